Background: an optimization exercise with open tools, aiming at a short achievable clock period and few clock cycles. Do not read the settings as production practice.
In this exercise RTL edits were held to simulation tests only and were not proved equivalent to the original.
The runs stand in the order in which they began. Some may have run side by side, so a run need not build on the results above it, and the first need not be the original design.
Some runs may be left out. An edit can pass the tests and still lose a function that they never use.
Power and IR drop assume default switching activity.

**constraint.sdc**
```tcl
create_clock -name core_clock -period 12.0 [get_ports {clk}]
set_input_delay 2.4000 -clock core_clock [delete_from_list [all_inputs] [get_ports {clk}]]
set_output_delay 2.4000 -clock core_clock [all_outputs]
set_load 0.01 [all_outputs]
```
**config.mk**
```make
export PLATFORM = sky130hd
export DESIGN_NAME = cm3_engine
export DESIGN_NICKNAME = cm3_engine
export VERILOG_FILES = /design/flow/design.v
export SDC_FILE = /design/flow/constraint.sdc
export NUM_CORES = 4
export LEC_CHECK = 0
export CAP_MARGIN = 20
export CORE_MARGIN = 2
export CORE_UTILIZATION = 40
export SLEW_MARGIN = 20
```
**design.v**
```verilog
module cm3_engine (
    input  wire        clk,
    input  wire        rst,           
    input  wire        start,         
    input  wire        bound_en,      
    input  wire [15:0] max_steps,     
    output wire        done,          
    output wire        halt_reason,   
    output wire [16:0] pc_out,
    output wire [14:0] executed,
    input  wire [4:0]  reg_sel,
    output wire [31:0] reg_rdata,
    output reg         mem_re,
    output reg         mem_we,
    output reg  [15:0] mem_addr,
    output reg  [7:0]  mem_wdata,
    input  wire [7:0]  mem_rdata
);
    localparam OP_LOAD  = 6'h06;
    localparam OP_READ  = 6'h16;
    localparam OP_WRITE = 6'h1A;
    localparam OP_POW   = 6'h2A;
    localparam S_IDLE   = 4'd0;
    localparam S_DISP   = 4'd1;    
    localparam S_FETCH  = 4'd2;    
    localparam S_EXEC   = 4'd3;
    localparam S_RDWAIT = 4'd4;    
    localparam S_POWB   = 4'd5;    
    localparam S_POWE   = 4'd6;    
    localparam S_POWL   = 4'd7;    
    localparam S_DONE   = 4'd8;
    reg [3:0]  state;
    reg [16:0] pc;
    reg [15:0] steps;
    reg [14:0] exec_cnt;
    reg        reason;
    reg [31:0] x [0:31];
    reg [7:0]  ib [0:5];          
    reg [2:0]  k;                 
    reg        base_ok, exp_ok;   
    reg [7:0]  pbase;
    reg [7:0]  pcnt;
    reg [31:0] acc;
    integer i;
    wire [47:0] w = {ib[5], ib[4], ib[3], ib[2], ib[1], ib[0]};
    wire [5:0]  op = w[5:0];
    wire [12:0] ld_const = w[18:6];
    wire [4:0]  ld_rd    = w[23:19];
    wire [4:0]  rd_rd    = w[10:6];
    wire [7:0]  rd_off   = w[18:11];
    wire [4:0]  rd_ar    = w[23:19];
    wire [4:0]  wr_vr    = w[10:6];
    wire [4:0]  wr_ar    = w[15:11];
    wire [7:0]  wr_off   = w[23:16];
    wire [4:0]  pw_v2    = w[10:6];
    wire [4:0]  pw_rd    = w[15:11];
    wire [25:0] pw_addr  = w[41:16];
    wire [32:0] rd_t = {1'b0, x[rd_ar]} + {25'd0, rd_off};
    wire [32:0] wr_t = {1'b0, x[wr_ar]} + {25'd0, wr_off};
    wire [31:0] exp_a = x[pw_v2];
    wire [5:0] op_in = mem_rdata[5:0];
    wire op_known = (op_in == OP_LOAD) || (op_in == OP_READ) ||
                    (op_in == OP_WRITE) || (op_in == OP_POW);
    wire [2:0] len_in = (ib[0][5:0] == OP_POW) ? 3'd6 : 3'd3;
    wire [16:0] fa_next = pc + {14'd0, k} + 17'd1;
    wire [16:0] fa_cur  = pc + {14'd0, k};
    wire [39:0] prod = acc * pbase;
    wire [31:0] prod_sat = (prod[39:32] != 8'd0) ? 32'hFFFF_FFFF : prod[31:0];
    assign done        = (state == S_DONE);
    assign halt_reason = reason;
    assign pc_out      = pc;
    assign executed    = exec_cnt;
    assign reg_rdata   = x[reg_sel];
    always @(*) begin
        mem_re    = 1'b0;
        mem_we    = 1'b0;
        mem_addr  = 16'd0;
        mem_wdata = 8'd0;
        case (state)
            S_DISP: begin
                if (pc < 17'd65534 && !(bound_en && steps >= max_steps)) begin
                    mem_re   = 1'b1;
                    mem_addr = pc[15:0];
                end
            end
            S_FETCH: begin
                if (k == 3'd0) begin
                    if (op_known && !fa_next[16]) begin
                        mem_re   = 1'b1;
                        mem_addr = fa_next[15:0];
                    end
                end else if (k + 3'd1 < len_in && !fa_next[16]) begin
                    mem_re   = 1'b1;
                    mem_addr = fa_next[15:0];
                end
            end
            S_EXEC: begin
                case (op)
                    OP_READ: if (rd_t < 33'd65536) begin
                        mem_re   = 1'b1;
                        mem_addr = rd_t[15:0];
                    end
                    OP_WRITE: if (wr_t < 33'd65536) begin
                        mem_we    = 1'b1;
                        mem_addr  = wr_t[15:0];
                        mem_wdata = x[wr_vr][7:0];
                    end
                    OP_POW: if (pw_addr < 26'd65536) begin
                        mem_re   = 1'b1;
                        mem_addr = pw_addr[15:0];
                    end
                    default: ;
                endcase
            end
            S_POWB: begin
                if (exp_a < 32'd65536) begin
                    mem_re   = 1'b1;
                    mem_addr = exp_a[15:0];
                end
            end
            default: ;
        endcase
    end
    always @(posedge clk) begin
        if (rst) begin
            state    <= S_IDLE;
            pc       <= 17'd0;
            steps    <= 16'd0;
            exec_cnt <= 15'd0;
            reason   <= 1'b0;
        end else begin
            case (state)
                S_IDLE, S_DONE: begin
                    if (start) begin
                        state    <= S_DISP;
                        pc       <= 17'd0;
                        steps    <= 16'd0;
                        exec_cnt <= 15'd0;
                        reason   <= 1'b0;
                        for (i = 0; i < 32; i = i + 1)
                            x[i] <= 32'd0;
                    end
                end
                S_DISP: begin
                    if (pc >= 17'd65534) begin
                        reason <= 1'b0;
                        state  <= S_DONE;
                    end else if (bound_en && steps >= max_steps) begin
                        reason <= 1'b1;
                        state  <= S_DONE;
                    end else begin
                        k     <= 3'd0;
                        state <= S_FETCH;
                    end
                end
                S_FETCH: begin
                    ib[k] <= fa_cur[16] ? 8'd0 : mem_rdata;
                    if (k == 3'd0) begin
                        if (!op_known) begin
                            pc    <= pc + 17'd3;
                            steps <= steps + 16'd1;
                            state <= S_DISP;
                        end else begin
                            k <= 3'd1;
                        end
                    end else if (k + 3'd1 < len_in) begin
                        k <= k + 3'd1;
                    end else begin
                        state <= S_EXEC;
                    end
                end
                S_EXEC: begin
                    case (op)
                        OP_LOAD: begin
                            x[ld_rd] <= {19'd0, ld_const};
                            pc       <= pc + 17'd3;
                            exec_cnt <= exec_cnt + 15'd1;
                            steps    <= steps + 16'd1;
                            state    <= S_DISP;
                        end
                        OP_READ: begin
                            if (rd_t < 33'd65536) begin
                                state <= S_RDWAIT;
                            end else begin
                                pc       <= pc + 17'd3;
                                exec_cnt <= exec_cnt + 15'd1;
                                steps    <= steps + 16'd1;
                                state    <= S_DISP;
                            end
                        end
                        OP_WRITE: begin
                            pc       <= pc + 17'd3;
                            exec_cnt <= exec_cnt + 15'd1;
                            steps    <= steps + 16'd1;
                            state    <= S_DISP;
                        end
                        default: begin  
                            base_ok <= (pw_addr < 26'd65536);
                            state   <= S_POWB;
                        end
                    endcase
                end
                S_RDWAIT: begin
                    x[rd_rd] <= {24'd0, mem_rdata};
                    pc       <= pc + 17'd3;
                    exec_cnt <= exec_cnt + 15'd1;
                    steps    <= steps + 16'd1;
                    state    <= S_DISP;
                end
                S_POWB: begin
                    pbase  <= base_ok ? mem_rdata : 8'd0;
                    exp_ok <= (exp_a < 32'd65536);
                    state  <= S_POWE;
                end
                S_POWE: begin
                    pcnt  <= exp_ok ? mem_rdata : 8'd0;
                    acc   <= 32'd1;
                    state <= S_POWL;
                end
                S_POWL: begin
                    if (pcnt == 8'd0) begin
                        x[pw_rd] <= acc;
                        pc       <= pc + 17'd6;
                        exec_cnt <= exec_cnt + 15'd1;
                        steps    <= steps + 16'd1;
                        state    <= S_DISP;
                    end else begin
                        acc  <= prod_sat;
                        pcnt <= pcnt - 8'd1;
                    end
                end
                default: state <= S_IDLE;
            endcase
        end
    end
endmodule
```
**run.sh**
```bash
#!/bin/bash
# synth_recipe.tcl (not shown) runs the flow's synth.tcl, then flattens the netlist and writes it again
# the make line also repeats each setting of config.mk as NAME=value (left out here)
make -C /OpenROAD-flow-scripts/flow DESIGN_CONFIG=/design/flow/config.mk WORK_HOME=/design/flow/orfs CLKGATE_MAP_FILE= SYNTH_SCRIPT=/design/flow/synth_recipe.tcl finish
```
==> results of run 1 <==
-- cell usage after synthesis (all sizes together), types with 13 or more instances --
library cell and instances:
nor3b 15, or4 36, xnor2 61, a21o 49
nor2b 21, nand2 390, nor4 82, o211ai 16
nand2b 32, and3 29, mux2 60, nand4 31
nand3 101, o21bai 14, or3 18, mux2i 109
a221oi 23, inv 252, o31ai 18, o22ai 13
dfxtp 53, o41ai 13, o21ai 106, edfxtp 1119
and2 191, a22oi 68, a31oi 22, ha 108
a211oi 16, o21a 27, fa 183, nor2 1179
buf 182, xor2 36, nor3 75, mux4 1062
clkbuf 410, a21oi 165
-- report_power, final --
part	total (W)	switching (W)	internal (W)	leakage, nW
combinational	0.00164	0.000981	0.000654	17.2
clock	0.00435	0.00191	0.00244	2.22
sequential	0.00509	0.000322	0.00477	11.1
-- routing by layer --
layer | global-route usage, % | part of all wire [%] | up-vias
li1 | - | - | 24980
met1 | 41.82 | 33 | 33490
met2 | 48.52 | 42 | 6433
met3 | 13.87 | 16 | 1484
met4 | 22.10 | 8.3 | 22
met5 | 0 | 0.036 | -
-- layout make-up --
type,count,area [um2],area share [%]
multi-input combinational,4517,46600,50.06
sequential,1172,34660,37.23
clock buffer,155,3560,3.824
tap,2805,3510,3.770
timing repair buffer,308,2836,3.047
clock inverter,97,958.4,1.030
inverter,252,948.4,1.019
antenna,8,20.02,0.02150
-- metrics by stage --
stage	worst slack (ns)	instances
finish	1.303	9314
global route	1.097	9306
CTS	1.560	9304
detailed placement	2.450	9052
global placement	2.561	9051
floorplan	2.703	6533
-- cells by family after synthesis --
kind of cell	after synthesis	synth area share, %
buffers and inverters	844	4.248
adders and majority gates	291	5.935
AOI/OAI and AO/OA	643	5.140
and+or+nand+nor	2255	12.09
DFF	1172	41.02
muxes	1231	30.56
xor gates and xnor gates	97	1.005
-- registers in the layout, indices dropped and copies added (netlist names), 3 cells and up --
signal    count
acc          32
exec_cnt     15
ib           42
k             3
pbase         8
pc           17
pcnt          8
state         4
steps        16
x          1024
-- worst max-delay path, stage by stage, from the launching register on --
cell             delay [ns]
edfxtp_1               0.92
buf_12                 0.33
buf_4                  0.45
mux4_2                 0.39
mux4_2                 0.46
mux2_2                 0.36
ha_1                   0.37
a21boi_0               0.26
o21ai_0                0.20
a21oi_1                0.77
nand3_1                0.32
o31ai_1                0.43
nand4_2                0.49
nor2_1                 0.77
a221oi_1               0.22
nand2_1                0.12
clkdlybuf4s50_1        0.55
-- path summary, 6_finish.rpt --
path	depth (start not counted)	end	from
setup / recovery	16	mem_addr[12]	ib[2][4]$_DFFE_PP_
hold / removal	2	exec_cnt[14]$_SDFFE_PP0P_	exec_cnt[14]$_SDFFE_PP0P_
setup reg to reg	16	pc[14]$_SDFFE_PP0P_	ib[2][4]$_DFFE_PP_
hold reg to reg	2	exec_cnt[14]$_SDFFE_PP0P_	exec_cnt[14]$_SDFFE_PP0P_
==> results.txt, run 1 <==
- The run finished with no timing, DRC or antenna violations.
- Number of placement rows: 168
* TritonCTS Buffers: 138
- The die is 463.6 um tall.
* CTS HTree Levels: 4
- The worst setup path is captured at a primary output.
- For this design, the CTS-stage hold fixing added 0 buffers.
- Layout cell share with drive strength beyond 1: 25.20%
- Final weighted congestion in routability-driven placement: 1.020
- Clock edge transition at the registers on the reported setup and hold paths: roughly 0.060 ns
- FFs w/ async S/R, synth: 0%
* Worst Path Max Fanout: 39
* Count of final hold-check violations: 0
* Dominant cell type by area after synthesis: edfxtp_1
- Antenna violations before repair: 23
- Net count after synthesis: 6857
* Library cell used as clock root buffer: clkbuf_16
* Summed negative setup slack over all endpoints: 0 ns
- Least-Margin Pin Slew: 1.252 ns
- I/O Buffers: ~120
* TritonCTS clock tree: built
* Post-route DRC violation count: 0
- Entering global routing, the biggest net connects 118 pins.
* Maximum buffer depth of the clock tree: 3
- Static leakage power: 30.56 nW
- Cell Area, Synth: between 0.08 and 0.09 mm2
* Final HPWL DP: roughly 240000 um
- Routed vias/inst: 7.129
- Cells resized by post-CTS repair: 0
* Average wire per cell in the routed design: 39.58 um
- With fillers left out, the area of the finished cells amounts to 0.09309 mm2.
- Average cell area after synthesis: 12.93 um2
* Top library cells by usage in the layout, fill and taps aside: nor2_1, edfxtp_1, mux4_2
* Power density normalized to cell area: 118.9 mW/mm2
* Placeable core region: 0.2098 mm2
- Tightest hold margin: a little under 0.5 ns
- The library cell used most frequently in the layout, excluding fill and tap cells, is nor2_1.
- Arrival @ worst endpoint: about 8.3 ns
- Vias in the first global route: 64060
- Share of synthesized area occupied by flip-flops and latches: 41.02%
* Max Clk Rate: 93.48 MHz
* Maximum capacitance violations: 0
- Number of endpoints failing setup at the final stage: 0
- Yosys warning total: 1
- Number of synthesized flops with an enable pin: 1119
- In the synthesized netlist, the number of instances is 6533.
- Final min period: between 10 and 15 ns
* Min-delay worst type: reg -> reg
- In the finished design, the share of the clock period the worst path needs comes to 89.15%.
* DRT Wirelength: 368700 um
* Slew headroom: 15.76%
- Iteration count of the initial detailed-routing pass: 7
- At the end of the flow, the number of nets in the layout was 6713.
- Post-Route Skew: 0.03434 ns
* Sinks on Clock Net: 1172
* Post-synthesis to final-layout area growth: 10.17%
- DRT iter0 DRCs: approximately 13000
* First-pass GRT wire length: 511200 um
* Total via count after detailed routing: 66400
* Total Power Consumption: 0.01107 W
- All-layer global routing usage: 33.76%
- Synthesis inferred 1172 register bits.
* Kind of start point of the critical path: register
- IR analysis of the VDD net gives a maximum drop of roughly 0.00013 V.
* Count of pins over their slew limit: 0
- Starting Density: slightly above 40%
- 125 I/O pins were placed.
- The critical path is of the reg -> out type.
* Unrepaired setup endpoints after global routing: false
* Latest clock arrival within the worst-skew pair: 0.84 ns
* Setup slack of the most critical reg-to-reg path: 4.93 ns
- Antenna violation net count after detailed routing: 0
- Sorting the synthesized cells by area gives the leading types as edfxtp_1, mux4_2, nor2_1.
- DP Area: 0.08848 mm2
- Counting the fill cells in the layout gives 18870.
- Global-route congestion overflow total: 0
* Die width: 463.6 um
* Worst Path Required: 9.60 ns
- In the synthesized netlist the dominant register cell turns out to be edfxtp_1.
* Count of different cell masters after synthesis: 103
- The number of setup buffers added after CTS is 0.
- Summed over its instances, the top area cell type makes up 39.77% of the synthesized netlist area.
- Die area: 0.2149 mm2
- Cells fill between 40% and 50% of the core in the end.
Testbench counts, summed over its fixed seeds: cycles 230,659.
==> run 2, diff against run 1 <==
==> design.v (replaced) <==
module cm3_engine (
    input  wire        clk,
    input  wire        rst,           
    input  wire        start,         
    input  wire        bound_en,      
    input  wire [15:0] max_steps,     
    output wire        done,          
    output wire        halt_reason,   
    output wire [16:0] pc_out,
    output wire [14:0] executed,
    input  wire [4:0]  reg_sel,
    output wire [31:0] reg_rdata,
    output wire        mem_re,
    output wire        mem_we,
    output wire [15:0] mem_addr,
    output wire [7:0]  mem_wdata,
    input  wire [7:0]  mem_rdata
);
    localparam OP_LOAD  = 6'h06;
    localparam OP_READ  = 6'h16;
    localparam OP_WRITE = 6'h1A;
    localparam OP_POW   = 6'h2A;
    localparam NS = 5;           
    localparam N  = 3 * NS;      
    reg        running;          
    reg        first;            
    reg        done_r;           
    reg        end_f;            
    reg        bnd_f;            
    reg [16:0] pc;               
    reg [15:0] steps;
    reg [14:0] exec_cnt;
    reg [31:0] x [0:31];
    reg [8*N-1:0] wb;            
    reg [N-1:0]   wv;            
    reg [2:0]  ph;               
    reg        bre, bwe;
    reg [15:0] baddr;
    reg [7:0]  bwdata;
    reg        tb_f, ta_f;
    reg [4:0]  tb_i, ta_i;
    reg [7:0]  pe;               
    reg [7:0]  pb;               
    reg [31:0] acc;
    reg [4:0]  pcnt;
    integer i;
    reg [N-1:0]   ev;
    reg [8*N-1:0] eb;
    reg [16:0]    tmp_a;
    always @(*) begin
        for (i = 0; i < N; i = i + 1) begin
            tmp_a = pc + i;
            ev[i]        = wv[i] | tmp_a[16];
            eb[8*i +: 8] = tmp_a[16] ? 8'd0 : wb[8*i +: 8];
        end
    end
    reg [NS-1:0] st, hf, kn, pw;
    reg [N-1:0]  need, cand;
    reg [5:0]    opk;
    always @(*) begin
        for (i = 0; i < NS; i = i + 1) begin
            opk   = eb[24*i +: 6];
            kn[i] = (opk == OP_LOAD) || (opk == OP_READ) ||
                    (opk == OP_WRITE) || (opk == OP_POW);
            pw[i] = (opk == OP_POW);
        end
        st = {NS{1'b0}};
        hf = {NS{1'b0}};
        st[0] = 1'b1;
        for (i = 1; i < NS; i = i + 1) begin
            st[i] = (st[i-1] & ev[3*(i-1)] & ~pw[i-1]) |
                    ((i >= 2) ? (st[i-2] & ev[3*(i-2)] & pw[i-2]) : 1'b0);
            hf[i] = st[i-1] & ev[3*(i-1)] & pw[i-1];
        end
        for (i = 0; i < NS; i = i + 1) begin
            need[3*i]   = 1'b1;
            need[3*i+1] = (st[i] & ev[3*i] & kn[i]) | hf[i];
            need[3*i+2] = (st[i] & ev[3*i] & kn[i]) |
                          (hf[i] & ev[3*i+1] & (eb[8*(3*i+1) +: 8] == 8'd0));
        end
        for (i = 0; i < N; i = i + 1)
            cand[i] = need[i] & ~ev[i] & ~(ta_f && ta_i == i) & ~(tb_f && tb_i == i);
    end
    reg       f_any;
    reg [4:0] f_idx;
    always @(*) begin
        f_any = 1'b0;
        f_idx = 5'd0;
        for (i = N - 1; i >= 0; i = i - 1)
            if (cand[i]) begin
                f_any = 1'b1;
                f_idx = i;
            end
    end
    wire [47:0] w  = eb[47:0];
    wire [5:0]  op = w[5:0];
    wire h_known = kn[0];
    wire h_rdy3  = ev[0] & ev[1] & ev[2];
    wire h_rdyp  = ev[0] & ev[1] & ev[2] & ev[3] & ev[4] & (ev[5] | (w[39:32] != 8'd0));
    wire [12:0] ld_const = w[18:6];
    wire [4:0]  ld_rd    = w[23:19];
    wire [4:0]  rd_rd    = w[10:6];
    wire [7:0]  rd_off   = w[18:11];
    wire [4:0]  rd_ar    = w[23:19];
    wire [4:0]  wr_vr    = w[10:6];
    wire [4:0]  wr_ar    = w[15:11];
    wire [7:0]  wr_off   = w[23:16];
    wire [4:0]  pw_re    = w[10:6];
    wire [4:0]  pw_rd    = w[15:11];
    wire [25:0] pw_addr  = w[41:16];
    wire        base_ok  = (pw_addr[25:16] == 10'd0);
    wire [4:0]  a_sel  = (op == OP_READ) ? rd_ar : wr_ar;
    wire [31:0] a_val  = x[a_sel];
    wire [31:0] v_val  = x[w[10:6]];           
    wire [7:0]  a_off  = (op == OP_READ) ? rd_off : wr_off;
    wire [16:0] a_sum  = {1'b0, a_val[15:0]} + {9'd0, a_off};
    wire        a_ok   = (a_val[31:16] == 16'd0) && !a_sum[16];
    wire        e_ok   = (v_val[31:16] == 16'd0);
    reg [4:0] emax;
    always @(*) begin
        if      (mem_rdata >= 8'd85) emax = 5'd4;
        else if (mem_rdata >= 8'd41) emax = 5'd5;
        else if (mem_rdata >= 8'd24) emax = 5'd6;
        else if (mem_rdata >= 8'd16) emax = 5'd7;
        else if (mem_rdata >= 8'd12) emax = 5'd8;
        else if (mem_rdata >= 8'd10) emax = 5'd9;
        else if (mem_rdata >= 8'd8)  emax = 5'd10;
        else if (mem_rdata == 8'd7)  emax = 5'd11;
        else if (mem_rdata == 8'd6)  emax = 5'd12;
        else if (mem_rdata == 8'd5)  emax = 5'd13;
        else if (mem_rdata == 8'd4)  emax = 5'd15;
        else if (mem_rdata == 8'd3)  emax = 5'd20;
        else                         emax = 5'd31;
    end
    wire [31:0] prod = acc * pb;
    wire halt_cond = end_f | bnd_f;
    wire active    = running & ~halt_cond;
    reg        rf_we;
    reg [4:0]  rf_wa;
    reg [31:0] rf_wd;
    reg [2:0]  sh;               
    reg        rt_exec;          
    reg [2:0]  ph_n;
    reg        d_re, d_we;       
    reg [15:0] d_addr;
    reg [7:0]  d_wdata;
    reg        snoop;
    reg        pe_ld, loop_ld;
    always @(*) begin
        rf_we = 1'b0; rf_wa = 5'd0; rf_wd = 32'd0;
        sh = 3'd0; rt_exec = 1'b0; ph_n = ph;
        d_re = 1'b0; d_we = 1'b0; d_addr = 16'd0; d_wdata = 8'd0;
        snoop = 1'b0; pe_ld = 1'b0; loop_ld = 1'b0;
        if (active) begin
            case (ph)
                3'd0: if (ev[0]) begin
                    if (!h_known) begin
                        sh = 3'd3;
                    end else if (op == OP_LOAD) begin
                        if (h_rdy3) begin
                            rf_we = 1'b1; rf_wa = ld_rd; rf_wd = {19'd0, ld_const};
                            sh = 3'd3; rt_exec = 1'b1;
                        end
                    end else if (op == OP_READ) begin
                        if (h_rdy3) begin
                            if (a_ok) begin
                                d_re = 1'b1; d_addr = a_sum[15:0]; ph_n = 3'd1;
                            end else begin
                                sh = 3'd3; rt_exec = 1'b1;
                            end
                        end
                    end else if (op == OP_WRITE) begin
                        if (h_rdy3) begin
                            if (a_ok) begin
                                d_we = 1'b1; d_addr = a_sum[15:0];
                                d_wdata = v_val[7:0]; ph_n = 3'd1;
                            end else begin
                                sh = 3'd3; rt_exec = 1'b1;
                            end
                        end
                    end else begin  
                        if (h_rdyp) begin
                            if (e_ok) begin
                                d_re = 1'b1; d_addr = v_val[15:0]; ph_n = 3'd1;
                            end else begin
                                rf_we = 1'b1; rf_wa = pw_rd; rf_wd = 32'd1;
                                sh = 3'd6; rt_exec = 1'b1;
                            end
                        end
                    end
                end
                3'd1: begin
                    if (op == OP_READ) begin
                        ph_n = 3'd2;
                    end else if (op == OP_WRITE) begin
                        snoop = 1'b1;
                        sh = 3'd3; rt_exec = 1'b1; ph_n = 3'd0;
                    end else begin  
                        if (base_ok) begin
                            d_re = 1'b1; d_addr = pw_addr[15:0];
                        end
                        ph_n = 3'd2;
                    end
                end
                3'd2: begin
                    if (op == OP_READ) begin
                        rf_we = 1'b1; rf_wa = rd_rd; rf_wd = {24'd0, mem_rdata};
                        sh = 3'd3; rt_exec = 1'b1; ph_n = 3'd0;
                    end else begin  
                        if (mem_rdata == 8'd0) begin
                            rf_we = 1'b1; rf_wa = pw_rd; rf_wd = 32'd1;
                            sh = 3'd6; rt_exec = 1'b1; ph_n = 3'd0;
                        end else if (!base_ok) begin
                            rf_we = 1'b1; rf_wa = pw_rd; rf_wd = 32'd0;
                            sh = 3'd6; rt_exec = 1'b1; ph_n = 3'd0;
                        end else begin
                            pe_ld = 1'b1; ph_n = 3'd3;
                        end
                    end
                end
                3'd3: begin  
                    if (mem_rdata == 8'd0 || mem_rdata == 8'd1 || pe == 8'd1 ||
                        pe > {3'd0, emax}) begin
                        rf_we = 1'b1; rf_wa = pw_rd;
                        if (mem_rdata == 8'd0)      rf_wd = 32'd0;
                        else if (mem_rdata == 8'd1) rf_wd = 32'd1;
                        else if (pe == 8'd1)        rf_wd = {24'd0, mem_rdata};
                        else                        rf_wd = 32'hFFFF_FFFF;
                        sh = 3'd6; rt_exec = 1'b1; ph_n = 3'd0;
                    end else begin
                        loop_ld = 1'b1; ph_n = 3'd4;
                    end
                end
                default: begin  
                    if (pcnt == 5'd1) begin
                        rf_we = 1'b1; rf_wa = pw_rd; rf_wd = prod;
                        sh = 3'd6; rt_exec = 1'b1; ph_n = 3'd0;
                    end
                end
            endcase
        end
    end
    wire        f_go   = active && !d_re && !d_we && f_any && (f_idx >= {2'b00, sh});
    wire [16:0] f_addr = pc + {12'd0, f_idx};
    wire [16:0] sn_d   = {1'b0, baddr} - pc;
    wire        sn_hit = snoop && (sn_d >= 17'd3) && (sn_d < N);
    wire [4:0]  sn_i   = sn_d[4:0] - 5'd3;    
    wire done_w = done_r | (running & halt_cond & ~first);
    wire accept = start & (~running | done_w);    
    assign done        = done_w;
    assign halt_reason = ~end_f;
    assign pc_out      = pc;
    assign executed    = exec_cnt;
    assign reg_rdata   = x[reg_sel];
    assign mem_re      = (bre & ~done_w) | accept;
    assign mem_we      = bwe & ~done_w;
    assign mem_addr    = baddr;
    assign mem_wdata   = bwdata;
    reg [8*N-1:0] wb_n;
    reg [N-1:0]   wv_n;
    reg [4:0]     ja;
    wire [16:0] pc_n    = pc + {14'd0, sh};
    wire [15:0] steps_n = steps + 16'd1;
    wire        end_n   = (pc_n >= 17'd65534);
    wire        bnd_n   = bound_en && (steps_n >= max_steps);
    wire        halt_n  = end_n | bnd_n;
    always @(*) begin
        case (sh)
            3'd3:    begin wb_n = wb >> 24; wv_n = wv >> 3; end
            3'd6:    begin wb_n = wb >> 48; wv_n = wv >> 6; end
            default: begin wb_n = wb;       wv_n = wv;      end
        endcase
        ja = ta_i - {2'b00, sh};
        for (i = 0; i < N; i = i + 1) begin
            if (ta_f && ta_i >= {2'b00, sh} && ja == i) begin
                wb_n[8*i +: 8] = mem_rdata;
                wv_n[i] = 1'b1;
            end
            if (sn_hit && sn_i == i) begin
                wb_n[8*i +: 8] = bwdata;
                wv_n[i] = 1'b1;
            end
        end
    end
    always @(posedge clk) begin
        if (rst) begin
            running <= 1'b0;
            first   <= 1'b0;
            done_r  <= 1'b0;
            end_f   <= 1'b0;
            bnd_f   <= 1'b0;
            pc      <= 17'd0;
            steps   <= 16'd0;
            exec_cnt <= 15'd0;
            bre     <= 1'b0;
            bwe     <= 1'b0;
            baddr   <= 16'd0;
            bwdata  <= 8'd0;
            tb_f    <= 1'b0;
            ta_f    <= 1'b0;
            ph      <= 3'd0;
            wv      <= {N{1'b0}};
        end else if (accept || !running) begin
            if (accept) begin
                running  <= 1'b1;
                first    <= 1'b1;
                done_r   <= 1'b0;
                end_f    <= 1'b0;
                bnd_f    <= bound_en && (max_steps == 16'd0);
                pc       <= 17'd0;
                steps    <= 16'd0;
                exec_cnt <= 15'd0;
                ph       <= 3'd0;
                wv       <= {N{1'b0}};
                ta_f     <= 1'b1; ta_i <= 5'd0;
                tb_f     <= 1'b1; tb_i <= 5'd3;
                bre      <= 1'b1; bwe <= 1'b0;
                baddr    <= 16'd3;
                for (i = 0; i < 32; i = i + 1)
                    x[i] <= 32'd0;
            end
        end else if (halt_cond) begin
            running <= 1'b0;
            first   <= 1'b0;
            done_r  <= 1'b1;
            bre     <= 1'b0;
            bwe     <= 1'b0;
            baddr   <= 16'd0;
            tb_f    <= 1'b0;
            ta_f    <= 1'b0;
        end else begin
            first <= 1'b0;
            ph    <= ph_n;
            if (rf_we)
                x[rf_wa] <= rf_wd;
            if (sh != 3'd0) begin
                pc    <= pc_n;
                steps <= steps_n;
                end_f <= end_n;
                bnd_f <= bnd_n;
                if (rt_exec)
                    exec_cnt <= exec_cnt + 15'd1;
            end
            wb <= wb_n;
            wv <= wv_n;
            ta_f <= tb_f && (tb_i >= {2'b00, sh});
            ta_i <= tb_i - {2'b00, sh};
            if (d_re || d_we) begin
                bre    <= d_re;
                bwe    <= d_we;
                baddr  <= d_addr;
                bwdata <= d_wdata;
                tb_f   <= 1'b0;
            end else if (f_go) begin
                bre    <= 1'b1;
                bwe    <= 1'b0;
                baddr  <= f_addr[15:0];
                tb_f   <= 1'b1;
                tb_i   <= f_idx - {2'b00, sh};
            end else begin
                bre    <= 1'b0;
                bwe    <= 1'b0;
                tb_f   <= 1'b0;
            end
            if (sh != 3'd0 && halt_n) begin
                bre    <= 1'b0;
                bwe    <= 1'b0;
                baddr  <= 16'd0;
                tb_f   <= 1'b0;
            end
            if (pe_ld)
                pe <= mem_rdata;
            if (loop_ld) begin
                acc  <= {24'd0, mem_rdata};
                pb   <= mem_rdata;
                pcnt <= pe[4:0] - 5'd1;
            end else if (ph == 3'd4) begin
                acc  <= prod;
                pcnt <= pcnt - 5'd1;
            end
        end
    end
endmodule
--- a/config.mk
+++ b/config.mk
@@ -5,7 +5,9 @@
 export SDC_FILE = /design/flow/constraint.sdc
 export NUM_CORES = 4
 export LEC_CHECK = 0
+export ABC_CLOCK_PERIOD_IN_PS = 5000
 export CAP_MARGIN = 20
 export CORE_MARGIN = 2
 export CORE_UTILIZATION = 40
+export SETUP_SLACK_MARGIN = 5
 export SLEW_MARGIN = 20
==> results.txt, run 2 <==
- Largest cells by area after synthesis: edfxtp_1, mux4_2, nor2_1 (unchanged)
- The area of the multi-input gates came to 0.04421 mm2 (was 0.04660 mm2).
- Final HPWL DP: 213200 um (was 238100 um)
- The area of the core region came to 0.2050 mm2 (was 0.2098 mm2).
- The worst clock skew was 0.06241 ns (was 0.03434 ns).
* Top library cells by usage in the layout, fill and taps aside: nor2_1, edfxtp_1, nand2_1 (was nor2_1, edfxtp_1, mux4_2)
- Share of synthesized area occupied by flip-flops and latches: 46.25% (was 41.02%)
* Main synth FF type: edfxtp_1 (unchanged)
- The root buffer cell was clkbuf_16 (unchanged).
* Number of placement rows: 166 (was 168)
- Combinational family with the most area after synthesis: simple AND/OR/NAND/NOR gates (was multiplexers)
- The class of the most critical hold timing path was reg -> reg (unchanged).
- Starting Density: 40.32% (was 40.28%)
- The synthesized netlist cell count came to 7757 (was 6533).
- Sink of the worst hold path: done_r$_SDFFE_PP0P_ (was exec_cnt[14]$_SDFFE_PP0P_)
- CP max-delay cell: or4_1 (was edfxtp_1)
- The count of unresolved DRC violations after routing was 0 (unchanged).
* First-pass GRT wire length: 495500 um (was 511200 um)
- FILL cells: 17780 (was 18870)
- CTS HTree Levels: 4 (unchanged)
* Yosys warning total: 1 (unchanged)
* TritonCTS clock tree: built (unchanged)
- The final net count came to 8340 (was 6713).
- Largest regs: x: 1024 flops, wb: 120 flops, acc: 32 flops (was x: 1024 flops, ib: 42 flops, acc: 32 flops).
* FFs w/ async S/R, synth: 0% (unchanged)
* Number of endpoints failing setup at the final stage: 0 (unchanged)
- The power after layout came to 0.01082 W (was 0.01107 W).
- Antenna violation net count after detailed routing: 0 (unchanged)
* DR WL met3: 47760 um (was 59540 um)
- The fraction of the mapped netlist area in compound gates is 9.561% (was 5.139%).
- The number of antenna violations at the first check in global routing came to 16 (was 23).
* DRT Wirelength: 354300 um (was 368700 um)
* Sinks on Clock Net: 1306 (was 1172)
- Sequential Area: 0.03829 mm2 (was 0.03466 mm2)
- Post-placement cell count: 10090 (was 9052)
- Kind of start point of the critical path: register (unchanged)
- Leading cell type in the layout, fill and taps excluded: nor2_1 (unchanged)
- Post-synthesis register bit count: 1306 (was 1172)
- The overall die area is 0.2103 mm2 (was 0.2149 mm2).
* Power density normalized to cell area: 107.1 mW/mm2 (was 118.9 mW/mm2)
* All-layer global routing usage: 32.23% (was 33.76%)
* Flip-flop count of the largest register after layout: 1024 (unchanged)
- Count of pins over their slew limit: 0 (unchanged)
- Global-route congestion overflow total: 0 (unchanged)
* Fraction of the cycle the final worst path needs: 68.72% (was 89.15%)
- Crit path kind: reg -> reg (was reg -> out)
- The area share of the largest cell type after synthesis is 43.85% (was 39.77%).
* RR Endpoint: wb[71]$_DFFE_PP_ (was pc[14]$_SDFFE_PP0P_)
* Register with the most flip-flops: x (unchanged)
- Most repeated library cell on the critical path: buf_12 (was mux4_2)
- The worst hold slack across all endpoints is 0.4723 ns (was 0.4947 ns).
- Arrival @ worst endpoint: 8.83 ns (was 8.30 ns)
- Slew headroom: 14.09% (was 15.76%)
* Worst Path Max Fanout: 88 (was 39)
- Count of final hold-check violations: 0 (unchanged)
- Net count after synthesis: 8060 (was 6857)
* Post-synthesis to final-layout area growth: 22.18% (was 10.17%)
* Worst stage delay on the critical path: 0.73 ns (was 0.92 ns)
* Summed negative setup slack over all endpoints: 0 ns (unchanged)
- Max Clk Rate: 121.3 MHz (was 93.48 MHz)
- Clock edge transition at the registers on the reported setup and hold paths: 0.06 ns (about the same)
- Vias in the first global route: 69020 (was 64060)
- DR top layer: met5 (unchanged)
* Hold_sp: done_r$_SDFFE_PP0P_ (was exec_cnt[14]$_SDFFE_PP0P_)
- DRT iter0 DRCs: 12210 (was 12620)
* Total via count after detailed routing: 72800 (was 66400)
* Top-Level Pins: 125 (unchanged)
- The nature of the critical path endpoint is a register (was primary output).
* Fraction of the mapped netlist area in adder cells: 5.567% (was 5.935%)
* I/O Buffers: 124 (unchanged)
- The number of cells on the worst hold path came to 2 (unchanged).
- Average cell area after synthesis: 10.66 um2 (was 12.93 um2)
- Status: complete, no violations (unchanged).
- Routed vias/inst: 6.708 (was 7.129)
- Non-filler cells, final: 10850 (was 9314)
- The actual slew at the worst max-slew pin is 1.289 ns (was 1.252 ns).
- Post-synthesis xor/xnor area fraction: 1.314% (was 1.005%)
- Die width: 458.6 um (was 463.6 um)
- Wire length the detailed router placed on met1: 123000 um (was 122700 um)
* Unrepaired setup endpoints after global routing: true (was false)
- Origin of the critical flop-to-flop path: pc[15]$_SDFFE_PP0P_ (was ib[2][4]$_DFFE_PP_)
* Count of different cell masters after synthesis: 101 (was 103)
- The library cell occupying the most area in the post-synthesis netlist is edfxtp_1 (unchanged).
- The insertion delay of the later-clocked pin in the worst-skew pair is 0.86 ns (was 0.84 ns).
* Layout cell share with drive strength beyond 1: 24.34% (was 25.20%)
* Post-synthesis simple-gate area fraction: 18.02% (was 12.09%)
- The number of buffers created by CTS is 149 (was 138).
- Most frequent cells after synthesis: nor2_1, edfxtp_1, nand2_1 (was nor2_1, edfxtp_1, mux4_2).
- The maximum buffer depth of the clock tree was 3 (unchanged).
- Share of cell area taken by muxes after synthesis: 14.96% (was 30.56%)
- Maximum capacitance violations: 0 (unchanged)
- The clock period minus worst slack is 8.246 ns (was 10.70 ns).
* Iteration count of the initial detailed-routing pass: 7 (unchanged)
* Static leakage power: 34.97 nW (was 30.56 nW)
* Top-count cell post-synth: nor2_1 (unchanged)
- Cell Area, Synth: 0.08266 mm2 (was 0.08450 mm2)
* Average wire per cell in the routed design: 32.64 um (was 39.58 um)
- Setup slack of the most critical reg-to-reg path: 3.75 ns (was 4.93 ns)
- The height of the chip came to 458.6 um (was 463.6 um).
* Maximum number of pins on one net before global-route repair: 95 (was 118)
* Reg2Reg Depth: 37 (was 16)
- Met2 Routed Length: 155600 um (was 155800 um)
- Post-CTS Hold Fix Bufs: 0 (unchanged)
* Final cell utilization of the core: 49.26% (was 44.38%)
* Worst voltage drop across the vdd grid: 0.0001561 V (was 0.0001264 V)
- Final weighted congestion in routability-driven placement: 0.9771 (was 1.020)
- Worst Path Required: 12.58 ns (was 9.60 ns)
- The count of flip-flops with a built-in enable after synthesis is 1207 (was 1119).
run 2: changes by cell type after synthesis, moves of 88 or more:
cell,before,now
nand2_1,390,846
nor2_1,1170,1279
nand3_1,99,256
edfxtp_1,1119,1207
mux4_2,1024,416
a21oi_1,163,349
run 2: report_power, final:
group | switching [W] | internal [W] | total [W]
clock | 0.00206 | 0.00246 | 0.00453
combinational | 0.000604 | 0.000456 | 0.00106
sequential | 0.000124 | 0.00511 | 0.00523
total | 0.00279 | 0.00803 | 0.0108
run 2: worst max path at each step:
| stage | from | to | slack [ns] |
|---|---|---|---|
| floorplan | mem_rdata[6] | baddr[5]$_SDFFE_PP0P_ | 4.21 |
| detailed placement | pc[11]$_SDFFE_PP0P_ | baddr[0]$_SDFFE_PP0P_ | 1.39 |
| CTS | pc[10]$_SDFFE_PP0P_ | baddr[0]$_SDFFE_PP0P_ | 4.06 |
| finish | pc[15]$_SDFFE_PP0P_ | wb[71]$_DFFE_PP_ | 3.75 |
| global placement | pc[11]$_SDFFE_PP0P_ | baddr[0]$_SDFFE_PP0P_ | 1.68 |
| global route | pc[12]$_SDFFE_PP0P_ | baddr[0]$_SDFFE_PP0P_ | 3.59 |
run 2: cell type report:
cell class | instances | share of cell area, %
tap | 2688 | 3.330
multi-input combinational | 5560 | 43.78
sequential | 1306 | 37.91
antenna | 6 | 0.01487
timing repair inverter | 1 | 0.006195
clock buffer | 182 | 3.877
timing repair buffer | 798 | 9.427
inverter | 221 | 0.8437
clock inverter | 91 | 0.8127
run 2: repair_timing:
action	in CTS	in global routing
gates resized for setup	536	460
endpoints found under the setup margin	2429	1376
setup buffers	266	138
pin swaps	116	170
cloned	67	16
run 2: kinds of logic after synthesis:
| group | count (synthesis) |
|---|---|
| buffers and inverters | 904 |
| adders and majority gates | 270 |
| and+or+nand+nor | 3261 |
| xor gates and xnor gates | 124 |
| AOI/OAI and AO/OA | 1191 |
| muxes | 701 |
| DFF | 1306 |
run 2: routing by layer:
metal | vias up | global-route usage [%]
li1 | 29350 | -
met2 | 6027 | 49.49
met1 | 35860 | 40.13
met5 | - | 0
met4 | 18 | 19.20
met3 | 1541 | 9.678
run 2: worst max-delay path, delay by kind of cell, from the launching register on:
kind / cells / cell delay [ns]
AND/OR/NAND/NOR: 14 / 2.94
buffers and inverters: 14 / 2.39
flip-flops: 1 / 0.38
multiplexers: 2 / 0.68
AO/OA/AOI/OAI: 5 / 1.06
adder cells (fa/ha/maj): 2 / 0.41
run 2: per-stage QoR:
step / setup WS [ns] / instance area, um2
final: 3.754 / 101000
after global routing: 3.592 / 101000
after CTS: 4.056 / 97850
after detailed placement: 1.392 / 87020
after global placement: 1.682 / 86910
after floorplan: 4.206 / 83920
Testbench counts for the RTL of run 2, summed over its fixed seeds: cycles 45,604.
==> run 3, diff against run 2 <==
--- a/design.v
+++ b/design.v
@@ -37,23 +37,17 @@
     reg        bre, bwe;
     reg [15:0] baddr;
     reg [7:0]  bwdata;
-    reg        tb_f, ta_f;
-    reg [4:0]  tb_i, ta_i;
+    reg [N-1:0] tb_oh, ta_oh;
     reg [7:0]  pe;               
     reg [7:0]  pb;               
     reg [31:0] acc;
     reg [4:0]  pcnt;
+    reg        aok_r;            
+    reg        ploop;            
+    reg [31:0] pres;             
     integer i;
-    reg [N-1:0]   ev;
-    reg [8*N-1:0] eb;
-    reg [16:0]    tmp_a;
-    always @(*) begin
-        for (i = 0; i < N; i = i + 1) begin
-            tmp_a = pc + i;
-            ev[i]        = wv[i] | tmp_a[16];
-            eb[8*i +: 8] = tmp_a[16] ? 8'd0 : wb[8*i +: 8];
-        end
-    end
+    wire [N-1:0]   ev = wv;
+    wire [8*N-1:0] eb = wb;
     reg [NS-1:0] st, hf, kn, pw;
     reg [N-1:0]  need, cand;
     reg [5:0]    opk;
@@ -78,18 +72,21 @@
             need[3*i+2] = (st[i] & ev[3*i] & kn[i]) |
                           (hf[i] & ev[3*i+1] & (eb[8*(3*i+1) +: 8] == 8'd0));
         end
-        for (i = 0; i < N; i = i + 1)
-            cand[i] = need[i] & ~ev[i] & ~(ta_f && ta_i == i) & ~(tb_f && tb_i == i);
+        cand = need & ~ev & ~ta_oh & ~tb_oh;
     end
-    reg       f_any;
-    reg [4:0] f_idx;
+    reg         f_any;
+    reg [4:0]   f_idx;
+    reg [N-1:0] f_oh;
     always @(*) begin
         f_any = 1'b0;
         f_idx = 5'd0;
+        f_oh  = {N{1'b0}};
         for (i = N - 1; i >= 0; i = i - 1)
             if (cand[i]) begin
                 f_any = 1'b1;
                 f_idx = i;
+                f_oh  = {N{1'b0}};
+                f_oh[i] = 1'b1;
             end
     end
     wire [47:0] w  = eb[47:0];
@@ -146,11 +143,14 @@
     reg [7:0]  d_wdata;
     reg        snoop;
     reg        pe_ld, loop_ld;
+    reg        d_bus;            
+    reg        ok_ld, ok_d;
     always @(*) begin
         rf_we = 1'b0; rf_wa = 5'd0; rf_wd = 32'd0;
         sh = 3'd0; rt_exec = 1'b0; ph_n = ph;
         d_re = 1'b0; d_we = 1'b0; d_addr = 16'd0; d_wdata = 8'd0;
         snoop = 1'b0; pe_ld = 1'b0; loop_ld = 1'b0;
+        d_bus = 1'b0; ok_ld = 1'b0; ok_d = 1'b0;
         if (active) begin
             case (ph)
                 3'd0: if (ev[0]) begin
@@ -161,45 +161,44 @@
                             rf_we = 1'b1; rf_wa = ld_rd; rf_wd = {19'd0, ld_const};
                             sh = 3'd3; rt_exec = 1'b1;
                         end
-                    end else if (op == OP_READ) begin
-                        if (h_rdy3) begin
-                            if (a_ok) begin
-                                d_re = 1'b1; d_addr = a_sum[15:0]; ph_n = 3'd1;
-                            end else begin
-                                sh = 3'd3; rt_exec = 1'b1;
-                            end
-                        end
-                    end else if (op == OP_WRITE) begin
+                    end else if (op == OP_READ || op == OP_WRITE) begin
                         if (h_rdy3) begin
-                            if (a_ok) begin
-                                d_we = 1'b1; d_addr = a_sum[15:0];
-                                d_wdata = v_val[7:0]; ph_n = 3'd1;
-                            end else begin
-                                sh = 3'd3; rt_exec = 1'b1;
-                            end
+                            d_bus = 1'b1;
+                            d_re = (op == OP_READ) & a_ok;
+                            d_we = (op == OP_WRITE) & a_ok;
+                            d_addr = a_sum[15:0];
+                            d_wdata = v_val[7:0];
+                            ok_ld = 1'b1; ok_d = a_ok;
+                            ph_n = 3'd1;
                         end
                     end else begin  
                         if (h_rdyp) begin
-                            if (e_ok) begin
-                                d_re = 1'b1; d_addr = v_val[15:0]; ph_n = 3'd1;
-                            end else begin
-                                rf_we = 1'b1; rf_wa = pw_rd; rf_wd = 32'd1;
-                                sh = 3'd6; rt_exec = 1'b1;
-                            end
+                            d_bus = 1'b1;
+                            d_re = e_ok; d_addr = v_val[15:0];
+                            ok_ld = 1'b1; ok_d = e_ok;
+                            ph_n = 3'd1;
                         end
                     end
                 end
                 3'd1: begin
                     if (op == OP_READ) begin
-                        ph_n = 3'd2;
+                        if (!aok_r) begin
+                            sh = 3'd3; rt_exec = 1'b1; ph_n = 3'd0;
+                        end else
+                            ph_n = 3'd2;
                     end else if (op == OP_WRITE) begin
-                        snoop = 1'b1;
+                        snoop = bwe;
                         sh = 3'd3; rt_exec = 1'b1; ph_n = 3'd0;
                     end else begin  
-                        if (base_ok) begin
-                            d_re = 1'b1; d_addr = pw_addr[15:0];
+                        if (!aok_r) begin
+                            rf_we = 1'b1; rf_wa = pw_rd; rf_wd = 32'd1;
+                            sh = 3'd6; rt_exec = 1'b1; ph_n = 3'd0;
+                        end else begin
+                            if (base_ok) begin
+                                d_bus = 1'b1; d_re = 1'b1; d_addr = pw_addr[15:0];
+                            end
+                            ph_n = 3'd2;
                         end
-                        ph_n = 3'd2;
                     end
                 end
                 3'd2: begin
@@ -219,20 +218,18 @@
                     end
                 end
                 3'd3: begin  
-                    if (mem_rdata == 8'd0 || mem_rdata == 8'd1 || pe == 8'd1 ||
-                        pe > {3'd0, emax}) begin
-                        rf_we = 1'b1; rf_wa = pw_rd;
-                        if (mem_rdata == 8'd0)      rf_wd = 32'd0;
-                        else if (mem_rdata == 8'd1) rf_wd = 32'd1;
-                        else if (pe == 8'd1)        rf_wd = {24'd0, mem_rdata};
-                        else                        rf_wd = 32'hFFFF_FFFF;
+                    if (mem_rdata == 8'd0 || mem_rdata == 8'd1) begin
+                        rf_we = 1'b1; rf_wa = pw_rd; rf_wd = {31'd0, mem_rdata[0]};
                         sh = 3'd6; rt_exec = 1'b1; ph_n = 3'd0;
                     end else begin
                         loop_ld = 1'b1; ph_n = 3'd4;
                     end
                 end
                 default: begin  
-                    if (pcnt == 5'd1) begin
+                    if (!ploop) begin
+                        rf_we = 1'b1; rf_wa = pw_rd; rf_wd = pres;
+                        sh = 3'd6; rt_exec = 1'b1; ph_n = 3'd0;
+                    end else if (pcnt == 5'd1) begin
                         rf_we = 1'b1; rf_wa = pw_rd; rf_wd = prod;
                         sh = 3'd6; rt_exec = 1'b1; ph_n = 3'd0;
                     end
@@ -240,7 +237,7 @@
             endcase
         end
     end
-    wire        f_go   = active && !d_re && !d_we && f_any && (f_idx >= {2'b00, sh});
+    wire        f_go   = active && !d_bus && f_any;
     wire [16:0] f_addr = pc + {12'd0, f_idx};
     wire [16:0] sn_d   = {1'b0, baddr} - pc;
     wire        sn_hit = snoop && (sn_d >= 17'd3) && (sn_d < N);
@@ -251,17 +248,25 @@
     assign halt_reason = ~end_f;
     assign pc_out      = pc;
     assign executed    = exec_cnt;
-    assign reg_rdata   = x[reg_sel];
+    reg [31:0] rb_or;
+    always @(*) begin
+        rb_or = 32'd0;
+        for (i = 0; i < 32; i = i + 1)
+            rb_or = rb_or | (x[i] & {32{reg_sel == i}});
+    end
+    assign reg_rdata   = rb_or;
     assign mem_re      = (bre & ~done_w) | accept;
     assign mem_we      = bwe & ~done_w;
     assign mem_addr    = baddr;
     assign mem_wdata   = bwdata;
     reg [8*N-1:0] wb_n;
     reg [N-1:0]   wv_n;
-    reg [4:0]     ja;
+    reg [N-1:0]   ta_sh;
+    reg [N-1:0]   bz_n;
+    reg [N+5:0]   bz_c;          
     wire [16:0] pc_n    = pc + {14'd0, sh};
     wire [15:0] steps_n = steps + 16'd1;
-    wire        end_n   = (pc_n >= 17'd65534);
+    wire        end_n   = (sh == 3'd6) ? (pc >= 17'd65528) : (pc >= 17'd65531);
     wire        bnd_n   = bound_en && (steps_n >= max_steps);
     wire        halt_n  = end_n | bnd_n;
     always @(*) begin
@@ -270,9 +275,24 @@
             3'd6:    begin wb_n = wb >> 48; wv_n = wv >> 6; end
             default: begin wb_n = wb;       wv_n = wv;      end
         endcase
-        ja = ta_i - {2'b00, sh};
+        case (sh)
+            3'd3:    ta_sh = ta_oh >> 3;
+            3'd6:    ta_sh = ta_oh >> 6;
+            default: ta_sh = ta_oh;
+        endcase
+        for (i = 0; i < N + 6; i = i + 1)
+            bz_c[i] = (pc >= 17'd65536 - i);
+        case (sh)
+            3'd3:    bz_n = bz_c[N+2:3];
+            3'd6:    bz_n = bz_c[N+5:6];
+            default: bz_n = bz_c[N-1:0];
+        endcase
         for (i = 0; i < N; i = i + 1) begin
-            if (ta_f && ta_i >= {2'b00, sh} && ja == i) begin
+            if (bz_n[i]) begin
+                wb_n[8*i +: 8] = 8'd0;
+                wv_n[i] = 1'b1;
+            end
+            if (ta_sh[i]) begin
                 wb_n[8*i +: 8] = mem_rdata;
                 wv_n[i] = 1'b1;
             end
@@ -296,8 +316,8 @@
             bwe     <= 1'b0;
             baddr   <= 16'd0;
             bwdata  <= 8'd0;
-            tb_f    <= 1'b0;
-            ta_f    <= 1'b0;
+            tb_oh   <= {N{1'b0}};
+            ta_oh   <= {N{1'b0}};
             ph      <= 3'd0;
             wv      <= {N{1'b0}};
         end else if (accept || !running) begin
@@ -312,8 +332,8 @@
                 exec_cnt <= 15'd0;
                 ph       <= 3'd0;
                 wv       <= {N{1'b0}};
-                ta_f     <= 1'b1; ta_i <= 5'd0;
-                tb_f     <= 1'b1; tb_i <= 5'd3;
+                ta_oh    <= {{(N-1){1'b0}}, 1'b1};
+                tb_oh    <= {{(N-4){1'b0}}, 4'b1000};
                 bre      <= 1'b1; bwe <= 1'b0;
                 baddr    <= 16'd3;
                 for (i = 0; i < 32; i = i + 1)
@@ -326,8 +346,8 @@
             bre     <= 1'b0;
             bwe     <= 1'b0;
             baddr   <= 16'd0;
-            tb_f    <= 1'b0;
-            ta_f    <= 1'b0;
+            tb_oh   <= {N{1'b0}};
+            ta_oh   <= {N{1'b0}};
         end else begin
             first <= 1'b0;
             ph    <= ph_n;
@@ -343,37 +363,47 @@
             end
             wb <= wb_n;
             wv <= wv_n;
-            ta_f <= tb_f && (tb_i >= {2'b00, sh});
-            ta_i <= tb_i - {2'b00, sh};
-            if (d_re || d_we) begin
+            case (sh)
+                3'd3:    ta_oh <= tb_oh >> 3;
+                3'd6:    ta_oh <= tb_oh >> 6;
+                default: ta_oh <= tb_oh;
+            endcase
+            if (d_bus) begin
                 bre    <= d_re;
                 bwe    <= d_we;
                 baddr  <= d_addr;
                 bwdata <= d_wdata;
-                tb_f   <= 1'b0;
+                tb_oh  <= {N{1'b0}};
             end else if (f_go) begin
                 bre    <= 1'b1;
                 bwe    <= 1'b0;
                 baddr  <= f_addr[15:0];
-                tb_f   <= 1'b1;
-                tb_i   <= f_idx - {2'b00, sh};
+                case (sh)
+                    3'd3:    tb_oh <= f_oh >> 3;
+                    3'd6:    tb_oh <= f_oh >> 6;
+                    default: tb_oh <= f_oh;
+                endcase
             end else begin
                 bre    <= 1'b0;
                 bwe    <= 1'b0;
-                tb_f   <= 1'b0;
+                tb_oh  <= {N{1'b0}};
             end
             if (sh != 3'd0 && halt_n) begin
                 bre    <= 1'b0;
                 bwe    <= 1'b0;
                 baddr  <= 16'd0;
-                tb_f   <= 1'b0;
+                tb_oh  <= {N{1'b0}};
             end
             if (pe_ld)
                 pe <= mem_rdata;
+            if (ok_ld)
+                aok_r <= ok_d;
             if (loop_ld) begin
-                acc  <= {24'd0, mem_rdata};
-                pb   <= mem_rdata;
-                pcnt <= pe[4:0] - 5'd1;
+                acc   <= {24'd0, mem_rdata};
+                pb    <= mem_rdata;
+                pcnt  <= pe[4:0] - 5'd1;
+                ploop <= (pe != 8'd1) && (pe <= {3'd0, emax});
+                pres  <= (pe == 8'd1) ? {24'd0, mem_rdata} : 32'hFFFF_FFFF;
             end else if (ph == 3'd4) begin
                 acc  <= prod;
                 pcnt <= pcnt - 5'd1;
==> results.txt, run 3 <==
- The area growth from synthesis to final layout is 14.45% (was 22.18%).
- The fraction of final layout cells with drive strength greater than 1 is 13.19% (was 24.34%).
- Final HPWL DP: 296700 um (was 213200 um)
* Global-route congestion overflow total: 0 (unchanged)
- The final weighted congestion in routability-driven placement was 1.050 (was 0.9771).
- The clock period minus worst slack came to 7.114 ns (was 8.246 ns).
- CTS HTree Levels: 4 (unchanged)
* First-pass GRT wire length: 591500 um (was 495500 um)
- Maximum capacitance violations: 0 (unchanged)
* I/O Buffers: 124 (unchanged)
- Number of placement rows: 163 (was 166)
* Maximum buffer depth of the clock tree: 3 (unchanged)
- Capturing instance or port of the critical path: x[18][20]$_SDFFCE_PN0P_ (was wb[71]$_DFFE_PP_)
* Post-synth top area share: 45.58% (was 43.85%)
- The overall die area is 0.2025 mm2 (was 0.2103 mm2).
- Die width: 450.0 um (was 458.6 um)
- Origin of the critical flop-to-flop path: wb[5]$_DFFE_PP_ (was pc[15]$_SDFFE_PP0P_)
- Slew headroom: 9.628% (was 14.09%)
- The maximum frequency from static timing analysis was 140.6 MHz (was 121.3 MHz).
* TritonCTS Buffers: 156 (was 149)
- Top-Level Pins: 125 (unchanged)
* Summed negative setup slack over all endpoints: 0 ns (unchanged)
- The flip-flop count of the largest register after layout came to 1024 (unchanged).
- The final instance area came to 0.09107 mm2 (was 0.1010 mm2).
- Iteration count of the initial detailed-routing pass: 8 (was 7)
* Dominant cell type by area after synthesis: edfxtp_1 (unchanged)
- The detailed-route wire length per cell was 41.45 um (was 32.64 um).
* Top-count cell post-synth: nor2_1 (unchanged)
- FFs w/ async S/R, synth: 0% (unchanged)
- The nature of the critical path endpoint is a register (unchanged).
* Cell Area, Synth: 0.07958 mm2 (was 0.08266 mm2)
- Worst Path Required: 12.54 ns (was 12.58 ns)
* Worst Path Max Fanout: 25 (was 88)
- Yosys warning total: 1 (unchanged)
- The worst path arrival time was 7.65 ns (was 8.83 ns).
- Setup slack of the most critical reg-to-reg path: 5.04 ns (was 3.75 ns)
- Maximum number of pins on one net before global-route repair: 133 (was 95)
- Least-Margin Pin Slew: 1.349 ns (was 1.289 ns)
- Non-filler cells, final: 10630 (was 10850)
* Count of final hold-check violations: 0 (unchanged)
* Unrepaired setup endpoints after global routing: true (unchanged)
* Net count after synthesis: 8166 (was 8060)
- The final-report max-slew violation count was 0 (unchanged).
* TritonCTS clock tree: built (unchanged)
- Sinks on Clock Net: 1335 (was 1306)
* Placeable core region: 0.1974 mm2 (was 0.2050 mm2)
- Status: complete, no violations (unchanged)
- Post-Route Skew: 0.06642 ns (was 0.06241 ns)
* Post-synthesis register bit count: 1335 (was 1306)
- The power per unit of standard cell area is 122.4 mW/mm2 (was 107.1 mW/mm2).
- Register with the most flip-flops: x (unchanged)
- The average instance area after synthesis was 10.10 um2 (was 10.66 um2).
- Main synth FF type: edfxtp_1 (unchanged)
* Die H: 450.0 um (was 458.6 um)
* Fraction of the cycle the final worst path needs: 59.29% (was 68.72%)
- The worst setup path startpoint is mem_rdata[6] (was pc[15]$_SDFFE_PP0P_).
- Largest regs: x: 1024 flops, wb: 120 flops, acc: 32 flops (unchanged).
- DRT iter0 DRCs: 14320 (was 12210)
* Kind of start point of the critical path: input port (was register)
- The synthesized netlist cell count came to 7875 (was 7757).
* Top library cells by usage in the layout, fill and taps aside: nor2_1, edfxtp_1, nand2_1 (unchanged)
- Largest cells by area after synthesis: edfxtp_1, nor2_1, mux4_2 (was edfxtp_1, mux4_2, nor2_1).
- Latest clock arrival within the worst-skew pair: 0.89 ns (was 0.86 ns)
- The total detailed-routing wirelength was 440500 um (was 354300 um).
* Cells on Worst Hold Path: 2 (unchanged)
* RR Endpoint: baddr[11]$_SDFFE_PP0P_ (was wb[71]$_DFFE_PP_)
- Total via count after detailed routing: 75120 (was 72800)
* Worst voltage drop across the vdd grid: 0.0001639 V (was 0.0001561 V)
* All-layer global routing usage: 42.05% (was 32.23%)
- Number of synthesized flops with an enable pin: 1208 (was 1207)
- The most common cell after layout, fill and taps aside is nor2_1 (unchanged).
- The remaining antenna violation count came to 0 (unchanged).
- The leakage power is 31.42 nW (was 34.97 nW).
- The starting density of the core is 40.31% (was 40.32%).
- The portion of the post-synthesis area used by sequential elements was 48.78% (was 46.25%).
- DP Area: 0.08393 mm2 (was 0.08702 mm2)
* Count of different cell masters after synthesis: 113 (was 101)
- The total setup violations reported at the end of the flow is 0 (unchanged).
- Most frequent cells after synthesis: nor2_1, edfxtp_1, nand2_1 (unchanged)
- Post-CTS Hold Fix Bufs: 0 (unchanged)
- The clock transition at the registers of the reported paths is 0.06 ns (about the same).
* Library cell used as clock root buffer: clkbuf_16 (unchanged)
- Min-delay worst type: reg -> reg (unchanged)
- The count of unresolved DRC violations after routing was 0 (unchanged).
- Vias in the first global route: 69100 (was 69020)
- The path depth of the worst reg2reg path is 21 (was 37).
- The final net count is 8119 (was 8340).
- Post-placement cell count: 10220 (was 10090)
- The path type of the worst setup path is in -> reg (was reg -> reg).
- The routed via count divided by cell count came to 7.068 (was 6.708).
* Antenna violations before repair: 43 (was 16)
==> run 3: changes by cell type after synthesis, moves of 66 or more <==
| cell | previous run | this run |
|---|---|---|
| mux4_2 | 416 | 179 |
| nand2_1 | 846 | 912 |
| mux2i_1 | 168 | 37 |
| mux2_2 | 116 | 32 |
| nor2_1 | 1279 | 1437 |
| o21ai_0 | 182 | 115 |
| a22o_1 | 0 | 123 |
| nand3_1 | 256 | 188 |
| a22oi_1 | 88 | 383 |
==> run 3: where the power goes <==
group | internal [W] | switching [W] | leakage (nW)
logic | 0.000227 | 0.000545 | 16.4
clock network | 0.00273 | 0.00221 | 2.48
registers | 0.00521 | 0.000229 | 12.5
==> run 3: critical path, cell delays in order <==
cell             delay [ns]
clkdlybuf4s50_1        0.40
buf_4                  0.25
or4_4                  0.62
nor4_2                 0.50
a211oi_1               0.26
o21ai_1                0.23
a222oi_1               0.10
a211o_1                0.35
nor2b_1                0.16
buf_4                  0.22
nand2_1                0.11
buf_4                  0.58
nand2_2                0.73
buf_4                  0.58
==> run 3: routing by layer <==
layer	vias up	wire length (um)	track usage [%]
li1	29150	-	-
met1	37610	161000	53.32
met2	6678	179700	59.02
met3	1653	66070	18.09
met4	28	33440	25.51
met5	-	262	0.09470
==> run 3: per-stage QoR <==
stage | hold WS (ns) | total power [W] | worst slack [ns] | utilization (%)
2_1_floorplan | 0.4436 | 0.005703 | 5.520 | -
3_3_place_gp | 0.4515 | 0.006206 | 3.192 | 42.40
6_report | 0.4755 | 0.01115 | 4.886 | 46.13
3_5_place_dp | 0.4672 | 0.006197 | 3.250 | 42.51
5_1_grt | 0.5055 | 0.01129 | 4.898 | 46.09
4_1_cts | 0.4752 | 0.01106 | 4.970 | 45.77
==> run 3: layout make-up <==
class | count | area [um2]
clock buffers | 191 | 4065
repair buffers | 426 | 4234
fillers | 18390 | 106300
well taps | 2640 | 3303
inverters | 222 | 838.3
multi-input cells | 5687 | 38660
clock inverters | 94 | 1076
diodes | 33 | 82.58
flip-flops and latches | 1335 | 38820
==> run 3: repair_timing <==
item                       in CTS  in global routing
gates resized for setup       212                101
setup buffers                  69                 13
gates cloned                    3                  2
pin swaps                      40                 30
setup endpoints to repair     205                492
==> run 3: worst min path at each step <==
stage / from / end / slack [ns]
global route: tb_oh[0]$_SDFFE_PP0N_ / tb_oh[0]$_SDFFE_PP0N_ / 0.51
CTS: tb_oh[0]$_SDFFE_PP0N_ / tb_oh[0]$_SDFFE_PP0N_ / 0.48
detailed placement: tb_oh[0]$_SDFFE_PP0N_ / tb_oh[0]$_SDFFE_PP0N_ / 0.47
global placement: tb_oh[0]$_SDFFE_PP0N_ / tb_oh[0]$_SDFFE_PP0N_ / 0.45
floorplan: tb_oh[0]$_SDFFE_PP0N_ / tb_oh[0]$_SDFFE_PP0N_ / 0.44
finish: done_r$_SDFFE_PP0P_ / done_r$_SDFFE_PP0P_ / 0.48
==> run 3: cells by family (layout without fill, tap and decap cells) <==
kind of cell | after synthesis | count (layout) | share of synthesized area [%]
AOI/OAI and AO/OA | 1690 | 1690 | 15.06
xor gates and xnor gates | 115 | 115 | 1.266
adders and majority gates | 258 | 258 | 5.566
buffers and inverters | 854 | 933 | 4.234
DFF | 1335 | 1335 | 48.78
muxes | 248 | 248 | 5.984
other | 0 | 33 | 0
and+or+nand+nor | 3375 | 3376 | 19.11
Testbench counts for the RTL of run 3, summed over its fixed seeds: cycles 46,167.
==> run 4, diff against run 3 <==
--- a/design.v
+++ b/design.v
@@ -20,7 +20,7 @@
     localparam OP_READ  = 6'h16;
     localparam OP_WRITE = 6'h1A;
     localparam OP_POW   = 6'h2A;
-    localparam NS = 5;           
+    localparam NS = 8;           
     localparam N  = 3 * NS;      
     reg        running;          
     reg        first;            
@@ -113,6 +113,10 @@
     wire [16:0] a_sum  = {1'b0, a_val[15:0]} + {9'd0, a_off};
     wire        a_ok   = (a_val[31:16] == 16'd0) && !a_sum[16];
     wire        e_ok   = (v_val[31:16] == 16'd0);
+    wire        e_z    = (v_val[15:0] == 16'd0);    
+    reg  [7:0]  m0;              
+    reg         ez_r;            
+    wire [7:0]  e_in   = ez_r ? m0 : mem_rdata;
     reg [4:0] emax;
     always @(*) begin
         if      (mem_rdata >= 8'd85) emax = 5'd4;
@@ -173,8 +177,8 @@
                         end
                     end else begin  
                         if (h_rdyp) begin
-                            d_bus = 1'b1;
-                            d_re = e_ok; d_addr = v_val[15:0];
+                            d_bus = e_ok & ~e_z;
+                            d_re = e_ok & ~e_z; d_addr = v_val[15:0];
                             ok_ld = 1'b1; ok_d = e_ok;
                             ph_n = 3'd1;
                         end
@@ -206,20 +210,12 @@
                         rf_we = 1'b1; rf_wa = rd_rd; rf_wd = {24'd0, mem_rdata};
                         sh = 3'd3; rt_exec = 1'b1; ph_n = 3'd0;
                     end else begin  
-                        if (mem_rdata == 8'd0) begin
-                            rf_we = 1'b1; rf_wa = pw_rd; rf_wd = 32'd1;
-                            sh = 3'd6; rt_exec = 1'b1; ph_n = 3'd0;
-                        end else if (!base_ok) begin
-                            rf_we = 1'b1; rf_wa = pw_rd; rf_wd = 32'd0;
-                            sh = 3'd6; rt_exec = 1'b1; ph_n = 3'd0;
-                        end else begin
-                            pe_ld = 1'b1; ph_n = 3'd3;
-                        end
+                        pe_ld = 1'b1; ph_n = 3'd3;
                     end
                 end
                 3'd3: begin  
-                    if (mem_rdata == 8'd0 || mem_rdata == 8'd1) begin
-                        rf_we = 1'b1; rf_wa = pw_rd; rf_wd = {31'd0, mem_rdata[0]};
+                    if (pe == 8'd0 || !base_ok) begin
+                        rf_we = 1'b1; rf_wa = pw_rd; rf_wd = {31'd0, (pe == 8'd0)};
                         sh = 3'd6; rt_exec = 1'b1; ph_n = 3'd0;
                     end else begin
                         loop_ld = 1'b1; ph_n = 3'd4;
@@ -229,8 +225,8 @@
                     if (!ploop) begin
                         rf_we = 1'b1; rf_wa = pw_rd; rf_wd = pres;
                         sh = 3'd6; rt_exec = 1'b1; ph_n = 3'd0;
-                    end else if (pcnt == 5'd1) begin
-                        rf_we = 1'b1; rf_wa = pw_rd; rf_wd = prod;
+                    end else if (pcnt == 5'd0) begin
+                        rf_we = 1'b1; rf_wa = pw_rd; rf_wd = acc;
                         sh = 3'd6; rt_exec = 1'b1; ph_n = 3'd0;
                     end
                 end
@@ -395,15 +391,24 @@
                 tb_oh  <= {N{1'b0}};
             end
             if (pe_ld)
-                pe <= mem_rdata;
+                pe <= e_in;
+            if (ok_ld)
+                ez_r <= e_z;
+            if (first)
+                m0 <= mem_rdata;
+            else if (snoop && baddr == 16'd0)
+                m0 <= bwdata;
             if (ok_ld)
                 aok_r <= ok_d;
             if (loop_ld) begin
                 acc   <= {24'd0, mem_rdata};
                 pb    <= mem_rdata;
                 pcnt  <= pe[4:0] - 5'd1;
-                ploop <= (pe != 8'd1) && (pe <= {3'd0, emax});
-                pres  <= (pe == 8'd1) ? {24'd0, mem_rdata} : 32'hFFFF_FFFF;
+                ploop <= (mem_rdata > 8'd1) && (pe != 8'd1) && (pe <= {3'd0, emax});
+                if (mem_rdata == 8'd0 || mem_rdata == 8'd1 || pe == 8'd1)
+                    pres <= {24'd0, mem_rdata};
+                else
+                    pres <= 32'hFFFF_FFFF;
             end else if (ph == 3'd4) begin
                 acc  <= prod;
                 pcnt <= pcnt - 5'd1;
==> results.txt, run 4 <==
- Post-Place Worst Slack: 3.301 ns (was 3.250 ns)
- The maximum frequency from static timing analysis is 141.7 MHz (was 140.6 MHz).
- Largest cells by area after synthesis: edfxtp_1, nor2_1, nand2_1 (was edfxtp_1, nor2_1, mux4_2)
- The slowest cell on the critical path was or4_4 (was nand2_2).
- The worst-case hold path end point was done_r$_SDFFE_PP0P_ (unchanged).
* Most repeated library cell on the critical path: buf_4 (unchanged)
- RR Endpoint: baddr[11]$_SDFFE_PP0P_ (unchanged)
* Worst Path Required: 9.60 ns (was 12.54 ns)
- The insertion delay of the later-clocked pin in the worst-skew pair came to 0.89 ns (about the same).
- Global-route congestion overflow total: 0 (unchanged)
* Final weighted congestion in routability-driven placement: 1.024 (was 1.050)
* Final min period: 7.059 ns (was 7.114 ns)
* Least-Margin Pin Slew: 1.392 ns (was 1.349 ns)
* DRT iter0 DRCs: 15590 (was 14320)
* Average cell area after synthesis: 9.815 um2 (was 10.10 um2)
* Critical path launch point: reg_sel[3] (was mem_rdata[6])
- The via count of the first global-routing pass came to 76680 (was 69100).
* Count of final hold-check violations: 0 (unchanged)
* Flip-flop count of the largest register after layout: 1024 (unchanged)
* Antenna violation net count after detailed routing: 0 (unchanged)
- The number of nets in the synthesized netlist is 9137 (was 8166).
- Power density normalized to cell area: 118.3 mW/mm2 (was 122.4 mW/mm2)
* Post-route DRC violation count: 0 (unchanged)
- DRT Wirelength: 459800 um (was 440500 um)
- Placeable core region: 0.2165 mm2 (was 0.1974 mm2)
* Min-delay worst type: reg -> reg (unchanged)
* Cell Area, Synth: 0.08685 mm2 (was 0.07958 mm2)
- Status: complete, no violations (unchanged).
- The number of cells on the worst hold path was 2 (unchanged).
- The synthesized netlist cell count came to 8848 (was 7875).
* Leading cell type in the layout, fill and taps excluded: nor2_1 (unchanged)
- Final worst slack: 4.941 ns (was 4.886 ns)
- The total setup violations reported at the end of the flow was 0 (unchanged).
- Final cell utilization of the core: 45.70% (was 46.13%)
* Post-synthesis register bit count: 1443 (was 1335)
- The leading cell type by number of instances after synthesis is nor2_1 (unchanged).
- Chain of cells forming the critical path: buf_4 -> nand3b_1 -> buf_4 -> nor2_4 -> buf_4 -> a22o_1 -> a221oi_1 -> nand3_1 -> or4_4 -> buf_6 (was clkdlybuf4s50_1 -> buf_4 -> or4_4 -> nor4_2 -> a211oi_1 -> o21ai_1 -> a222oi_1 -> a211o_1 -> nor2b_1 -> buf_4 -> nand2_1 -> buf_4 -> nand2_2 -> buf_4)
- The clock transition at the registers of the reported paths was 0.06 ns (about the same).
- Largest regs: x: 1024 flops, wb: 192 flops, acc: 32 flops (was x: 1024 flops, wb: 120 flops, acc: 32 flops)
- The first-pass GRT wire length is 622900 um (was 591500 um).
* Fraction of the cycle the final worst path needs: 58.83% (was 59.29%)
- Unrepaired setup endpoints after global routing: true (unchanged).
- The CTS sink count is 1443 (was 1335).
* Slew headroom: 6.398% (was 9.628%)
* Kind of start point of the critical path: input port (unchanged)
- Maximum buffer depth of the clock tree: 3 (unchanged)
- The overall die width is 470.0 um (was 450.0 um).
- I/O Buffers: 124 (unchanged)
* Post-CTS Hold Fix Bufs: 0 (unchanged)
* Average wire per cell in the routed design: 39.00 um (was 41.45 um)
* Layout cell share with drive strength beyond 1: 12.46% (was 13.19%)
- Maximum number of pins on one net before global-route repair: 143 (was 133)
- The leakage power was 33.91 nW (was 31.42 nW).
- Arrival @ worst endpoint: 4.66 ns (was 7.65 ns)
* FFs w/ async S/R, synth: 0% (unchanged)
- Setup slack of the most critical reg-to-reg path: 5.09 ns (was 5.04 ns)
* Post-synth top area share: 44.57% (was 45.58%)
* Element type at the critical path end: primary output (was register)
- The routed via count divided by cell count is 7.081 (was 7.068).
- The total global-route track usage is 40.00% (was 42.05%).
- The root buffer cell is clkbuf_16 (unchanged).
* Final HPWL DP: 289200 um (was 296700 um)
- Top-Level Pins: 125 (unchanged)
- The final-report max-slew violation count is 0 (unchanged).
- Top library cells by usage in the layout, fill and taps aside: nor2_1, edfxtp_1, nand2_1 (unchanged)
- Worst Path Max Fanout: 16 (was 25)
- The area growth from synthesis to final layout is 13.93% (was 14.45%).
- Die H: 470.0 um (was 450.0 um)
- Crit path kind: in -> out (was in -> reg)
* CTS HTree Levels: 4 (unchanged)
- Hold_sp: done_r$_SDFFE_PP0P_ (unchanged)
- The portion of the post-synthesis area used by sequential elements came to 48.12% (was 48.78%).
* Number of placement rows: 171 (was 163)
* Count of different cell masters after synthesis: 96 (was 113)
- Number of synthesized flops with an enable pin: 1289 (was 1208)
- Worst stage delay on the critical path: 0.59 ns (was 0.73 ns)
* Main synth FF type: edfxtp_1 (unchanged)
- The overall die area was 0.2209 mm2 (was 0.2025 mm2).
* Register with the most flip-flops: x (unchanged)
- The number of antenna violations at the first check in global routing came to 24 (was 43).
* Worst voltage drop across the vdd grid: 0.0001128 V (was 0.0001639 V)
* Number of nets in the final layout: 9056 (was 8119)
- The via count was 83470 (was 75120).
* Dominant cell type by area after synthesis: edfxtp_1 (unchanged)
- Origin of the critical flop-to-flop path: wb[5]$_DFFE_PP_ (unchanged)
- The CTS tree is built (unchanged).
* Starting Density: 40.11% (was 40.31%)
- The path depth of the worst reg2reg path is 21 (unchanged).
- Iteration count of the initial detailed-routing pass: 14 (was 8)
* Post-Route Skew: 0.05381 ns (was 0.06642 ns)
- The sum of negative setup slack was 0 ns (unchanged).
- The number of max-cap violations was 0 (unchanged).
- Most frequent cells after synthesis: nor2_1, edfxtp_1, nand2_1 (unchanged).
- The yosys synthesis warning count is 1 (unchanged).
- The number of buffers created by CTS came to 168 (was 156).
- The worst hold slack across all endpoints was 0.4507 ns (was 0.4755 ns).
run 4: layout make-up:
type                       count  area (um2)
fill                       20290      117600
tap                         2854        3571
sequential                  1443       41790
inverter                     224       850.8
clock buffer                 218        4452
antenna                       28       70.07
multi-input combinational   6455       42690
clock inverter                92        1028
timing repair buffer         475        4496
run 4: cells by family after synthesis:
family | synth area share, %
compound gates | 15.23
xor+xnor | 1.150
fa+ha+maj | 5.071
buf+inv | 4.348
flops | 48.12
mux | 6.601
simple gates | 19.48
run 4: how the worst max path moves through the flow:
stage	endpoint	slack (ns)	cells after the start
final	reg_rdata[18]	4.94	10
after global routing	baddr[10]$_SDFFE_PP0P_	4.92	24
after CTS	reg_rdata[7]	4.95	11
after detailed placement	reg_rdata[17]	3.30	8
after global placement	reg_rdata[17]	3.39	8
after floorplan	reg_rdata[21]	5.52	7
run 4: layer usage:
layer	up-vias	track usage, %	routed length, um	share of wire (%)
li1	32650	-	-	-
met1	41280	52.42	169000	37
met2	7732	55.57	185800	40
met3	1800	14.96	70380	15
met4	14	24.81	34460	7.5
met5	-	0	116	0.025
run 4: power breakdown:
part           total (W)  internal [W]  switching, W
sequential       0.00567       0.00555      0.000126
combinational   0.000767      0.000198      0.000569
clock            0.00526       0.00292       0.00234
total             0.0117       0.00867       0.00303
run 4: what timing repair did:
item | in CTS | in global routing
resized for setup | 234 | 91
setup buffers | 78 | 19
endpoints found under the setup margin | 40 | 93
pin swaps | 41 | 27
cloned | 3 | 4
run 4: worst max-delay path, delay by kind of cell:
kind	cells	cell delay, ns
compound gates	2	0.55
simple gates	4	0.96
buf+inv	4	0.70
run 4: metrics by stage:
| step | cell area [um2] | instances | power, W |
|---|---|---|---|
| after floorplan | 86850 | 8848 | 0.006015 |
| after global placement | 91370 | 11340 | 0.006455 |
| after detailed placement | 91430 | 11350 | 0.006454 |
| after CTS | 98290 | 11740 | 0.01162 |
| after global routing | 98880 | 11760 | 0.01186 |
| final | 98950 | 11790 | 0.01170 |
Testbench counts for the RTL of run 4, summed over its fixed seeds: cycles 44,347.
==> run 5, diff against run 4 <==
==> flow/run.sh (new file) <==
#!/bin/bash
set -euo pipefail
bash standard.sh SETUP_SLACK_MARGIN=6 finish > standard_flow.log 2>&1
==> standard.sh (new file) <==
#!/bin/bash
# synth_recipe.tcl (not shown) runs the flow's synth.tcl, then flattens the netlist and writes it again
# the make line also repeats each setting of config.mk as NAME=value (left out here)
make -C /OpenROAD-flow-scripts/flow DESIGN_CONFIG=/design/flow/config.mk WORK_HOME=/design/flow/orfs CLKGATE_MAP_FILE= SYNTH_SCRIPT=/design/flow/synth_recipe.tcl "${@:-finish}"
removed: run.sh
==> results.txt, run 5 <==
* Final HPWL DP: 300500 um (was 289200 um)
* Count of final hold-check violations: 0 (unchanged)
* Most frequent cells after synthesis: nor2_1, edfxtp_1, nand2_1 (unchanged)
- The nature of the critical path endpoint was a primary output (unchanged).
- The root buffer cell is clkbuf_16 (unchanged).
- The count of pins on the block boundary is 125 (unchanged).
* First-pass GRT wire length: 647000 um (was 622900 um)
- Number of placement rows: 171 (unchanged)
* Layout cell share with drive strength beyond 1: 15.43% (was 12.46%)
- Maximum capacitance violations: 0 (unchanged)
* Average cell area after synthesis: 9.815 um2 (unchanged)
- The path depth of the worst reg2reg path was 13 (was 21).
- Net count after synthesis: 9137 (unchanged)
* I/O Buffers: 124 (unchanged)
- Count of different cell masters after synthesis: 96 (unchanged)
- Non-filler cells, final: 11910 (was 11790)
- The path type of the worst setup path is in -> out (unchanged).
* Min-delay worst type: reg -> reg (unchanged)
* Final weighted congestion in routability-driven placement: 1.041 (was 1.024)
- The worst-case hold path end point was done_r$_SDFFE_PP0P_ (unchanged).
* Die width: 470.0 um (unchanged)
- Main synth FF type: edfxtp_1 (unchanged)
* Antenna violations before repair: 30 (was 24)
* Number of endpoints failing setup at the final stage: 0 (unchanged)
- DP Area: 0.09167 mm2 (was 0.09143 mm2)
- The clock transition at the registers of the reported paths was 0.05 ns (was 0.06 ns).
- Dominant cell type by area after synthesis: edfxtp_1 (unchanged)
- The pin count of the biggest net entering global routing came to 107 (was 143).
* Static leakage power: 35.21 nW (was 33.91 nW)
- The power per unit of standard cell area came to 115.7 mW/mm2 (was 118.3 mW/mm2).
- The launching element type of the critical path is an input port (unchanged).
* Worst Path Max Fanout: 8 (was 16)
- Total via count after detailed routing: 83320 (was 83470)
- Final min period: 6.882 ns (was 7.059 ns)
* Number of instances in the synthesized netlist: 8848 (unchanged)
- The remaining antenna violation count came to 0 (unchanged).
- The start of the worst register-to-register path is wv[0]$_SDFFE_PP0P_ (was wb[5]$_DFFE_PP_).
* Yosys warning total: 1 (unchanged)
* Flip-flop count of the largest register after layout: 1024 (unchanged)
- Max Clk Rate: 145.3 MHz (was 141.7 MHz)
- FILL cells: 20000 (was 20290)
* All-layer global routing usage: 41.95% (was 40.00%)
- Largest cells by area after synthesis: edfxtp_1, nor2_1, nand2_1 (unchanged)
* Post-synthesis register bit count: 1443 (unchanged)
- The routed via count divided by cell count came to 6.996 (was 7.081).
* Non-Filler Cell Area, Final: 0.1020 mm2 (was 0.09895 mm2)
* Latest clock arrival within the worst-skew pair: 0.87 ns (was 0.89 ns)
- Post-synthesis to final-layout area growth: 17.49% (was 13.93%)
* Average wire per cell in the routed design: 40.64 um (was 39.00 um)
- The height of the chip came to 470.0 um (unchanged).
* TritonCTS Buffers: 168 (unchanged)
* Starting Density: 40.11% (unchanged)
- The async set-or-reset flop fraction in the synthesized netlist was 0% (unchanged).
- Worst voltage drop across the vdd grid: 0.0001454 V (was 0.0001128 V)
- Top library cells by usage in the layout, fill and taps aside: nor2_1, edfxtp_1, nand2_1 (unchanged)
- Leading cell type in the layout, fill and taps excluded: nor2_1 (unchanged)
- Worst Path Required: 9.60 ns (about the same)
- The portion of the post-synthesis area used by sequential elements came to 48.12% (unchanged).
* Vias in the first global route: 76470 (was 76680)
- Largest regs: x: 1024 flops, wb: 192 flops, acc: 32 flops (unchanged)
- The number of H-tree branching levels came to 4 (unchanged).
* Post-synth top area share: 44.57% (unchanged)
- Status: complete, no violations (unchanged).
- The maximum buffer depth of the clock tree came to 3 (unchanged).
* Setup slack of the most critical reg-to-reg path: 6.03 ns (was 5.09 ns)
- The area of the core region came to 0.2165 mm2 (unchanged).
- Register with the most flip-flops: x (unchanged)
- Post-Place Worst Slack: 3.482 ns (was 3.301 ns)
* Global-route congestion overflow total: 0 (unchanged)
- Post-route DRC violation count: 0 (unchanged)
- The cell area after technology mapping came to 0.08685 mm2 (unchanged).
* Iteration count of the initial detailed-routing pass: 13 (was 14)
- The endpoint of the worst-slack reg-to-reg timing path is x[22][9]$_SDFFCE_PN0P_ (was baddr[11]$_SDFFE_PP0P_).
- Post-placement cell count: 11320 (was 11350)
* Top-count cell post-synth: nor2_1 (unchanged)
* Least-Margin Pin Slew: 1.267 ns (was 1.392 ns)
- Fraction of the cycle the final worst path needs: 57.35% (was 58.83%)
- Count of pins over their slew limit: 0 (unchanged)
- Summed negative setup slack over all endpoints: 0 ns (unchanged)
* Post-Route Skew: 0.06157 ns (was 0.05381 ns)
* Cells on Worst Hold Path: 2 (unchanged)
- Arrival @ worst endpoint: 4.48 ns (was 4.66 ns)
* DRT Wirelength: 484000 um (was 459800 um)
- The count of flip-flops with a built-in enable after synthesis came to 1289 (unchanged).
- The critical hold path startpoint was done_r$_SDFFE_PP0P_ (unchanged).
* Slew headroom: 14.77% (was 6.398%)
- TritonCTS clock tree: built (unchanged)
* Number of nets in the final layout: 9187 (was 9056)
- Final worst slack: 5.118 ns (was 4.941 ns)
- Sinks on Clock Net: 1443 (unchanged)
* Die area: 0.2209 mm2 (unchanged)
- DRT iter0 DRCs: 15320 (was 15590)
* Unrepaired setup endpoints after global routing: true (unchanged)
run 5: changes by cell type in the layout (fill, tap and decap cells not counted), sizes merged, moves of 3 or more:
cell,before,now
diode,28,19
clkinvlp,10,6
dlygate4sd2,6,0
clkdlybuf4s15,6,0
buf,369,510
clkbuf,232,223
nand2,957,961
bufbuf,2,5
inv,226,231
run 5: routing by layer:
layer | vias up | share of wire, % | wire length (um) | track usage [%]
met2 | 7496 | 41 | 199600 | 60.41
met1 | 40980 | 36 | 173600 | 53.09
li1 | 32900 | - | - | -
met4 | 26 | 8.2 | 39900 | 26.40
met3 | 1914 | 15 | 70480 | 15.53
met5 | - | 0.085 | 413 | 0.1947
run 5: what timing repair did:
action                     CTS  global route
resized for setup          440           161
hold buffers                 0             0
setup endpoints to repair  301           359
setup buffers              167            66
cloned                      23            10
pin swaps                   99            95
run 5: worst max path at each step:
stage,start,to,slack (ns),cells past startpoint
2_1_floorplan,reg_sel[3],reg_rdata[19],5.83,7
3_3_place_gp,reg_sel[0],reg_rdata[13],3.47,9
3_5_place_dp,reg_sel[0],reg_rdata[13],3.48,9
4_1_cts,reg_sel[1],reg_rdata[14],5.19,11
5_1_grt,reg_sel[3],reg_rdata[14],5.12,11
6_report,reg_sel[3],reg_rdata[8],5.12,12
run 5: cells by family (layout without fill, tap and decap cells):
family | after synthesis | in the layout | share of synthesized area (%)
other | 0 | 19 | 0
adder cells (fa/ha/maj) | 256 | 256 | 5.071
AND/OR/NAND/NOR | 3739 | 3747 | 19.48
buffers and inverters | 953 | 1132 | 4.348
flip-flops | 1443 | 1443 | 48.12
XOR/XNOR | 114 | 114 | 1.150
multiplexers | 431 | 431 | 6.601
AO/OA/AOI/OAI | 1912 | 1913 | 15.23
run 5: power breakdown:
group | total, W | switching [W] | internal (W)
combinational | 0.000810 | 0.000581 | 0.000229
clock | 0.00531 | 0.00231 | 0.00300
sequential | 0.00569 | 0.000144 | 0.00555
run 5: cell type report:
| type | count | area (um2) | area share [%] |
|---|---|---|---|
| Tap cell | 2854 | 3571 | 3.500 |
| Sequential cell | 1443 | 41790 | 40.96 |
| Clock buffer | 215 | 4534 | 4.444 |
| Timing Repair Buffer | 600 | 6490 | 6.361 |
| Inverter | 224 | 855.8 | 0.8388 |
| Antenna cell | 19 | 47.55 | 0.04660 |
| Multi-Input combinational cell | 6461 | 43760 | 42.89 |
| Clock inverter | 93 | 980.9 | 0.9614 |
run 5: stage by stage:
step                hold WS [ns]  power, W  util [%]
finish                    0.4556   0.01181     47.12
global route              0.4760   0.01198     47.10
floorplan                 0.4259  0.006041         -
detailed placement        0.4466  0.006476     42.34
CTS                       0.4552   0.01173     46.38
global placement          0.4336  0.006478     42.32
run 5: critical path, cell delays in order:
cell and delay (ns):
buf_12 0.10, nand3b_1 0.21, buf_6 0.14, nor2_4 0.04
buf_12 0.15, buf_4 0.17, buf_16 0.16, buf_6 0.14
a22oi_2 0.17, nand4_1 0.09, or4_4 0.52, buf_6 0.17
==> run 6, diff against run 5 <==
--- a/design.v
+++ b/design.v
@@ -93,7 +93,8 @@
     wire [5:0]  op = w[5:0];
     wire h_known = kn[0];
     wire h_rdy3  = ev[0] & ev[1] & ev[2];
-    wire h_rdyp  = ev[0] & ev[1] & ev[2] & ev[3] & ev[4] & (ev[5] | (w[39:32] != 8'd0));
+    wire h_rdyp  = ev[0] & ev[1];
+    wire h_rdya  = ev[2] & ev[3] & ev[4] & (ev[5] | (w[39:32] != 8'd0));
     wire [12:0] ld_const = w[18:6];
     wire [4:0]  ld_rd    = w[23:19];
     wire [4:0]  rd_rd    = w[10:6];
@@ -198,9 +199,6 @@
                             rf_we = 1'b1; rf_wa = pw_rd; rf_wd = 32'd1;
                             sh = 3'd6; rt_exec = 1'b1; ph_n = 3'd0;
                         end else begin
-                            if (base_ok) begin
-                                d_bus = 1'b1; d_re = 1'b1; d_addr = pw_addr[15:0];
-                            end
                             ph_n = 3'd2;
                         end
                     end
@@ -214,13 +212,25 @@
                     end
                 end
                 3'd3: begin  
-                    if (pe == 8'd0 || !base_ok) begin
-                        rf_we = 1'b1; rf_wa = pw_rd; rf_wd = {31'd0, (pe == 8'd0)};
+                    if (pe == 8'd0) begin
+                        rf_we = 1'b1; rf_wa = pw_rd; rf_wd = 32'd1;
                         sh = 3'd6; rt_exec = 1'b1; ph_n = 3'd0;
-                    end else begin
-                        loop_ld = 1'b1; ph_n = 3'd4;
+                    end else if (h_rdya) begin
+                        if (!base_ok) begin
+                            rf_we = 1'b1; rf_wa = pw_rd; rf_wd = 32'd0;
+                            sh = 3'd6; rt_exec = 1'b1; ph_n = 3'd0;
+                        end else begin
+                            d_bus = 1'b1; d_re = 1'b1; d_addr = pw_addr[15:0];
+                            ph_n = 3'd4;
+                        end
                     end
                 end
+                3'd4: begin  
+                    ph_n = 3'd5;
+                end
+                3'd5: begin  
+                    loop_ld = 1'b1; ph_n = 3'd6;
+                end
                 default: begin  
                     if (!ploop) begin
                         rf_we = 1'b1; rf_wa = pw_rd; rf_wd = pres;
@@ -409,7 +419,7 @@
                     pres <= {24'd0, mem_rdata};
                 else
                     pres <= 32'hFFFF_FFFF;
-            end else if (ph == 3'd4) begin
+            end else if (ph == 3'd6) begin
                 acc  <= prod;
                 pcnt <= pcnt - 5'd1;
             end
==> results.txt, run 6 <==
- Chain of cells forming the critical path: buf_12 -> or3b_4 -> buf_6 -> nor2_4 -> buf_8 -> buf_16 -> a22o_1 -> a221oi_2 -> nand3_1 -> or4_4 -> buf_6 (was buf_12 -> nand3b_1 -> buf_6 -> nor2_4 -> buf_12 -> buf_4 -> buf_16 -> buf_6 -> a22oi_2 -> nand4_1 -> or4_4 -> buf_6)
* Min-delay worst type: reg -> reg (unchanged)
- Post-synthesis register bit count: 1443 (unchanged)
- The insertion delay of the later-clocked pin in the worst-skew pair came to 0.91 ns (was 0.87 ns).
* Fraction of the cycle the final worst path needs: 57.73% (was 57.35%)
* Post-Place Worst Slack: 3.468 ns (was 3.482 ns)
* Count of pins over their slew limit: 0 (unchanged)
- Antenna violation net count after detailed routing: 0 (unchanged)
- I/O Buffers: 124 (unchanged)
* Share of synthesized area occupied by flip-flops and latches: 48.01% (was 48.12%)
- FFs w/ async S/R, synth: 0% (unchanged)
- Unrepaired setup endpoints after global routing: true (unchanged).
- The via count was 85900 (was 83320).
- Antenna violations before repair: 34 (was 30)
* Top library cells by usage in the layout, fill and taps aside: nor2_1, edfxtp_1, nand2_1 (unchanged)
* Number of nets in the final layout: 9382 (was 9187)
- The final global-route overflow total was 0 (unchanged).
* Average cell area after synthesis: 9.629 um2 (was 9.815 um2)
- The final instance area came to 0.1030 mm2 (was 0.1020 mm2).
- The slowest cell on the critical path was or4_4 (unchanged).
- The area of placed instances was 0.09154 mm2 (was 0.09167 mm2).
* Dominant cell type by area after synthesis: edfxtp_1 (unchanged)
- Final min period: 6.928 ns (was 6.882 ns)
* Post-synthesis to final-layout area growth: 18.32% (was 17.49%)
* Least-Margin Pin Slew: 1.348 ns (was 1.267 ns)
* Worst Path Max Fanout: 7 (was 8)
- Register with the most flip-flops: x (unchanged)
- Status: complete, no violations (unchanged).
* Slew headroom: 9.450% (was 14.77%)
- Die width: 470.5 um (was 470.0 um)
- The synthesized netlist cell count was 9040 (was 8848).
- The setup slack of the critical path after layout was 5.072 ns (was 5.118 ns).
- Routed vias/inst: 7.088 (was 6.996)
- TritonCTS clock tree: built (unchanged)
* Largest cells by area after synthesis: edfxtp_1, nor2_1, nand2_1 (unchanged)
- Yosys warning total: 1 (unchanged)
- The CTS sink count was 1443 (unchanged).
- Vias in the first global route: 77960 (was 76470)
* Cell Area, Synth: 0.08704 mm2 (was 0.08685 mm2)
* Top-count cell post-synth: nor2_1 (unchanged)
- The total setup violations reported at the end of the flow was 0 (unchanged).
* TritonCTS Buffers: 168 (unchanged)
- Leading cell type in the layout, fill and taps excluded: nor2_1 (unchanged)
- Largest regs: x: 1024 flops, wb: 192 flops, acc: 32 flops (unchanged)
* DRT Wirelength: 479800 um (was 484000 um)
- The number of H-tree branching levels is 4 (unchanged).
- The worst path arrival time came to 4.53 ns (was 4.48 ns).
- The area of the core region is 0.2167 mm2 (was 0.2165 mm2).
- The placed wire-length estimate after detailed placement came to 287300 um (was 300500 um).
- Number of placement rows: 171 (unchanged)
* Post-synth top area share: 44.47% (was 44.57%)
* Library cell used as clock root buffer: clkbuf_16 (unchanged)
- Power density normalized to cell area: 118.5 mW/mm2 (was 115.7 mW/mm2)
- Most frequent cells after synthesis: nor2_1, edfxtp_1, nand2_1 (unchanged)
* Crit path kind: in -> out (unchanged)
* Main synth FF type: edfxtp_1 (unchanged)
- Layout cell share with drive strength beyond 1: 15.29% (was 15.43%)
- The initial detailed-routing violation count was 16760 (was 15320).
- The length of the first detailed-routing pass in iterations came to 12 (was 13).
* Final weighted congestion in routability-driven placement: 1.032 (was 1.041)
* Element type at the critical path end: primary output (unchanged)
* Static leakage power: 34.82 nW (was 35.21 nW)
- Net count after synthesis: 9331 (was 9137)
- Count of different cell masters after synthesis: 97 (was 96)
- The pin count of the biggest net entering global routing came to 115 (was 107).
* Summed negative setup slack over all endpoints: 0 ns (unchanged)
- The maximum buffer depth of the clock tree was 3 (unchanged).
* Flip-flop count of the largest register after layout: 1024 (unchanged)
- Worst Path Required: 9.60 ns (about the same)
* Most repeated library cell on the critical path: buf_6 (unchanged)
- The starting density of the core is 40.16% (was 40.11%).
* Clock edge transition at the registers on the reported setup and hold paths: 0.06 ns (was 0.05 ns)
- The count of flip-flops with a built-in enable after synthesis came to 1289 (unchanged).
- Kind of start point of the critical path: input port (unchanged)
- Tightest hold margin: 0.4540 ns (was 0.4556 ns)
* Post-CTS Hold Fix Bufs: 0 (unchanged)
- The largest stage delay on the critical path is 0.57 ns (was 0.52 ns).
- The count of unresolved DRC violations after routing came to 0 (unchanged).
- Maximum capacitance violations: 0 (unchanged)
- Count of final hold-check violations: 0 (unchanged)
- The worst clock skew came to 0.07476 ns (was 0.06157 ns).
- The first-pass GRT wire length was 643100 um (was 647000 um).
- The total global-route track usage is 41.50% (was 41.95%).
* Die H: 470.5 um (was 470.0 um)
- Top-Level Pins: 125 (unchanged)
- Die area: 0.2214 mm2 (was 0.2209 mm2)
- The detailed-route wire length per cell is 39.59 um (was 40.64 um).
- Worst voltage drop across the vdd grid: 0.0001527 V (was 0.0001454 V)
- The maximum frequency from static timing analysis came to 144.3 MHz (was 145.3 MHz).
-- run 6: changes by cell type after synthesis, sizes merged, moves of 31 or more --
cell	delta
nand2	+256
mux2i	-183
a21oi	+114
a22oi	-89
nor3	-59
clkbuf	+53
mux2	+36
nor2	-34
a311oi	+33
or3	+32
nand4	-31
-- run 6: what timing repair did --
| action | CTS | global route |
|---|---|---|
| resized for setup | 496 | 161 |
| cloned | 37 | 8 |
| setup endpoints to repair | 811 | 803 |
| pin swaps | 95 | 91 |
| setup buffers | 163 | 73 |
-- run 6: worst paths after layout --
check,from,cells after the start,slack (ns),to
worst max register to register,wb[8]$_DFFE_PP_,14,6.00,bwdata[1]$_SDFFE_PP0P_
worst min-delay path,steps[12]$_SDFFE_PP0P_,2,0.45,steps[12]$_SDFFE_PP0P_
worst min register to register,steps[12]$_SDFFE_PP0P_,2,0.45,steps[12]$_SDFFE_PP0P_
worst max-delay path,reg_sel[2],11,5.07,reg_rdata[17]
-- run 6: logic make-up (layout without fill, tap and decap cells) --
family | after synthesis | after routing | share of synthesized area (%)
fa+ha+maj | 258 | 258 | 5.088
mux | 274 | 274 | 4.689
buf+inv | 973 | 1160 | 4.426
simple gates | 3907 | 3911 | 20.16
xor+xnor | 120 | 120 | 1.207
flops | 1443 | 1443 | 48.01
compound gates | 2065 | 2065 | 16.42
other cells | 0 | 34 | 0
-- run 6: critical path: cells and delay by family --
family,cells,cell delay [ns]
AOI/OAI and AO/OA,2,0.41
and+or+nand+nor,4,1.01
buffers and inverters,5,0.67
-- run 6: stage by stage --
stage          instances  utilization, %  total power, W
2_1_floorplan       9040               -        0.006210
3_3_place_gp       11490           42.24        0.006710
3_5_place_dp       11490           42.24        0.006705
4_1_cts            12000           46.72         0.01208
5_1_grt            12090           47.48         0.01236
6_report           12120           47.52         0.01220
-- run 6: final cells by class --
class,count,area [um2]
Antenna cell,34,85.08
Clock buffer,201,4443
Clock inverter,109,1240
Fill cell,19970,113700
Inverter,210,794.5
Multi-Input combinational cell,6628,43660
Sequential cell,1443,41790
Tap cell,2854,3571
Timing Repair Buffer,640,7410
-- run 6: power breakdown --
group | total, W | internal, W | switching, W
sequential | 0.00586 | 0.00562 | 0.000236
combinational | 0.000925 | 0.000296 | 0.000629
clock | 0.00542 | 0.00306 | 0.00236
total | 0.0122 | 0.00898 | 0.00323
-- run 6: metal layers --
layer | global-route usage (%) | vias up | routed length, um
li1 | - | 33460 | -
met1 | 53.52 | 42440 | 173200
met2 | 57.93 | 7968 | 193400
met3 | 16.18 | 2009 | 73980
met4 | 26.00 | 22 | 38960
met5 | 0.5408 | - | 327
Testbench counts for the RTL of run 6, summed over its fixed seeds: cycles 43,947.
==> run 7, diff against run 6 <==
==> run.sh (new file) <==
#!/bin/bash
# synth_recipe.tcl (not shown) runs the flow's synth.tcl, then flattens the netlist and writes it again
# the make line also repeats each setting of config.mk as NAME=value (left out here)
make -C /OpenROAD-flow-scripts/flow DESIGN_CONFIG=/design/flow/config.mk WORK_HOME=/design/flow/orfs CLKGATE_MAP_FILE= SYNTH_SCRIPT=/design/flow/synth_recipe.tcl finish
removed: flow/run.sh
removed: standard.sh
==> results.txt, run 7 <==
- The largest driver fanout on the critical path came to 32 (was 7).
- Worst voltage drop across the vdd grid: 0.0001585 V (was 0.0001527 V)
* Power density normalized to cell area: 121.7 mW/mm2 (was 118.5 mW/mm2)
* TritonCTS Buffers: 167 (was 168)
* Number of synthesized flops with an enable pin: 1289 (unchanged)
- Fraction of power consumed by combinational cells: 6.8% (was 7.6%)
* Post-synth top area share: 44.47% (unchanged)
- TritonCTS clock tree: built (unchanged)
- The via count of the first global-routing pass came to 76310 (was 77960).
* Die H: 470.5 um (unchanged)
- Reported net switching power: 0.003137 W (was 0.003227 W)
* Die area: 0.2214 mm2 (unchanged)
- Die width: 470.5 um (unchanged)
- Antenna violation net count after detailed routing: 0 (unchanged)
- Top library cells by usage in the layout, fill and taps aside: nor2_1, edfxtp_1, nand2_1 (unchanged).
- The launching element type of the critical path is an input port (unchanged).
* Main synth FF type: edfxtp_1 (unchanged)
- The via count is 82820 (was 85900).
- Internal power summed over all cells: 0.008859 W (was 0.008975 W)
- Min-delay worst type: reg -> reg (unchanged)
- The share of total power consumed by net switching was 26.15% (was 26.44%).
- Crit path kind: in -> out (unchanged)
- Count of different cell masters after synthesis: 97 (unchanged)
- The number of antenna violations at the first check in global routing is 29 (was 34).
- The final weighted congestion in routability-driven placement was 1.054 (was 1.032).
- Summed negative setup slack over all endpoints: 0 ns (unchanged)
- Post-Route Skew: 0.08142 ns (was 0.07476 ns)
- The total global-route track usage came to 39.16% (was 41.50%).
* CP max-delay cell: or3_1 (was or4_4)
- The count of unresolved DRC violations after routing was 0 (unchanged).
- Static leakage power: 32.96 nW (was 34.82 nW)
- The worst path arrival time is 4.64 ns (was 4.53 ns).
- Chain of cells forming the critical path: buf_4 -> nand2_4 -> nor2_4 -> buf_8 -> a22o_1 -> a221oi_1 -> nand4_1 -> or3_1 -> dlygate4sd2_1 (was buf_12 -> or3b_4 -> buf_6 -> nor2_4 -> buf_8 -> buf_16 -> a22o_1 -> a221oi_2 -> nand3_1 -> or4_4 -> buf_6)
- The largest register by flop count is x (unchanged).
- The final-report max-slew violation count is 0 (unchanged).
* Top-Level Pins: 125 (unchanged)
- Routed vias/inst: 6.958 (was 7.088)
- Most frequent cells after synthesis: nor2_1, edfxtp_1, nand2_1 (unchanged)
- The hold buffer count at CTS is 0 (unchanged).
* Number of instances in the synthesized netlist: 9040 (unchanged)
- Leading cell type in the layout, fill and taps excluded: nor2_1 (unchanged)
- Cell Area, Synth: 0.08704 mm2 (unchanged)
- The library cell occupying the most area in the post-synthesis netlist is edfxtp_1 (unchanged).
* Share of synthesized area occupied by flip-flops and latches: 48.01% (unchanged)
* Final cell utilization of the core: 45.49% (was 47.52%)
- The CTS sink count was 1443 (unchanged).
- The sequential cell fraction of total power is 48.8% (was 48.0%).
* DRT Wirelength: 448000 um (was 479800 um)
- Top-count cell post-synth: nor2_1 (unchanged)
- The maximum buffer depth of the clock tree came to 3 (unchanged).
- Unrepaired setup endpoints after global routing: true (unchanged).
* Library cell used as clock root buffer: clkbuf_16 (unchanged)
* Least-Margin Pin Slew: 1.298 ns (was 1.348 ns)
- Latest clock arrival within the worst-skew pair: 0.90 ns (was 0.91 ns)
- The length of the first detailed-routing pass in iterations came to 10 (was 12).
* Worst stage delay on the critical path: 0.44 ns (was 0.57 ns)
- The initial detailed-routing violation count came to 14940 (was 16760).
* Final HPWL DP: 288600 um (was 287300 um)
- The area of the core region is 0.2167 mm2 (unchanged).
- The async set-or-reset flop fraction in the synthesized netlist was 0% (unchanged).
* Post-synthesis to final-layout area growth: 13.28% (was 18.32%)
- Layout cell share with drive strength beyond 1: 11.80% (was 15.29%)
- The total setup violations reported at the end of the flow was 0 (unchanged).
- The first-pass GRT wire length came to 612900 um (was 643100 um).
- Clock network power share: 44.4% (about the same)
- Average cell area after synthesis: 9.629 um2 (unchanged)
- Flip-flop count of the largest register after layout: 1024 (unchanged)
* Yosys warning total: 1 (unchanged)
* Clock edge transition at the registers on the reported setup and hold paths: 0.06 ns (about the same)
* Count of final hold-check violations: 0 (unchanged)
* CTS HTree Levels: 4 (unchanged)
- Maximum number of pins on one net before global-route repair: 145 (was 115)
* Max Clk Rate: 142.0 MHz (was 144.3 MHz)
- Largest cells by area after synthesis: edfxtp_1, nor2_1, nand2_1 (unchanged)
* Post-synthesis register bit count: 1443 (unchanged)
* I/O Buffers: 124 (unchanged)
- Status: complete, no violations (unchanged)
- The worst-case headroom to the max-slew limit is 12.83% (was 9.450%).
- The number of max-cap violations was 0 (unchanged).
- The row count came to 171 (unchanged).
- The clock period minus worst slack came to 7.044 ns (was 6.928 ns).
- Fraction of the cycle the final worst path needs: 58.70% (was 57.73%)
- Worst Path Required: 9.60 ns (about the same)
- The nature of the critical path endpoint was a primary output (unchanged).
- The final net count came to 9181 (was 9382).
- The starting density of the core was 40.16% (unchanged).
* Average wire per cell in the routed design: 37.64 um (was 39.59 um)
- Largest regs: x: 1024 flops, wb: 192 flops, acc: 32 flops (unchanged).
- Net count after synthesis: 9331 (unchanged)
- The final global-route overflow total is 0 (unchanged).
-- run 7: cell count changes in the layout (fill, tap and decap cells not counted), moves of 11 or more --
cell,previous run,this run
a21oi_2,16,2
buf_16,37,1
a22oi_1,344,364
clkbuf_1,26,37
a221oi_2,73,44
a21oi_1,587,601
a221oi_1,45,83
buf_6,86,23
a22oi_2,22,2
diode_2,34,20
buf_4,322,257
buf_12,69,29
-- run 7: power by group through the flow --
stage	clock (W)	combinational (W)	sequential, W
final	0.00532	0.000818	0.00585
after CTS	0.00533	0.000774	0.00583
after floorplan	0	0.000392	0.00579
after global placement	0	0.000744	0.00594
after detailed placement	0	0.000751	0.00593
after global routing	0.00552	0.000831	0.00584
-- run 7: what timing repair did --
item / in CTS / in global routing
gates cloned: 2 / 0
setup buffers: 71 / 6
pin swaps: 41 / 24
endpoints found under the setup margin: 32 / 57
resized for setup: 193 / 100
-- run 7: layout make-up --
cell class | count | area (um2)
fill | 20360 | 118100
multi-input combinational | 6625 | 42710
sequential | 1443 | 41790
clock buffer | 208 | 4389
timing repair buffer | 443 | 4094
tap | 2854 | 3571
clock inverter | 99 | 1205
inverter | 210 | 797.0
antenna | 20 | 50.05
-- run 7: per-stage QoR --
step,worst slack (ns),hold WS [ns],instance area [um2],instances,total power (W)
detailed placement,3.307,0.4438,91330,11500,0.006680
floorplan,5.516,0.4259,87040,9040,0.006183
finish,4.956,0.4497,98600,11900,0.01200
global placement,3.310,0.4348,91290,11490,0.006683
global route,4.956,0.4675,98560,11890,0.01219
CTS,4.964,0.4497,98100,11880,0.01193
-- run 7: critical path, delay by kind of cell --
family | cells | cell delay (ns)
AOI/OAI and AO/OA | 2 | 0.59
and+or+nand+nor | 4 | 0.91
buffers and inverters | 3 | 0.71
-- run 7: path summary, 6_finish.rpt --
| path | from | end | slack [ns] | cells after the start |
|---|---|---|---|---|
| setup / recovery | reg_sel[1] | reg_rdata[25] | 4.96 | 9 |
| hold / removal | done_r$_SDFFE_PP0P_ | done_r$_SDFFE_PP0P_ | 0.45 | 2 |
| setup reg to reg | wb[5]$_DFFE_PP_ | bre$_SDFFE_PP0P_ | 5.17 | 20 |
| hold reg to reg | done_r$_SDFFE_PP0P_ | done_r$_SDFFE_PP0P_ | 0.45 | 2 |
-- run 7: kinds of logic after synthesis --
family	share of synthesized area [%]
compound gates	16.42
xor+xnor	1.207
fa+ha+maj	5.088
buf+inv	4.426
flops	48.01
mux	4.689
simple gates	20.16
-- run 7: routing by layer --
metal | up-vias | track usage [%] | share of wire (%)
met5 | - | 0.1082 | 0.026
met4 | 18 | 24.94 | 7.7
met3 | 1674 | 13.10 | 14
met2 | 7222 | 55.20 | 41
met1 | 40900 | 51.34 | 37
li1 | 33000 | - | -

==> what the ideal ports hide <==
No port has a modelled driver above. Below, the same layouts with a new extraction and two added sets of constraints.
Step 1: set_driving_cell puts a clkbuf_16 on clk and a buf_2 on each other input, an assumption about the parent block.
Step 2 also shifts input and output timing later by t, the mid clock arrival at the registers, as if the neighbouring blocks saw the same clock.
a / b / c = ideal ports / drivers / drivers and shift; a / b = the first two.
run | t (ns) | slack for setup (ns) | hold WS [ns] | latest minus earliest clock arrival (ns)
run 1 | 0.915 | 1.302 / 1.212 / 2.127 | 0.495 / 0.495 / 0.495 | 0.040 / 0.040
run 2 | 0.916 | 3.754 / 3.754 / 3.141 | 0.472 / 0.472 / 0.472 | 0.063 / 0.062
run 3 | 0.954 | 4.886 / 4.878 / 4.003 | 0.476 / 0.476 / 0.476 | 0.066 / 0.067
run 4 | 0.963 | 4.941 / 4.901 / 4.205 | 0.451 / 0.451 / 0.451 | 0.057 / 0.056
run 5 | 0.932 | 5.118 / 5.037 / 5.037 | 0.456 / 0.456 / 0.456 | 0.062 / 0.062
run 6 | 0.974 | 5.072 / 5.016 / 5.017 | 0.454 / 0.454 / 0.454 | 0.085 / 0.085
run 7 | 0.960 | 4.956 / 4.919 / 4.557 | 0.450 / 0.450 / 0.450 | 0.084 / 0.084
After both steps every run listed still meets setup and hold. For run 3, which loses most, drivers alone change the setup slack by -0.008 ns; drivers and shift together by -0.883 ns.
